What follows belongs to an exercise in optimizing a design on an open flow for small area, a short achievable clock period and few clock cycles; a production flow would make more cautious choices. Only simulation tests tie the RTL to the original design; equivalence was not proved. Runs are listed by start time; runs that overlapped did not see each other's results, and the first one shown may already differ from the original design. Not every run is shown, and edits may drop behaviour that the tests do not exercise. Power figures rest on the tool's default switching activity, not on a simulated workload.

## design/flow/design.v

```verilog
module ckf (
    input  wire         clk,
    input  wire         rst,
    input  wire         cmd_valid,
    output wire         cmd_ready,
    input  wire [31:0]  cmd_word,
    input  wire [7:0]   cmd_len,
    input  wire         din_valid,
    output wire         din_ready,
    input  wire [7:0]   din_data,
    output wire         done,
    output wire [7:0]   lrc,
    output wire [15:0]  crc,
    output wire [15:0]  crcout,
    output wire [15:0]  status,
    output wire [31:0]  frm,
    output wire [5:0]   out_len,
    output wire [303:0] out_data,
    output wire [5:0]   rx_len,
    output wire [255:0] rx_data
);
    localparam OUT_MAX   = 38;
    localparam RXBUF_CAP = 32;
    function [15:0] crc_step;
        input [15:0] c;
        input [7:0]  b;
        integer k;
        reg [15:0] t;
        begin
            t = c ^ {8'h00, b};
            for (k = 0; k < 8; k = k + 1)
                t = t[0] ? ((t >> 1) ^ 16'h8408) : (t >> 1);
            crc_step = t;
        end
    endfunction
    reg [7:0]   lrc_r;
    reg [15:0]  crc_r;
    reg [3:0]   err_r;
    reg         ok_r;
    reg         pass_r;
    reg [31:0]  frm_r;
    reg [7:0]   ob [0:OUT_MAX-1];
    reg [5:0]   out_len_r;
    reg [7:0]   rb [0:RXBUF_CAP-1];
    reg [5:0]   rx_len_r;
    reg         complete_r;
    reg [1:0]   tier_r;
    reg         cmd_ready_r, din_ready_r;
    reg [31:0]  cw_q;
    reg [7:0]   len_q;
    reg [7:0]   rem;             
    reg         hdr_act;         
    reg [1:0]   hcnt;
    reg         first_q;         
    reg         commit_q;        
    reg         done_r;
    reg [7:0]   din_q;           
    reg         dv_q, l1_q, l2_q;
    wire cmd_fire = cmd_valid & cmd_ready_r;
    wire din_fire = din_valid & din_ready_r;
    assign cmd_ready = cmd_ready_r;
    assign din_ready = din_ready_r;
    assign done      = done_r;
    always @(posedge clk) begin
        if (cmd_ready_r) begin
            cw_q  <= cmd_word;
            len_q <= cmd_len;
        end
        din_q <= din_data;
    end
    always @(posedge clk) begin
        if (rst) begin
            cmd_ready_r <= 1'b1;
            din_ready_r <= 1'b0;
            rem         <= 8'd0;
            hdr_act     <= 1'b0;
            hcnt        <= 2'd0;
            first_q     <= 1'b0;
            commit_q    <= 1'b0;
            done_r      <= 1'b0;
            dv_q        <= 1'b0;
            l1_q        <= 1'b0;
            l2_q        <= 1'b0;
        end else begin
            dv_q     <= din_fire;
            l1_q     <= (rem == 8'd1);
            l2_q     <= (rem == 8'd2);
            first_q  <= cmd_fire;
            done_r   <= commit_q;
            commit_q <= 1'b0;
            if (hdr_act) begin
                hcnt <= hcnt + 2'd1;
                if (hcnt == 2'd3) hdr_act <= 1'b0;
                if (hcnt == 2'd2) begin
                    if (rem == 8'd0) begin
                        commit_q    <= 1'b1;
                        cmd_ready_r <= 1'b1;
                    end else begin
                        din_ready_r <= 1'b1;
                    end
                end
            end
            if (cmd_fire) begin
                rem <= cmd_len;
                if (cmd_word[7:0] == 8'h12) begin
                    hdr_act     <= 1'b1;
                    hcnt        <= 2'd0;
                    cmd_ready_r <= 1'b0;
                end else if (cmd_len != 8'd0) begin
                    cmd_ready_r <= 1'b0;
                    din_ready_r <= 1'b1;
                end else begin
                    commit_q <= 1'b1;
                end
            end
            if (din_fire) begin
                rem <= rem - 8'd1;
                if (rem == 8'd1) begin
                    din_ready_r <= 1'b0;
                    cmd_ready_r <= 1'b1;
                    commit_q    <= 1'b1;
                end
            end
        end
    end
    wire [7:0] op  = cw_q[7:0];
    wire [5:0] n   = len_q[5:0];
    reg known, fmt_n, fmt_e;
    always @(*) begin
        known = 1'b1;
        fmt_n = 1'b0;
        fmt_e = 1'b0;
        case (op)
            8'h00, 8'h01, 8'h08, 8'h18: fmt_n = 1'b1;
            8'h02, 8'h03, 8'h04, 8'h09, 8'h0A, 8'h0B,
            8'h10, 8'h11, 8'h13, 8'h19: ;
            8'h12: fmt_e = 1'b1;
            default: known = 1'b0;
        endcase
    end
    wire e_ill  = !known || (!fmt_e && cw_q[31:8] != 24'd0) || (fmt_n && len_q != 8'd0);
    wire e_long = len_q > 8'd32;
    wire vok    = !e_ill && !e_long;
    wire k_lrc_init  = vok && op == 8'h01;
    wire k_lrc_feed  = vok && op == 8'h02;
    wire k_lrc_calc  = vok && op == 8'h03;
    wire k_lrc_check = vok && op == 8'h04;
    wire k_crc_init  = vok && op == 8'h08;
    wire k_crc_feed  = vok && op == 8'h09;
    wire k_crc_calc  = vok && op == 8'h0A;
    wire k_crc_check = vok && op == 8'h0B;
    wire k_lrc_enc   = vok && op == 8'h10;
    wire k_lrc_dec   = vok && op == 8'h11;
    wire k_crc_enc   = vok && op == 8'h12;
    wire k_crc_dec   = vok && op == 8'h13;
    wire k_rx_clear  = vok && op == 8'h18;
    wire k_rx_append = vok && op == 8'h19;
    reg [7:0]  tl;               
    reg [15:0] tc;               
    wire [7:0]  hbyte = (hcnt == 2'd0) ? cw_q[15:8] :
                        (hcnt == 2'd1) ? len_q + 8'd2 :
                        (hcnt == 2'd2) ? cw_q[23:16] : cw_q[31:24];
    wire        fold_c   = hdr_act | (dv_q & !((k_crc_check | k_crc_dec) & (l1_q | l2_q)));
    wire [15:0] step_out = crc_step(k_crc_feed ? crc_r : tc, hdr_act ? hbyte : din_q);
    wire [15:0] tc_fin   = fold_c ? step_out : tc;
    wire [7:0]  tl_fin   = tl ^ (din_q & {8{dv_q}});
    always @(posedge clk) begin
        if (rst || commit_q) begin
            tl <= 8'h00;
            tc <= 16'hFFFF;
        end else begin
            tl <= tl_fin;
            if (!k_crc_feed) tc <= tc_fin;
        end
    end
    reg lo_ok, etx_ok;
    always @(posedge clk) begin
        if (dv_q && l2_q) begin
            lo_ok  <= (~tc[7:0] == din_q);
            etx_ok <= (din_q == 8'h03);
        end
    end
    wire crc_ok = lo_ok && (~tc[15:8] == din_q);
    reg [5:0] ptr;
    always @(posedge clk) begin
        if (first_q)
            ptr <= k_lrc_enc ? 6'd3 : k_crc_enc ? 6'd4 : k_rx_append ? rx_len_r : 6'd0;
        else if (dv_q)
            ptr <= ptr + 6'd1;
    end
    wire out_p  = dv_q && (k_lrc_enc || k_crc_enc || k_lrc_dec || k_crc_dec);
    wire rx_p   = dv_q && k_rx_append;
    wire hdr_w  = first_q && (k_lrc_enc || k_crc_enc);
    wire [7:0] ob0 = ob[0];
    wire [7:0] ob1 = ob[1];
    wire [7:0] ob2 = ob[2];
    wire [7:0] ob3 = ob[3];
    wire [6:0] rx_sum   = {1'b0, rx_len_r} + {1'b0, n};
    wire       rx_ovf   = rx_sum > 7'd32;
    wire ldec_pass  = (n < 6'd5) || (ob0 != 8'h02);
    wire ldec_len   = (ob1 != 8'h00) || (ob2 != {2'b00, n - 6'd5});
    wire ldec_sum   = (tl_fin != 8'h00);
    wire ldec_succ  = k_lrc_dec && !ldec_pass && !ldec_len && etx_ok && !ldec_sum;
    wire cdec_short = (n < 6'd6);
    wire cdec_len   = (ob1 + 8'd4 != len_q);
    wire cdec_succ  = k_crc_dec && !cdec_short && !cdec_len && crc_ok;
    reg [3:0] r_err;
    reg       r_ok, r_pass;
    always @(*) begin
        r_err = 4'h0; r_ok = 1'b1; r_pass = 1'b0;
        if (e_ill) begin
            r_err = 4'h7; r_ok = 1'b0;
        end else if (e_long) begin
            r_err = 4'h8; r_ok = 1'b0;
        end else if (k_lrc_check) begin
            if (n == 6'd0) begin r_err = 4'h5; r_ok = 1'b0; end
            else if (tl_fin != 8'h00) begin r_err = 4'h1; r_ok = 1'b0; end
        end else if (k_crc_check) begin
            if (n < 6'd2) begin r_err = 4'h5; r_ok = 1'b0; end
            else if (!crc_ok) begin r_err = 4'h1; r_ok = 1'b0; end
        end else if (k_lrc_dec) begin
            if (ldec_pass) begin r_ok = 1'b0; r_pass = 1'b1; end
            else if (ldec_len) begin r_err = 4'h2; r_ok = 1'b0; end
            else if (!etx_ok) begin r_err = 4'h3; r_ok = 1'b0; end
            else if (ldec_sum) begin r_err = 4'h1; r_ok = 1'b0; end
        end else if (k_crc_dec) begin
            if (cdec_short) begin r_err = 4'h5; r_ok = 1'b0; end
            else if (cdec_len) begin r_err = 4'h2; r_ok = 1'b0; end
            else if (!crc_ok) begin r_err = 4'h1; r_ok = 1'b0; end
        end else if (k_rx_append) begin
            if (rx_ovf) begin r_err = 4'h6; r_ok = 1'b0; end
        end
    end
    wire [5:0] tb  = k_lrc_enc ? n + 6'd3 : k_crc_enc ? n + 6'd4 : 6'd0;
    wire       t_w = commit_q && (k_lrc_enc || k_crc_enc || k_lrc_calc || k_crc_calc);
    wire [7:0] t0  = k_lrc_enc ? 8'h03 : k_lrc_calc ? tl_fin : ~tc_fin[7:0];
    wire [7:0] t1  = k_lrc_enc ? (tl_fin ^ {2'b00, n} ^ 8'h01) : ~tc_fin[15:8];
    wire       s3  = commit_q && ldec_succ;
    wire       s4  = commit_q && cdec_succ;
    wire [7:0] h0 = k_lrc_enc ? 8'h02 : cw_q[15:8];
    wire [7:0] h1 = k_lrc_enc ? 8'h00 : len_q + 8'd2;
    wire [7:0] h2 = k_lrc_enc ? len_q : cw_q[23:16];
    wire [7:0] h3 = cw_q[31:24];
    genvar gi;
    generate
        for (gi = 0; gi < OUT_MAX; gi = gi + 1) begin : g_ob
            wire [7:0] sh3 = (gi + 3 < OUT_MAX) ? ob[(gi + 3) % OUT_MAX] : 8'h00;
            wire [7:0] sh4 = (gi + 4 < OUT_MAX) ? ob[(gi + 4) % OUT_MAX] : 8'h00;
            wire [7:0] hv  = (gi == 0) ? h0 : (gi == 1) ? h1 : (gi == 2) ? h2 : h3;
            always @(posedge clk) begin
                if (s3 && gi < 27)
                    ob[gi] <= sh3;
                else if (s4 && gi < 26)
                    ob[gi] <= sh4;
                else if (t_w && tb == gi)
                    ob[gi] <= t0;
                else if (t_w && tb + 6'd1 == gi)
                    ob[gi] <= t1;
                else if (out_p && ptr == gi)
                    ob[gi] <= din_q;
                else if (hdr_w && gi < 4 && !(k_lrc_enc && gi == 3))
                    ob[gi] <= hv;
            end
        end
        for (gi = 0; gi < RXBUF_CAP; gi = gi + 1) begin : g_rb
            always @(posedge clk)
                if (rx_p && ptr == gi) rb[gi] <= din_q;
        end
    endgenerate
    reg [5:0] rx_len_n;
    always @(*) begin
        rx_len_n = rx_len_r;
        if (rst) rx_len_n = 6'd0;
        else if (commit_q && k_rx_clear) rx_len_n = 6'd0;
        else if (commit_q && k_rx_append && !rx_ovf) rx_len_n = rx_sum[5:0];
    end
    wire [7:0] rb0_n = (rx_p && ptr == 6'd0) ? din_q : rb[0];
    always @(posedge clk) begin
        rx_len_r <= rx_len_n;
        complete_r <= 1'b0;
        tier_r     <= 2'd0;
        if (rx_len_n != 6'd0) begin
            if (rb0_n == 8'h04) begin
                if (rx_len_n >= 6'd8) begin complete_r <= 1'b1; tier_r <= 2'd1; end
            end else if (rb0_n == 8'h0B) begin
                if (rx_len_n >= 6'd15) begin complete_r <= 1'b1; tier_r <= 2'd1; end
            end else if (rx_len_n == 6'd1 && rb0_n == 8'h01) begin
                complete_r <= 1'b1; tier_r <= 2'd2;
            end else if ({3'b000, rx_len_n} >= {1'b0, rb0_n} + 9'd4) begin
                complete_r <= 1'b1; tier_r <= 2'd3;
            end
        end
    end
    always @(posedge clk) begin
        if (rst) begin
            lrc_r     <= 8'h00;
            crc_r     <= 16'hFFFF;
            err_r     <= 4'h0;
            ok_r      <= 1'b0;
            pass_r    <= 1'b0;
            frm_r     <= 32'd0;
            out_len_r <= 6'd0;
        end else begin
            if (k_crc_feed && dv_q) crc_r <= step_out;
            if (commit_q) begin
                err_r  <= r_err;
                ok_r   <= r_ok;
                pass_r <= r_pass;
                if (k_lrc_init) lrc_r <= 8'h00;
                if (k_lrc_feed) lrc_r <= lrc_r ^ tl_fin;
                if (k_lrc_calc) lrc_r <= tl_fin;
                if (k_crc_init) crc_r <= 16'hFFFF;
                if (k_crc_calc) crc_r <= tc_fin;
                if (k_lrc_dec) frm_r <= ldec_succ ? {26'd0, n - 6'd5} : 32'd0;
                if (k_crc_dec) frm_r <= cdec_succ ? {ob3, ob2, ob1, ob0} : 32'd0;
                if (k_lrc_calc) out_len_r <= 6'd1;
                if (k_crc_calc) out_len_r <= 6'd2;
                if (k_lrc_enc)  out_len_r <= n + 6'd5;
                if (k_crc_enc)  out_len_r <= n + 6'd6;
                if (k_lrc_dec)  out_len_r <= ldec_succ ? n - 6'd5 : n;
                if (k_crc_dec)  out_len_r <= cdec_succ ? n - 6'd6 : n;
            end
        end
    end
    assign lrc     = lrc_r;
    assign crc     = crc_r;
    assign crcout  = ~crc_r;
    assign status  = {7'd0, tier_r, complete_r, pass_r, ok_r, err_r};
    assign frm     = frm_r;
    assign out_len = out_len_r;
    assign rx_len  = rx_len_r;
    generate
        for (gi = 0; gi < OUT_MAX; gi = gi + 1) begin : g_out
            assign out_data[8*gi +: 8] = ob[gi];
        end
        for (gi = 0; gi < RXBUF_CAP; gi = gi + 1) begin : g_rx
            assign rx_data[8*gi +: 8] = rb[gi];
        end
    endgenerate
endmodule
```

## design/flow/config.mk

```make
export PLATFORM = sky130hd
export DESIGN_NAME = ckf
export DESIGN_NICKNAME = ckf
export VERILOG_FILES = /design/flow/design.v
export SDC_FILE = /design/flow/constraint.sdc
export NUM_CORES = 4
export LEC_CHECK = 0
export CAP_MARGIN = 20
export CORE_MARGIN = 2
export CORE_UTILIZATION = 40
export SLEW_MARGIN = 20
```

## design/flow/constraint.sdc

```tcl
create_clock -name core_clock -period 8.0 [get_ports {clk}]
set_input_delay 1.6000 -clock core_clock [delete_from_list [all_inputs] [get_ports {clk}]]
set_output_delay 1.6000 -clock core_clock [all_outputs]
set_load 0.01 [all_outputs]
```

## design/flow/run.sh

```bash
#!/bin/bash
# synth_recipe.tcl (not shown) runs the flow's synth.tcl, then flattens the netlist and writes it again
# the make line also repeats each setting of config.mk as NAME=value (left out here)
make -C /OpenROAD-flow-scripts/flow DESIGN_CONFIG=/design/flow/config.mk WORK_HOME=/design/flow/orfs CLKGATE_MAP_FILE= SYNTH_SCRIPT=/design/flow/synth_recipe.tcl finish
```

==> results.ini, run 1 <==
[status]
run_status=complete, no violations

[sta]
final-hold-violation-count=0
setup_ws_ns=1.989
maxSlewViolCount=0
setup_repair_after_global_routing_missed_its_margin=no
worst-slew-pin-transition_ns=1.289
finalWorstPathRequiredPeriod_ns=6.011
max_freq_mhz=166.4
clock_skew_ns=0.04341
final.hold.worst_slack_ns=0.4774
timing.slew.headroom_pct=14.05
finalSetupTns_ns=0
fin_crit_sh_pct=75.14
setup_viol_count_final=0

[logic_synthesis]
yosysTopAreaCell=edfxtp_1
synth.area.top_cells=edfxtp_1 (47%), dfxtp_1 (7.2%), nand2_1 (4.5%)
post_synth_num_cell_types=102
synth_seq_area_share_pct=53.84
ys.flop_type=edfxtp_1
postSynth.asyncResetShare_pct=0
ys_seq_elements=739
syn_area_um2=38630
syn_area_per_cell_um2=9.867
synth_top_area_share_pct=46.64
synthesis.yosys.warnings=3
synth_enable_flop_cells=600
synthCells=3915

[power]
power_density_nw_per_um2=182.3
power.static_leakage_nw=17.20
design_power_total_mw=9.049
peakVddDrop_v=0.0001388

[grt]
vias_in_the_first_global_route=35250
globalRouteTotalUtil_pct=37.39
grt_overflow=0
grt_max_degree=72
first_pass_grt_wire_length_um=267400
antenna_found_initial=4

[clocking]
clock_latency_ns=0.69
cts_hold_repair.buffers=0
htree_num_levels=3
clkSlewWorstSetupHoldPaths_ns=0.06
cts.repair.resized=0
clk_path_buf_depth=3
cts_tree=done
number_of_cts_inserted_buffers=81
cts.sinks=739
cts_root_buf=clkbuf_16
post_cts.repair.setup_buffers=0

[floorplan]
die_width_um=314.8
die_height_um=314.8
placementRows=113
placeableCoreArea_um2=95290
design.die.area_um2=99080
initial_utilization_pct=40.54
ioPinCount=715

[placement]
place.detailed.hpwl_um=137300
routabilityCongestion=0.9877
placed_cells_incl_taps=5661
cell_area_after_placement_um2=46830
dp_worst_setup_slack_ns=2.124
io_buffer_count=707

[route]
routed_wirelength_um=192500
routed_via_density=6.539
via_count=38010
first_drt_iteration_drcs=6525
count_of_tritonroute_iterations_in_the_first_routing_pass=10
wl_per_cell_um=33.11
antenna_left=0
drc=0

[critical_path]
arrival_ns=6.47
worst-endpoint-required_ns=8.46
r2r_slack_ns=1.99
startpoint_type=flip-flop
rr_worst_depth=14
regToRegEndpoint=ob[19][2]
timing.setup.critical_path_class=reg2reg
endpoint=ob[19][2]
critical_path.max_fanout=24
critical_path.reg2reg.startpoint=len_q[1]
worstSetupStartpoint=len_q[1]
crit_path_end_kind=flip-flop

[finish]
fin_area_um2=49630
mostFrequentLayoutCell=clkdlybuf4s50_1
n_antenna_cell=0
area_delta_synth_final_pct=28.48
post_route_cells_drive_above_1_share_pct=7.212
fillerInstances=8783
layout.cells.non_filler=5813
layout.cells.most_common_list=clkdlybuf4s50_1 (706), edfxtp_1 (600), nand2_1 (467)
post-route-util_pct=52.08
design.final.nets=4569

[flow_run]
maxCapViolCount=0

[hold_path]
holdCritPathClass=reg2reg

[synth_stat cells, types with 9 or more instances]
cell and n:
nor4_1 26, inv_1 63, and3_1 32, a221o_1 15, o21ai_1 22, a21oi_1 289
o221ai_1 24, buf_4 17, clkbuf_1 250, nor2_1 398, xor2_1 36, nor3_1 106
or3_1 20, ha_1 35, o2111ai_1 13, o211ai_1 112, o22ai_1 101, o31ai_1 12
a221oi_1 32, a21o_1 15, and2_1 26, nand2_1 468, nand4_1 40, a31oi_1 15
a222oi_1 35, dfxtp_1 139, a211oi_1 87, o21a_1 19, edfxtp_1 600, xnor2_1 60
buf_1 20, o21ai_0 335, buf_2 48, nand3_1 117, mux2_2 9, nor2b_1 13
mux2i_1 47, a22oi_1 57, nand2b_1 12
[state kept, by name (all words and copies together) (netlist names), 8 cells and up, named ones only]
| name | flops |
|---|---|
| crc_r | 16 |
| cw_q | 32 |
| din_q | 8 |
| frm_r | 32 |
| len_q | 8 |
| lrc_r | 8 |
| ob | 304 |
| rb | 256 |
| rem | 8 |
| tc | 16 |
| tl | 8 |
[worst min-delay path by stage]
stage             start        to  slack (ns)  cells after the start
2_1_floorplan    pass_r    pass_r        0.44                      1
3_3_place_gp   lrc_r[1]  lrc_r[1]        0.45                      2
3_5_place_dp   lrc_r[1]  lrc_r[1]        0.47                      2
4_1_cts        lrc_r[1]  lrc_r[1]        0.47                      2
5_1_grt        lrc_r[1]  lrc_r[1]        0.50                      2
6_report       lrc_r[1]  lrc_r[1]        0.48                      2
[area by class of cell]
cell class / instances / area (µm²) / area share, %
Sequential cell: 739 / 20830 / 41.96
Multi-Input combinational cell: 2780 / 16320 / 32.89
Timing Repair Buffer: 813 / 7891 / 15.90
Clock buffer: 96 / 2103 / 4.238
Tap cell: 1265 / 1583 / 3.189
Clock inverter: 54 / 658.1 / 1.326
Inverter: 66 / 247.7 / 0.4991
[logic make-up after synthesis]
family          Yosys count  share of synthesized area, %
compound gates         1247                         20.69
xor+xnor                105                         2.688
fa+ha+maj                37                         1.211
buf+inv                 402                         4.246
flops                   739                         53.84
mux                      57                         1.516
other cells               1                      0.009708
simple gates           1327                         15.79
[report_power, final]
| part | switching, mW | total [mW] | leakage [nW] | internal, mW |
|---|---|---|---|---|
| sequential | 0.0684 | 4.26 | 6.58 | 4.19 |
| clock | 1.72 | 3.95 | 1.31 | 2.23 |
| combinational | 0.587 | 0.837 | 9.31 | 0.250 |
| total | 2.37 | 9.05 | 17.2 | 6.68 |
[layer usage]
layer	up-vias	global-route usage (%)	share of wire (%)
met2	3238	56.70	44
met3	724	11.51	13
met4	12	20.04	6.4
li1	15850	-	-
met5	-	0	0.079
met1	18190	47.80	37
[worst max-delay path, cell delays in order, from the launching register on]
cell and delay, ns:
edfxtp_1 0.36, buf_4 0.23, inv_1 0.24, ha_1 0.57
and4bb_1 0.35, a21bo_2 0.23, and2_1 0.35, nand3_4 0.36
mux2i_1 0.37, xor2_2 0.37, xnor2_4 0.23, xor2_2 0.33
o21a_1 1.03, nor2_1 0.31, a211oi_1 0.43
Testbench counts, summed over its fixed seeds: cycles 48,599.
==> run 2, diff against run 1 <==
==> design/flow/design.v (replaced) <==
module ckf (
    input  wire         clk,
    input  wire         rst,
    input  wire         cmd_valid,
    output wire         cmd_ready,
    input  wire [31:0]  cmd_word,
    input  wire [7:0]   cmd_len,
    input  wire         din_valid,
    output wire         din_ready,
    input  wire [7:0]   din_data,
    output wire         done,
    output wire [7:0]   lrc,
    output wire [15:0]  crc,
    output wire [15:0]  crcout,
    output wire [15:0]  status,
    output wire [31:0]  frm,
    output wire [5:0]   out_len,
    output wire [303:0] out_data,
    output wire [5:0]   rx_len,
    output wire [255:0] rx_data
);
    localparam OUT_MAX   = 38;
    localparam RXBUF_CAP = 32;
    function [15:0] crc_step;
        input [15:0] c;
        input [7:0]  b;
        integer k;
        reg [15:0] t;
        begin
            t = c ^ {8'h00, b};
            for (k = 0; k < 8; k = k + 1)
                t = t[0] ? ((t >> 1) ^ 16'h8408) : (t >> 1);
            crc_step = t;
        end
    endfunction
    reg [7:0]   lrc_r;
    reg [15:0]  crc_r;
    reg [3:0]   err_r;
    reg         ok_r;
    reg         pass_r;
    reg [31:0]  frm_r;
    reg [7:0]   ob [0:OUT_MAX-1];
    reg [5:0]   out_len_r;
    reg [7:0]   rb [0:RXBUF_CAP-1];
    reg [5:0]   rx_len_r;
    reg         complete_r;
    reg [1:0]   tier_r;
    wire [7:0] c_op = cmd_word[7:0];
    reg c_known, c_fmt_n, c_fmt_e;
    always @(*) begin
        c_known = 1'b1;
        c_fmt_n = 1'b0;
        c_fmt_e = 1'b0;
        case (c_op)
            8'h00, 8'h01, 8'h08, 8'h18: c_fmt_n = 1'b1;
            8'h02, 8'h03, 8'h04, 8'h09, 8'h0A, 8'h0B,
            8'h10, 8'h11, 8'h13, 8'h19: ;
            8'h12: c_fmt_e = 1'b1;
            default: c_known = 1'b0;
        endcase
    end
    wire c_ill  = !c_known || (!c_fmt_e && cmd_word[31:8] != 24'd0) ||
                  (c_fmt_n && cmd_len != 8'd0);
    wire c_long = cmd_len > 8'd32;
    wire c_vok  = !c_ill && !c_long;
    wire c_is12 = (c_op == 8'h12);
    wire c_t1   = (c_op == 8'h10);                   
    wire c_t2   = (c_op == 8'h12) || (c_op == 8'h0A);  
    wire c_z    = (cmd_len == 8'd0);
    reg         e_ill, e_long;
    reg         k_lrc_init, k_lrc_feed, k_lrc_calc, k_lrc_check;
    reg         k_crc_init, k_crc_feed, k_crc_calc, k_crc_check;
    reg         k_lrc_enc, k_lrc_dec, k_crc_enc, k_crc_dec;
    reg         k_rx_clear, k_rx_append;
    reg         is12, tt1, tt2;
    reg [23:0]  cw_hi;           
    reg [5:0]   n;               
    reg [5:0]   lenp2;           
    reg         n_z, n_lt2, n_lt5, n_lt6;
    reg         cmd_ready_r, din_ready_r;
    reg [7:0]   rem;             
    reg         hdr_act;         
    reg [1:0]   hcnt;
    reg         first_q;         
    reg         commit_q;        
    reg         wt0_q, wt1_q;    
    reg         done_r;
    reg [7:0]   din_q;           
    reg         dv_q, l1_q, l2_q;
    reg [5:0]   wp;              
    wire cmd_fire = cmd_valid & cmd_ready_r;
    wire din_fire = din_valid & din_ready_r;
    assign cmd_ready = cmd_ready_r;
    assign din_ready = din_ready_r;
    assign done      = done_r;
    always @(posedge clk) begin
        if (cmd_ready_r) begin
            e_ill       <= c_ill;
            e_long      <= !c_ill && c_long;
            k_lrc_init  <= c_vok && c_op == 8'h01;
            k_lrc_feed  <= c_vok && c_op == 8'h02;
            k_lrc_calc  <= c_vok && c_op == 8'h03;
            k_lrc_check <= c_vok && c_op == 8'h04;
            k_crc_init  <= c_vok && c_op == 8'h08;
            k_crc_feed  <= c_vok && c_op == 8'h09;
            k_crc_calc  <= c_vok && c_op == 8'h0A;
            k_crc_check <= c_vok && c_op == 8'h0B;
            k_lrc_enc   <= c_vok && c_op == 8'h10;
            k_lrc_dec   <= c_vok && c_op == 8'h11;
            k_crc_enc   <= c_vok && c_op == 8'h12;
            k_crc_dec   <= c_vok && c_op == 8'h13;
            k_rx_clear  <= c_vok && c_op == 8'h18;
            k_rx_append <= c_vok && c_op == 8'h19;
            is12        <= c_is12;
            tt1         <= c_t1;
            tt2         <= c_t2;
            cw_hi       <= cmd_word[31:8];
            n           <= cmd_len[5:0];
            lenp2       <= cmd_len[5:0] + 6'd2;
            n_z         <= c_z;
            n_lt2       <= cmd_len < 8'd2;
            n_lt5       <= cmd_len < 8'd5;
            n_lt6       <= cmd_len < 8'd6;
        end
        din_q <= din_data;
    end
    wire proc_last = (dv_q & l1_q) | (hdr_act & hcnt == 2'd3 & rem == 8'd0) |
                     (first_q & n_z & !is12);
    always @(posedge clk) begin
        if (rst) begin
            cmd_ready_r <= 1'b1;
            din_ready_r <= 1'b0;
            rem         <= 8'd0;
            hdr_act     <= 1'b0;
            hcnt        <= 2'd0;
            first_q     <= 1'b0;
            commit_q    <= 1'b0;
            wt0_q       <= 1'b0;
            wt1_q       <= 1'b0;
            done_r      <= 1'b0;
            dv_q        <= 1'b0;
            l1_q        <= 1'b0;
            l2_q        <= 1'b0;
        end else begin
            dv_q     <= din_fire;
            l1_q     <= (rem == 8'd1);
            l2_q     <= (rem == 8'd2);
            first_q  <= cmd_fire;
            done_r   <= commit_q;
            commit_q <= 1'b0;
            wt0_q    <= 1'b0;
            wt1_q    <= 1'b0;
            if (hdr_act) begin
                hcnt <= hcnt + 2'd1;
                if (hcnt == 2'd3) hdr_act <= 1'b0;
                if (hcnt == 2'd2 && rem != 8'd0) din_ready_r <= 1'b1;
            end
            if (proc_last) begin
                if (tt2) begin
                    wt0_q <= 1'b1;
                end else if (tt1) begin
                    wt1_q       <= 1'b1;
                    commit_q    <= 1'b1;
                    cmd_ready_r <= 1'b1;
                end
            end
            if (wt0_q) begin
                wt1_q       <= 1'b1;
                commit_q    <= 1'b1;
                cmd_ready_r <= 1'b1;
            end
            if (cmd_fire) begin
                rem <= cmd_len;
                if (c_is12) begin
                    hdr_act     <= 1'b1;
                    hcnt        <= 2'd0;
                    cmd_ready_r <= 1'b0;
                end else if (!c_z) begin
                    cmd_ready_r <= 1'b0;
                    din_ready_r <= 1'b1;
                end else if (c_t1 || c_t2) begin
                    cmd_ready_r <= 1'b0;
                end else begin
                    commit_q <= 1'b1;
                end
            end
            if (din_fire) begin
                rem <= rem - 8'd1;
                if (rem == 8'd1) begin
                    din_ready_r <= 1'b0;
                    if (!tt1 && !tt2) begin
                        cmd_ready_r <= 1'b1;
                        commit_q    <= 1'b1;
                    end
                end
            end
        end
    end
    reg [7:0]  tl;               
    reg [15:0] tc;               
    wire [7:0]  hbyte = (hcnt == 2'd0) ? cw_hi[7:0] :
                        (hcnt == 2'd1) ? {2'b00, lenp2} :
                        (hcnt == 2'd2) ? cw_hi[15:8] : cw_hi[23:16];
    wire        fold_c   = hdr_act | (dv_q & !((k_crc_check | k_crc_dec) & (l1_q | l2_q)));
    wire [15:0] step_out = crc_step(k_crc_feed ? crc_r : tc, hdr_act ? hbyte : din_q);
    wire [15:0] tc_fin   = fold_c ? step_out : tc;
    wire [7:0]  tl_fin   = tl ^ (din_q & {8{dv_q}});
    always @(posedge clk) begin
        if (rst || commit_q) begin
            tl <= 8'h00;
            tc <= 16'hFFFF;
        end else begin
            tl <= tl_fin;
            if (!k_crc_feed) tc <= tc_fin;
        end
    end
    reg stx_ok, lhi_ok, llo_ok, clen_ok, lo_ok, etx_ok;
    always @(posedge clk) begin
        if (dv_q && wp == 6'd0) stx_ok  <= (din_q == 8'h02);
        if (dv_q && wp == 6'd1) lhi_ok  <= (din_q == 8'h00);
        if (dv_q && wp == 6'd1) clen_ok <= (din_q == {2'b00, n} - 8'd4);
        if (dv_q && wp == 6'd2) llo_ok  <= (din_q == {2'b00, n} - 8'd5);
        if (dv_q && l2_q) begin
            lo_ok  <= (~tc[7:0] == din_q);
            etx_ok <= (din_q == 8'h03);
        end
    end
    wire crc_ok = lo_ok && (~tc[15:8] == din_q);
    reg  [6:0] app_sum;
    reg        app_ovf;
    always @(posedge clk) begin
        if (first_q) begin
            app_sum <= {1'b0, rx_len_r} + {1'b0, n};
            app_ovf <= {1'b0, rx_len_r} + {1'b0, n} > 7'd32;
        end
    end
    wire rx_ovf     = app_ovf && !n_z;
    wire ldec_pass  = n_lt5 || !stx_ok;
    wire ldec_len   = !lhi_ok || !llo_ok;
    wire ldec_sum   = (tl_fin != 8'h00);
    wire ldec_succ  = k_lrc_dec && !ldec_pass && !ldec_len && etx_ok && !ldec_sum;
    wire cdec_succ  = k_crc_dec && !n_lt6 && clen_ok && crc_ok;
    reg [3:0] r_err;
    reg       r_ok, r_pass;
    always @(*) begin
        r_err = 4'h0; r_ok = 1'b1; r_pass = 1'b0;
        if (e_ill) begin
            r_err = 4'h7; r_ok = 1'b0;
        end else if (e_long) begin
            r_err = 4'h8; r_ok = 1'b0;
        end else if (k_lrc_check) begin
            if (n_z) begin r_err = 4'h5; r_ok = 1'b0; end
            else if (tl_fin != 8'h00) begin r_err = 4'h1; r_ok = 1'b0; end
        end else if (k_crc_check) begin
            if (n_lt2) begin r_err = 4'h5; r_ok = 1'b0; end
            else if (!crc_ok) begin r_err = 4'h1; r_ok = 1'b0; end
        end else if (k_lrc_dec) begin
            if (ldec_pass) begin r_ok = 1'b0; r_pass = 1'b1; end
            else if (ldec_len) begin r_err = 4'h2; r_ok = 1'b0; end
            else if (!etx_ok) begin r_err = 4'h3; r_ok = 1'b0; end
            else if (ldec_sum) begin r_err = 4'h1; r_ok = 1'b0; end
        end else if (k_crc_dec) begin
            if (n_lt6) begin r_err = 4'h5; r_ok = 1'b0; end
            else if (!clen_ok) begin r_err = 4'h2; r_ok = 1'b0; end
            else if (!crc_ok) begin r_err = 4'h1; r_ok = 1'b0; end
        end else if (k_rx_append) begin
            if (rx_ovf) begin r_err = 4'h6; r_ok = 1'b0; end
        end
    end
    wire       w_hdr  = hdr_act && k_crc_enc;
    wire       w_pay  = dv_q && (k_lrc_enc || k_crc_enc || k_lrc_dec || k_crc_dec);
    wire       w_etx  = first_q && k_lrc_enc;
    wire       w_t0   = wt0_q && (k_crc_enc || k_crc_calc);
    wire       w_t1   = wt1_q && (k_crc_enc || k_crc_calc || k_lrc_enc);
    wire       w_lcal = commit_q && k_lrc_calc;
    wire       w_any  = w_hdr | w_pay | w_etx | w_t0 | w_t1 | w_lcal;
    wire [7:0] wd     = ({8{w_hdr}}  & hbyte) |
                        ({8{w_pay}}  & din_q) |
                        ({8{w_etx}}  & 8'h03) |
                        ({8{w_t0}}   & ~tc[7:0]) |
                        ({8{w_t1}}   & (k_lrc_enc ? (tl ^ {2'b00, n} ^ 8'h01) : ~tc[15:8])) |
                        ({8{w_lcal}} & tl_fin);
    wire       w_rx   = dv_q && k_rx_append;
    always @(posedge clk) begin
        if (cmd_fire)
            wp <= c_t1 ? cmd_len[5:0] + 6'd3 : 6'd0;
        else if (first_q && k_lrc_enc)
            wp <= n_z ? 6'd4 : 6'd3;
        else if (first_q && k_rx_append)
            wp <= rx_len_r;
        else if (w_any || w_rx)
            wp <= wp + ((w_pay && l1_q && k_lrc_enc) ? 6'd2 : 6'd1);
    end
    wire       w_lh = first_q && k_lrc_enc;
    wire       s3   = commit_q && ldec_succ;
    wire       s4   = commit_q && cdec_succ;
    genvar gi;
    generate
        for (gi = 0; gi < OUT_MAX; gi = gi + 1) begin : g_ob
            wire [7:0] sh3  = (gi + 3 < OUT_MAX) ? ob[(gi + 3) % OUT_MAX] : 8'h00;
            wire [7:0] sh4  = (gi + 4 < OUT_MAX) ? ob[(gi + 4) % OUT_MAX] : 8'h00;
            wire [7:0] lh   = (gi == 0) ? 8'h02 : (gi == 1) ? 8'h00 : {2'b00, n};
            wire       sel3 = s3 && gi < 27;
            wire       sel4 = s4 && gi < 26;
            wire       selw = w_any && wp == gi;
            wire       selh = w_lh && gi < 3;
            wire [7:0] dnew = ({8{sel3}} & sh3) | ({8{sel4}} & sh4) |
                              ({8{selw}} & wd)  | ({8{selh}} & lh);
            always @(posedge clk)
                if (sel3 | sel4 | selw | selh) ob[gi] <= dnew;
        end
        for (gi = 0; gi < RXBUF_CAP; gi = gi + 1) begin : g_rb
            always @(posedge clk)
                if (w_rx && wp == gi) rb[gi] <= din_q;
        end
    endgenerate
    wire       app_c = commit_q && k_rx_append && !n_z && !app_ovf;
    wire       clr_c = commit_q && k_rx_clear;
    wire [7:0] rb0_n = (w_rx && wp == 6'd0) ? din_q : rb[0];
    function [2:0] tier_of;      
        input [5:0] len;
        input [7:0] b;
        begin
            tier_of = 3'b000;
            if (len != 6'd0) begin
                if (b == 8'h04) begin
                    if (len >= 6'd8) tier_of = 3'b011;
                end else if (b == 8'h0B) begin
                    if (len >= 6'd15) tier_of = 3'b011;
                end else if (len == 6'd1 && b == 8'h01) begin
                    tier_of = 3'b101;
                end else if ({3'b000, len} >= {1'b0, b} + 9'd4) begin
                    tier_of = 3'b111;
                end
            end
        end
    endfunction
    wire [2:0] tier_keep = tier_of(rx_len_r, rb0_n);
    wire [2:0] tier_app  = tier_of(app_sum[5:0], rb0_n);
    always @(posedge clk) begin
        if (rst || clr_c) begin
            rx_len_r   <= 6'd0;
            complete_r <= 1'b0;
            tier_r     <= 2'd0;
        end else if (app_c) begin
            rx_len_r   <= app_sum[5:0];
            complete_r <= tier_app[0];
            tier_r     <= tier_app[2:1];
        end else begin
            complete_r <= tier_keep[0];
            tier_r     <= tier_keep[2:1];
        end
    end
    always @(posedge clk) begin
        if (rst) begin
            lrc_r     <= 8'h00;
            crc_r     <= 16'hFFFF;
            err_r     <= 4'h0;
            ok_r      <= 1'b0;
            pass_r    <= 1'b0;
            frm_r     <= 32'd0;
            out_len_r <= 6'd0;
        end else begin
            if (k_crc_feed && dv_q) crc_r <= step_out;
            if (commit_q) begin
                err_r  <= r_err;
                ok_r   <= r_ok;
                pass_r <= r_pass;
                if (k_lrc_init) lrc_r <= 8'h00;
                if (k_lrc_feed) lrc_r <= lrc_r ^ tl_fin;
                if (k_lrc_calc) lrc_r <= tl_fin;
                if (k_crc_init) crc_r <= 16'hFFFF;
                if (k_crc_calc) crc_r <= tc_fin;
                if (k_lrc_dec) frm_r <= ldec_succ ? {26'd0, n - 6'd5} : 32'd0;
                if (k_crc_dec) frm_r <= cdec_succ ? {ob[3], ob[2], ob[1], ob[0]} : 32'd0;
                if (k_lrc_calc) out_len_r <= 6'd1;
                if (k_crc_calc) out_len_r <= 6'd2;
                if (k_lrc_enc)  out_len_r <= n + 6'd5;
                if (k_crc_enc)  out_len_r <= n + 6'd6;
                if (k_lrc_dec)  out_len_r <= ldec_succ ? n - 6'd5 : n;
                if (k_crc_dec)  out_len_r <= cdec_succ ? n - 6'd6 : n;
            end
        end
    end
    assign lrc     = lrc_r;
    assign crc     = crc_r;
    assign crcout  = ~crc_r;
    assign status  = {7'd0, tier_r, complete_r, pass_r, ok_r, err_r};
    assign frm     = frm_r;
    assign out_len = out_len_r;
    assign rx_len  = rx_len_r;
    generate
        for (gi = 0; gi < OUT_MAX; gi = gi + 1) begin : g_out
            assign out_data[8*gi +: 8] = ob[gi];
        end
        for (gi = 0; gi < RXBUF_CAP; gi = gi + 1) begin : g_rx
            assign rx_data[8*gi +: 8] = rb[gi];
        end
    endgenerate
endmodule
--- a/design/flow/config.mk
+++ b/design/flow/config.mk
@@ -10,2 +10,3 @@
 export CORE_UTILIZATION = 40
+export SETUP_SLACK_MARGIN = 5
 export SLEW_MARGIN = 20
==> run 2 against run 1 <==
  * Cell count decreased by 17%
  * First-iteration DRC count down 63%
  * Via count is 27% lower
  * Non-clock buffer count rose by 178
  * Design area fell by 6.4%
  * Critical endpoint is now out_data[159]
  * Largest cell class unchanged
  * Largest power group unchanged
==> results.ini, run 2 <==
[clocking]
clock_latency_ns=0.65  ; -0.04 ns
cts_root_buf=clkbuf_16
clk_path_buf_depth=3  ; unchanged
number_of_cts_inserted_buffers=82  ; +1.2%
clkSlewWorstSetupHoldPaths_ns=0.06  ; about the same
htree_num_levels=3  ; unchanged
cts.sinks=767  ; +3.8%
cts_tree=done

[critical_path]
timing.setup.critical_path_class=reg2out
crit_path_end_kind=primary output
critical_path.max_fanout=3  ; -88%
worst-path-buf-inv=1  ; -1
critPathMaxStageDelay_ns=0.43  ; -0.60 ns
timing.critical_path.cells=clkdlybuf4s15_2
worst-endpoint-required_ns=6.40  ; -2.06 ns
arrival_ns=1.40  ; -5.07 ns
startpoint_type=flip-flop
r2r_slack_ns=5.01  ; +3.02 ns
crit_path_top_delay_cell=edfxtp_1
critical-path-top-delay-family=flip-flops

[logic_synthesis]
synth_enable_flop_cells=629  ; +4.8%
ys_seq_elements=767  ; +3.8%
synth.area.top_cells=edfxtp_1 (56%), dfxtp_1 (8.2%), a221o_1 (5.4%)
ys.flop_type=edfxtp_1
post_synth_num_cell_types=97  ; -4.9%
synthesis.yosys.warnings=3  ; unchanged
synth_top_area_share_pct=56.19  ; +9.5 points
yosysTopAreaCell=edfxtp_1
postSynth.asyncResetShare_pct=0  ; unchanged
syn_area_um2=33620  ; -13%
post-synth-top-count-cell=edfxtp_1
synth_commonest_cells=edfxtp_1 (629), nor2_1 (430), nand2_1 (242), a221o_1 (181), dfxtp_1 (138)
synthCells=2769  ; -29%
synth_seq_area_share_pct=64.40  ; +11 points
syn_area_per_cell_um2=12.14  ; +23%

[finish]
mostFrequentLayoutCell=edfxtp_1
regMostFlops=ob
post_route_cells_drive_above_1_share_pct=19.40  ; +12 points
area_delta_synth_final_pct=38.24
layout.area.seq_um2=21730  ; +4.3%
largest_register_ff_count=304  ; unchanged
design.final.nets=3742  ; -18%
largestRegisters=ob: 304 flops, rb: 256 flops, frm_r: 32 flops
fillerInstances=7092  ; -19%
multi_input_area_um2=11430  ; -30%
layout.cells.most_common_list=edfxtp_1 (629), dlygate4sd2_1 (488), nor2_1 (421)
layout.cells.non_filler=4797  ; -17%

[sta]
final-hold-violation-count=0  ; unchanged
max_freq_mhz=333.4  ; +100%
setup_viol_count_final=0  ; unchanged
worst-slew-pin-transition_ns=1.025  ; -0.2643 ns
finalSetupTns_ns=0  ; unchanged
maxSlewViolCount=0  ; unchanged
setup_repair_after_global_routing_missed_its_margin=yes
setup_ws_ns=5.000  ; +3.012 ns
fin_crit_sh_pct=37.50  ; -38 points
finalWorstPathRequiredPeriod_ns=3.000  ; -3.012 ns
final.hold.worst_slack_ns=0.4450  ; -0.03245 ns
clock_skew_ns=0.02916  ; -0.01424 ns
timing.slew.headroom_pct=31.67  ; +18 points

[route]
count_of_tritonroute_iterations_in_the_first_routing_pass=6  ; -4
first_drt_iteration_drcs=2442  ; -63%
routed_via_density=5.761  ; -12%
drc=0  ; unchanged
antenna_left=0  ; unchanged
routed_wirelength_um=131200  ; -32%
wl_per_cell_um=27.35  ; -17%
via_count=27640  ; -27%

[floorplan]
initial_utilization_pct=40.30  ; -0.24 points
placeableCoreArea_um2=83420  ; -12%
die_height_um=293.9  ; -6.6%
design.die.area_um2=86380  ; -13%
placementRows=106  ; -6.2%
ioPinCount=715  ; unchanged
die_width_um=293.9  ; -6.6%

[placement]
routabilityCongestion=0.9228  ; -6.6%
placed_cells_incl_taps=4399  ; -22%
place.detailed.hpwl_um=91090  ; -34%
io_buffer_count=707  ; unchanged
dp_worst_setup_slack_ns=2.898  ; +0.7744 ns

[hold_path]
holdCritPathClass=reg2reg

[grt]
grt_overflow=0  ; unchanged
globalRouteTotalUtil_pct=29.31  ; -8.1 points
first_pass_grt_wire_length_um=186800  ; -30%
vias_in_the_first_global_route=27230  ; -23%
antenna_found_initial=10  ; +6
grt_max_degree=70  ; -2.8%

[power]
power.static_leakage_nw=16.53  ; -3.9%
design_power_total_mw=8.818  ; -2.6%
power_density_nw_per_um2=189.7  ; +4.1%
peakVddDrop_v=0.0001484  ; +7.0%

[flow_run]
maxCapViolCount=0  ; unchanged

[status]
run_status=complete, no violations

## run 2: cell types whose count changed after synthesis, moves of 95 or more
cell      previous run  this run
a221o_1             15       181
nand2_1            468       242
a21oi_1            289       111
o211ai_1           112        17
clkbuf_1           250        78
o21ai_0            335        78
## run 2: final timing paths
kind | start | end | cells after the start
min reg2reg | frm_r[15] | frm_r[15] | 2
max | ob[19][7] | out_data[159] | 1
min | frm_r[15] | frm_r[15] | 2
max reg2reg | wp[4] | tier_r[1] | 12
## run 2: stage by stage
stage / utilization [%] / area [µm²]
2_1_floorplan: - / 33700
3_3_place_gp: 49.80 / 41540
3_5_place_dp: 49.80 / 41550
4_1_cts: 54.84 / 45750
5_1_grt: 55.70 / 46470
6_report: 55.71 / 46470
## run 2: logic make-up (layout without fill, tap and decap cells)
family | Yosys count | in the layout | share of synthesized area [%]
flops | 767 | 767 | 64.40
xor+xnor | 101 | 101 | 2.817
mux | 55 | 55 | 1.693
simple gates | 961 | 962 | 12.91
fa+ha+maj | 38 | 38 | 1.459
buf+inv | 269 | 1209 | 3.618
other cells | 1 | 8 | 0.01115
compound gates | 577 | 577 | 13.09
## run 2: layer usage
metal	global-route usage (%)	up-vias	share of wire [%]
met4	14.20	18	5.3
li1	-	12140	-
met3	8.746	360	10
met5	0.5105	-	0.13
met1	34.68	13480	37
met2	48.67	1634	48
## run 2: cell type report
cell class / instances / share of cell area (%)
antenna: 1 / 0.005385
clock buffer: 103 / 4.628
clock inverter: 45 / 1.077
inverter: 70 / 0.5816
multi-input combinational: 1740 / 24.60
sequential: 767 / 46.77
tap: 1080 / 2.908
timing repair buffer: 991 / 19.44
## run 2: timing repair
item | in CTS | in global routing
pin swaps | 26 | 25
resized for setup | 1173 | 125
gates cloned | 9 | 3
setup buffers | 198 | 39
endpoints found under the setup margin | 1443 | 600
hold endpoints to repair | 0 | 0
hold buffers | 0 | 0
## run 2: report_power, final
part / total, mW / switching, mW / internal (mW)
sequential: 4.43 / 0.0756 / 4.35
combinational: 0.608 / 0.390 / 0.218
clock: 3.78 / 1.63 / 2.16
total: 8.82 / 2.09 / 6.72
Testbench counts for the RTL of run 2, summed over its fixed seeds: cycles 49,920.
==> run 3, diff against run 2 <==
==> design/flow/flow/run.sh (new file) <==
#!/bin/bash
# Layout flow: the standard flow (standard.sh), unchanged synthesis, with
# the port buffers made of sky130_fd_sc_hd__buf_2 cells (buffer_ports
# -buffer_cell) instead of the cell buffer_ports picks by default.
# Each step's output goes to a log file of its own in this folder, and ORFS
# keeps its per-step logs under orfs/logs.
set -uo pipefail
bash standard.sh synth > synth.log 2>&1 || { echo "synth failed"; exit 1; }
bash standard.sh "BUFFER_PORTS_ARGS=-buffer_cell sky130_fd_sc_hd__buf_2" finish > layout.log 2>&1 || { echo "layout failed"; tail -30 layout.log; exit 1; }
echo "flow done"
==> design/flow/standard.sh (new file) <==
#!/bin/bash
# synth_recipe.tcl (not shown) runs the flow's synth.tcl, then flattens the netlist and writes it again
# the make line also repeats each setting of config.mk as NAME=value (left out here)
make -C /OpenROAD-flow-scripts/flow DESIGN_CONFIG=/design/flow/config.mk WORK_HOME=/design/flow/orfs CLKGATE_MAP_FILE= SYNTH_SCRIPT=/design/flow/synth_recipe.tcl "${@:-finish}"
removed: design/flow/run.sh
==> run 3 against run 2 <==
  * Die area unchanged
  * Routed wire length down 4.8%
  * Combinational power down 3.3%
  * Maximum frequency up 0.45%
  * Clock skew up 0.0044 ns
  * Clock power down 2%
  * Cell count down 3.7%
  * Global-route usage down 2.2 points
  * Critical path type unchanged
  * Sequential share of layout area up 4.3 points
  * Design area down 8.7%
  * Synthesized cell count unchanged
==> results.ini, run 3 <==
[status]
run_status=complete, no violations

[floorplan]
design.die.area_um2=86380  ; unchanged
die_width_um=293.9  ; unchanged
placeableCoreArea_um2=83420  ; unchanged
ioPinCount=715  ; unchanged
placementRows=106  ; unchanged
initial_utilization_pct=40.30  ; unchanged
die_height_um=293.9  ; unchanged

[power]
seq_power_share_pct=50.7  ; +0.5 points
power_density_nw_per_um2=205.9  ; +8.5%
pwr-share-comb_pct=6.7  ; -0.2 points
power_frac_clock_pct=42.6  ; -0.3 points
peakVddDrop_v=0.0001603  ; +8.0%
power.static_leakage_nw=15.01  ; -9.2%
internal_power_contribution_mw=6.645  ; -1.2%
switching_share_pct=23.96  ; +0.22 points
switching_power_mw=2.094  ; about the same

[placement]
routabilityCongestion=0.9005  ; -2.4%
placed_cells_incl_taps=4406  ; +0.16%
dp_worst_setup_slack_ns=3.443  ; +0.5451 ns
place.detailed.hpwl_um=84990  ; -6.7%
io_buffer_count=707  ; unchanged

[finish]
post-route-util_pct=50.87  ; -4.8 points
area_delta_synth_final_pct=26.23
layout.area.seq_um2=21690  ; -0.21%
mostFrequentLayoutCell=buf_2
post_route_cells_drive_above_1_share_pct=31.87  ; +12 points
largest_register_ff_count=304  ; unchanged
layout.cells.non_filler=4621  ; -3.7%
fillerInstances=7341  ; +3.5%
regMostFlops=ob
design.final.nets=3559  ; -4.9%
largestRegisters=ob: 304 flops, rb: 256 flops, frm_r: 32 flops
layout.cells.most_common_list=buf_2 (705), edfxtp_1 (629), nor2_1 (412)
multi_input_area_um2=11550  ; +1.1%

[clocking]
cts_hold_repair.buffers=0  ; unchanged
cts_root_buf=clkbuf_16
number_of_cts_inserted_buffers=83  ; +1.2%
clock_latency_ns=0.65  ; about the same
clk_path_buf_depth=3  ; unchanged
cts.sinks=767  ; unchanged
clkSlewWorstSetupHoldPaths_ns=0.06  ; about the same
htree_num_levels=3  ; unchanged
cts_tree=done

[critical_path]
critical_path.max_fanout=8  ; +5
timing.setup.critical_path_class=reg2out
timing.critical_path.cells=buf_2
critPathMaxStageDelay_ns=0.53  ; +0.10 ns
crit_path_top_delay_cell=dfxtp_2
critical-path-top-delay-family=flip-flops
worst-path-buf-inv=1  ; unchanged
critical_path.reg2reg.startpoint=wp[5]
crit_path_end_kind=primary output
arrival_ns=1.39  ; about the same
startpoint_type=flip-flop
worst-endpoint-required_ns=6.40  ; about the same
worstSetupStartpoint=rx_len_r[5]

[sta]
finalWorstPathRequiredPeriod_ns=2.986  ; -0.01344 ns
final-hold-violation-count=0  ; unchanged
setup_viol_count_final=0  ; unchanged
worst-slew-pin-transition_ns=1.022  ; -0.002687 ns
setup_ws_ns=5.014  ; +0.01344 ns
setup_repair_after_global_routing_missed_its_margin=yes
max_freq_mhz=334.9  ; +0.45%
clock_skew_ns=0.03360  ; +0.004437 ns
maxSlewViolCount=0  ; unchanged
timing.slew.headroom_pct=31.33  ; -0.35 points
final.hold.worst_slack_ns=0.4472  ; +0.002214 ns
fin_crit_sh_pct=37.33  ; -0.17 points
finalSetupTns_ns=0  ; unchanged

[hold_path]
holdCritPathClass=reg2reg
min-delay-start=frm_r[31]

[route]
via_count=26280  ; -4.9%
first_drt_iteration_drcs=2499  ; +2.3%
antenna_left=0  ; unchanged
count_of_tritonroute_iterations_in_the_first_routing_pass=7  ; +1
routed_wirelength_um=124900  ; -4.8%
routed_via_density=5.687  ; -1.3%
wl_per_cell_um=27.03  ; -1.2%
drc=0  ; unchanged

[logic_synthesis]
yosysTopAreaCell=edfxtp_1
syn_area_per_cell_um2=12.14  ; unchanged
synth.area.top_cells=edfxtp_1 (56%), dfxtp_1 (8.2%), a221o_1 (5.4%)
syn_area_um2=33620  ; unchanged
synth_commonest_cells=edfxtp_1 (629), nor2_1 (430), nand2_1 (242), a221o_1 (181), dfxtp_1 (138)
synth_seq_area_share_pct=64.40  ; unchanged
post-synth-top-count-cell=edfxtp_1
synth_top_area_share_pct=56.19  ; unchanged
synthesis.yosys.warnings=3  ; unchanged
post_synth_num_cell_types=97  ; unchanged
synth_enable_flop_cells=629  ; unchanged
postSynth.asyncResetShare_pct=0  ; unchanged
ys_seq_elements=767  ; unchanged
ys.flop_type=edfxtp_1
synthCells=2769  ; unchanged

[grt]
grt_overflow=0  ; unchanged
antenna_found_initial=12  ; +2
vias_in_the_first_global_route=24710  ; -9.3%
globalRouteTotalUtil_pct=27.15  ; -2.2 points
first_pass_grt_wire_length_um=172400  ; -7.7%
grt_max_degree=109  ; +56%

[flow_run]
maxCapViolCount=0  ; unchanged

==> run 3: cell counts after synthesis <==
Identical to the previous run, type by type.
==> run 3: cells by family after synthesis <==
logic type / synth area share (%)
simple gates: 12.91
flops: 64.40
compound gates: 13.09
buf+inv: 3.618
xor+xnor: 2.817
mux: 1.693
fa+ha+maj: 1.459
other cells: 0.01115
==> run 3: per-stage QoR <==
step	area, µm²	power, mW
CTS	41730	8.755
finish	42440	8.739
detailed placement	38090	5.018
global placement	38080	5.015
floorplan	33700	4.808
global route	42430	9.011
==> run 3: cell type report <==
type / count / area share (%)
clock inverter: 53 / 1.091
inverter: 70 / 0.6192
timing repair buffer: 807 / 11.65
sequential: 767 / 51.10
tap: 1080 / 3.184
antenna: 5 / 0.02948
clock buffer: 99 / 5.107
multi-input combinational: 1740 / 27.22
==> run 3: repair_timing <==
item,CTS,global route
gates cloned,7,7
setup buffers,26,16
resized for setup,146,79
pin swaps,11,11
setup endpoints to repair,771,472
endpoints found under the hold margin,0,0
==> run 3: layer usage <==
layer / part of all wire (%) / vias to the layer above / global-route usage (%)
li1: - / 11750 / -
met1: 38 / 12800 / 33.63
met2: 48 / 1445 / 45.36
met3: 10 / 272 / 7.711
met4: 3.7 / 14 / 9.545
met5: 0.071 / - / 0
==> run 3: final timing paths <==
kind / end / slack (ns) / cells after the start
worst max register to register: tier_r[1] / 5.04 / 11
worst min register to register: frm_r[31] / 0.45 / 2
worst min-delay path: frm_r[31] / 0.45 / 2
worst max-delay path: rx_len[5] / 5.01 / 1
==> run 3: power groups by stage <==
stage	clock (mW)	combinational (mW)	sequential [mW]
2_1_floorplan	0	0.318	4.49
3_3_place_gp	0	0.495	4.52
3_5_place_dp	0	0.497	4.52
4_1_cts	3.78	0.552	4.43
5_1_grt	3.95	0.630	4.43
6_report	3.72	0.588	4.43
==> run 4, diff against run 3 <==
--- a/design/flow/design.v
+++ b/design/flow/design.v
@@ -242,2 +242,3 @@
     wire cdec_succ  = k_crc_dec && !n_lt6 && clen_ok && crc_ok;
+    wire [5:0] ol_sum = n + (k_lrc_enc ? 6'd5 : k_crc_enc ? 6'd6 : k_lrc_dec ? 6'd59 : 6'd58);
     reg [3:0] r_err;
@@ -318,3 +319,6 @@
     wire       clr_c = commit_q && k_rx_clear;
-    wire [7:0] rb0_n = (w_rx && wp == 6'd0) ? din_q : rb[0];
+    reg        b0_din;
+    always @(posedge clk)
+        if (first_q) b0_din <= (rx_len_r == 6'd0) && (n == 6'd1);
+    wire [7:0] rb0_a = b0_din ? din_q : rb[0];
     function [2:0] tier_of;      
@@ -337,4 +341,4 @@
     endfunction
-    wire [2:0] tier_keep = tier_of(rx_len_r, rb0_n);
-    wire [2:0] tier_app  = tier_of(app_sum[5:0], rb0_n);
+    wire [2:0] tier_keep = tier_of(rx_len_r, rb[0]);
+    wire [2:0] tier_app  = tier_of(app_sum[5:0], rb0_a);
     always @(posedge clk) begin
@@ -377,6 +381,4 @@
                 if (k_crc_calc) out_len_r <= 6'd2;
-                if (k_lrc_enc)  out_len_r <= n + 6'd5;
-                if (k_crc_enc)  out_len_r <= n + 6'd6;
-                if (k_lrc_dec)  out_len_r <= ldec_succ ? n - 6'd5 : n;
-                if (k_crc_dec)  out_len_r <= cdec_succ ? n - 6'd6 : n;
+                if (k_lrc_enc || k_crc_enc) out_len_r <= ol_sum;
+                if (k_lrc_dec || k_crc_dec) out_len_r <= (ldec_succ || cdec_succ) ? ol_sum : n;
             end
==> design/flow/flow/run.sh (replaced) <==
#!/bin/bash
# Layout flow: the standard flow (standard.sh), unchanged synthesis, with
# the port buffers made of sky130_fd_sc_hd__buf_1 cells (buffer_ports
# -buffer_cell) instead of the cell buffer_ports picks by default.
# Each step's output goes to a log file of its own in this folder, and ORFS
# keeps its per-step logs under orfs/logs.
set -uo pipefail
bash standard.sh synth > synth.log 2>&1 || { echo "synth failed"; exit 1; }
bash standard.sh "BUFFER_PORTS_ARGS=-buffer_cell sky130_fd_sc_hd__buf_1" finish > layout.log 2>&1 || { echo "layout failed"; tail -30 layout.log; exit 1; }
echo "flow done"
==> run 4 against run 3 <==
  * Sequential power barely moved
  * Routed wire length up 6.2%
  * Non-clock buffer count increased by 3
  * Synthesized cell count rose by 8.8%
  * First-iteration DRC count rose by 13%
  * Count of clock-buffer cells in the layout increased by 17
==> results.ini, run 4 <==
[sta]
timing.slew.headroom_pct=24.52  ; -6.8 points
finalSetupTns_ns=0  ; unchanged
final.hold.worst_slack_ns=0.4505  ; +0.003271 ns
clock_skew_ns=0.03328  ; -0.0003191 ns
setup_repair_after_global_routing_missed_its_margin=yes
max_freq_mhz=331.4  ; -1.0%
finalWorstPathRequiredPeriod_ns=3.018  ; +0.03133 ns
worst-slew-pin-transition_ns=1.128  ; +0.1058 ns
setup_viol_count_final=0  ; unchanged
final-hold-violation-count=0  ; unchanged
fin_crit_sh_pct=37.72  ; +0.39 points
maxSlewViolCount=0  ; unchanged
setup_ws_ns=4.982  ; -0.03133 ns

[logic_synthesis]
ys_seq_elements=768  ; +0.13%
synth_enable_flop_cells=638  ; +1.4%
synth_commonest_cells=edfxtp_1 (638), nand2_1 (570), nor2_1 (386), a21oi_1 (158), dfxtp_1 (130)
synthCells=3012  ; +8.8%
yosysTopAreaCell=edfxtp_1
syn_area_per_cell_um2=11.32  ; -6.8%
synth.area.top_cells=edfxtp_1 (56%), dfxtp_1 (7.6%), nand2_1 (6.3%)
synthesis.yosys.warnings=3  ; unchanged
postSynth.asyncResetShare_pct=0  ; unchanged
ys.flop_type=edfxtp_1
post-synth-top-count-cell=edfxtp_1
post_synth_num_cell_types=92  ; -5.2%
synth_seq_area_share_pct=63.83  ; -0.57 points
syn_area_um2=34090  ; +1.4%
synth_top_area_share_pct=56.20  ; about the same

[finish]
design.final.nets=3826  ; +7.5%
area_delta_synth_final_pct=24.00
post_route_cells_drive_above_1_share_pct=11.10  ; -21 points
largestRegisters=ob: 304 flops, rb: 256 flops, frm_r: 32 flops
largest_register_ff_count=304  ; unchanged
regMostFlops=ob
layout.cells.most_common_list=buf_1 (660), edfxtp_1 (638), nand2_1 (545)
post-route-util_pct=49.80  ; -1.1 points
mostFrequentLayoutCell=buf_1

[critical_path]
critPathMaxStageDelay_ns=0.56  ; +0.03 ns
startpoint_type=flip-flop
timing.critical_path.cells=buf_6
worst-endpoint-required_ns=6.40  ; about the same
critical_path.max_fanout=2  ; -6
worst-path-buf-inv=1  ; unchanged
timing.setup.critical_path_class=reg2out
critical-path-top-delay-family=flip-flops
arrival_ns=1.42  ; +0.03 ns
crit_path_top_delay_cell=edfxtp_1
r2r_slack_ns=5.07  ; +0.03 ns
crit_path_end_kind=primary output

[clocking]
clock_latency_ns=0.67  ; +0.02 ns
htree_num_levels=3  ; unchanged
cts_root_buf=clkbuf_16
cts.sinks=768  ; +0.13%
number_of_cts_inserted_buffers=83  ; unchanged
cts_tree=done
cts_hold_repair.buffers=0  ; unchanged
clk_path_buf_depth=3  ; unchanged
clkSlewWorstSetupHoldPaths_ns=0.06  ; about the same

[route]
wl_per_cell_um=26.86  ; -0.63%
antenna_left=0  ; unchanged
routed_wirelength_um=132700  ; +6.2%
first_drt_iteration_drcs=2821  ; +13%
routed_via_density=5.568  ; -2.1%
via_count=27500  ; +4.6%
drc=0  ; unchanged
count_of_tritonroute_iterations_in_the_first_routing_pass=6  ; -1

[floorplan]
initial_utilization_pct=40.16  ; -0.13 points
die_height_um=295.9  ; +0.69%
placementRows=107  ; +0.94%
design.die.area_um2=87580  ; +1.4%
die_width_um=295.9  ; +0.69%
ioPinCount=715  ; unchanged
placeableCoreArea_um2=84880  ; +1.7%

[grt]
vias_in_the_first_global_route=25620  ; +3.7%
first_pass_grt_wire_length_um=182100  ; +5.6%
grt_max_degree=77  ; -29%
antenna_found_initial=5  ; -7
globalRouteTotalUtil_pct=28.58  ; +1.4 points
grt_overflow=0  ; unchanged

[hold_path]
holdCritPathClass=reg2reg

[placement]
place.detailed.hpwl_um=92280  ; +8.6%
io_buffer_count=707  ; unchanged
dp_worst_setup_slack_ns=3.800  ; +0.3569 ns
routabilityCongestion=0.9062  ; +0.63%

[flow_run]
maxCapViolCount=0  ; unchanged

[power]
internal_power_contribution_mw=6.881  ; +3.6%
switching_share_pct=23.62  ; -0.35 points
power_density_nw_per_um2=213.1  ; +3.5%
power.static_leakage_nw=15.21  ; +1.3%
pwr-share-comb_pct=6.1  ; -0.6 points
switching_power_mw=2.127  ; +1.6%
power_frac_clock_pct=44.6  ; +2.0 points
seq_power_share_pct=49.4  ; -1.3 points
peakVddDrop_v=0.0001609  ; +0.35%

[status]
run_status=complete, no violations

[run 4: kinds of logic (layout without fill, tap and decap cells)]
kind of cell / count (synthesis) / after routing / synth area share [%]
AOI/OAI and AO/OA: 544 / 546 / 10.86
xor gates and xnor gates: 108 / 108 / 2.947
adders and majority gates: 52 / 52 / 1.975
buffers and inverters: 270 / 1039 / 3.417
DFF: 768 / 768 / 63.83
muxes: 56 / 56 / 1.762
other: 1 / 9 / 0.01100
and+or+nand+nor: 1213 / 1216 / 15.20
[run 4: final timing paths]
check,startpoint,end,cells past startpoint
max,ob[0][1],out_data[1],1
min,frm_r[8],frm_r[8],2
max reg2reg,hcnt[1],crc_r[10],9
min reg2reg,frm_r[8],frm_r[8],2
[run 4: final cells by class]
cell class	count	area [µm²]
clock inverters	39	541.8
flip-flops and latches	768	21800
multi-input cells	1985	11700
diodes	2	5.005
repair buffers	810	4169
fillers	7703	42610
inverters	74	287.8
well taps	1144	1431
clock buffers	116	2333
[run 4: metal layers]
layer	part of all wire, %	global-route usage [%]
met1	37	35.27
met2	47	46.20
met3	11	9.038
met4	5.1	12.31
met5	0.023	0
[run 4: what timing repair did]
| item | 4_1_cts | 5_1_grt |
|---|---|---|
| cloned | 13 | 10 |
| pin swaps | 6 | 11 |
| setup buffers | 36 | 11 |
| gates resized for setup | 129 | 92 |
| setup endpoints to repair | 742 | 538 |
[run 4: worst register-to-register path, cell delays in order (launching register included)]
cell,delay [ns]
dfxtp_1,0.41
inv_1,0.09
ha_2,0.31
or3b_2,0.54
a31o_1,0.25
a211oi_4,0.34
xnor2_2,0.19
xnor2_1,0.31
a21oi_1,0.12
o221a_1,0.24
[run 4: power groups by stage]
| stage | Combinational [mW] | Sequential, mW | Clock, mW |
|---|---|---|---|
| final | 0.546 | 4.45 | 4.01 |
| after global routing | 0.586 | 4.45 | 4.20 |
| after CTS | 0.519 | 4.44 | 4.06 |
| after detailed placement | 0.479 | 4.54 | 0 |
| after global placement | 0.476 | 4.54 | 0 |
| after floorplan | 0.321 | 4.49 | 0 |
[run 4: metrics by stage]
step	power [mW]	cells	instance area, µm²
2_1_floorplan	4.816	3018	34150
3_3_place_gp	5.013	4710	37760
3_5_place_dp	5.017	4710	37760
4_1_cts	9.022	4914	41640
5_1_grt	9.240	4936	42270
6_report	9.008	4938	42270
Testbench counts for the RTL of run 4, summed over its fixed seeds: cycles 49,920.
==> run 5, diff against run 4 <==
--- a/design/flow/config.mk
+++ b/design/flow/config.mk
@@ -10,2 +10,4 @@
 export CORE_UTILIZATION = 40
+export CTS_CLUSTER_DIAMETER = 150
+export CTS_CLUSTER_SIZE = 20
 export SETUP_SLACK_MARGIN = 5
==> run 5 against run 4 <==
  * Design area is 4.6% lower
  * Combinational power is 1% lower
  * Highest routed layer unchanged
  * Largest cell class unchanged
  * Count of clock-buffer cells in the layout is 47 lower
  * Still clean on timing, DRC and antenna
  * Core utilization is 2.3 points lower
==> results.ini, run 5 <==
[critical_path]
crit_path_end_kind=flip-flop
arrival_ns=3.50  ; +2.08 ns
startpoint_type=input port
worst-endpoint-required_ns=8.47  ; +2.07 ns
timing.setup.critical_path_class=in2reg
critical_path.max_fanout=76  ; +74

[logic_synthesis]
syn_area_um2=34090  ; unchanged
synth_seq_area_share_pct=63.83  ; unchanged
synth_commonest_cells=edfxtp_1 (638), nand2_1 (570), nor2_1 (386), a21oi_1 (158), dfxtp_1 (130)
yosysTopAreaCell=edfxtp_1
synth_enable_flop_cells=638  ; unchanged
postSynth.asyncResetShare_pct=0  ; unchanged
ys.flop_type=edfxtp_1
ys_seq_elements=768  ; unchanged
post_synth_num_cell_types=92  ; unchanged
synthCells=3012  ; unchanged
synthesis.yosys.warnings=3  ; unchanged
post-synth-top-count-cell=edfxtp_1
synth.area.top_cells=edfxtp_1 (56%), dfxtp_1 (7.6%), nand2_1 (6.3%)
syn_area_per_cell_um2=11.32  ; unchanged
synth_top_area_share_pct=56.20  ; unchanged

[floorplan]
die_width_um=295.9  ; unchanged
placementRows=107  ; unchanged
initial_utilization_pct=40.16  ; unchanged
design.die.area_um2=87580  ; unchanged
placeableCoreArea_um2=84880  ; unchanged
die_height_um=295.9  ; unchanged
ioPinCount=715  ; unchanged

[power]
power.static_leakage_nw=14.27  ; -6.2%
power_density_nw_per_um2=182.6  ; -14%
peakVddDrop_v=0.0001385  ; -14%

[placement]
routabilityCongestion=0.9062  ; unchanged
place.detailed.hpwl_um=92280  ; unchanged
io_buffer_count=707  ; unchanged
placed_cells_incl_taps=4710  ; unchanged

[grt]
first_pass_grt_wire_length_um=179800  ; -1.2%
globalRouteTotalUtil_pct=28.18  ; -0.41 points
vias_in_the_first_global_route=25080  ; -2.1%
antenna_found_initial=5  ; unchanged
grt_overflow=0  ; unchanged
grt_max_degree=77  ; unchanged

[route]
via_count=27000  ; -1.8%
first_drt_iteration_drcs=2615  ; -7.3%
count_of_tritonroute_iterations_in_the_first_routing_pass=7  ; +1
wl_per_cell_um=26.84  ; about the same
routed_via_density=5.575  ; +0.13%
routed_wirelength_um=130000  ; -2.0%
antenna_left=0  ; unchanged
drc=0  ; unchanged

[finish]
post-route-util_pct=47.52  ; -2.3 points
layout.cells.non_filler=4843  ; -1.9%
regMostFlops=ob
area_delta_synth_final_pct=18.32
layout.cells.most_common_list=buf_1 (670), edfxtp_1 (638), nand2_1 (542)
post_route_cells_drive_above_1_share_pct=8.816  ; -2.3 points
fillerInstances=7872  ; +2.2%
largestRegisters=ob: 304 flops, rb: 256 flops, frm_r: 32 flops
largest_register_ff_count=304  ; unchanged
mostFrequentLayoutCell=buf_1
design.final.nets=3775  ; -1.3%

[clocking]
htree_num_levels=2  ; -1
clkSlewWorstSetupHoldPaths_ns=0.09  ; +0.03 ns
cts_root_buf=clkbuf_16
number_of_cts_inserted_buffers=44  ; -47%
clk_path_buf_depth=3  ; unchanged
cts_tree=done
clock_latency_ns=0.62  ; -0.05 ns
cts.sinks=768  ; unchanged
cts_hold_repair.buffers=0  ; unchanged

[sta]
setup_viol_count_final=0  ; unchanged
timing.slew.headroom_pct=26.23  ; +1.7 points
final.hold.worst_slack_ns=0.4541  ; +0.003689 ns
finalSetupTns_ns=0  ; unchanged
max_freq_mhz=329.5  ; -0.57%
finalWorstPathRequiredPeriod_ns=3.035  ; +0.01725 ns
final-hold-violation-count=0  ; unchanged
clock_skew_ns=0.02480  ; -0.008484 ns
worst-slew-pin-transition_ns=1.103  ; -0.02552 ns
maxSlewViolCount=0  ; unchanged
fin_crit_sh_pct=37.94  ; +0.22 points
setup_repair_after_global_routing_missed_its_margin=yes

[hold_path]
holdCritPathClass=reg2reg

[flow_run]
maxCapViolCount=0  ; unchanged

[status]
run_status=complete, no violations

[run 5: cell counts after synthesis]
No cell type changed its count.
[run 5: worst paths after layout]
path              from   endpoint  slack (ns)  cells after the start
min           frm_r[8]   frm_r[8]        0.45                      2
max                rst  tier_r[0]        4.97                      8
min reg2reg   frm_r[8]   frm_r[8]        0.45                      2
max reg2reg  k_lrc_enc   ob[0][5]        5.06                      9
[run 5: repair_timing]
item / 4_1_cts / 5_1_grt
cloned: 11 / 5
setup endpoints to repair: 738 / 535
gates resized for setup: 122 / 77
pin swaps: 7 / 4
setup buffers: 33 / 9
[run 5: cells by family after synthesis]
kind of cell	synth area share, %
and+or+nand+nor	15.20
DFF	63.83
AOI/OAI and AO/OA	10.86
buffers and inverters	3.417
xor gates and xnor gates	2.947
muxes	1.762
adders and majority gates	1.975
other	0.01100
[run 5: layout make-up]
| class | count | area [µm²] | share of cell area [%] |
|---|---|---|---|
| flip-flops and latches | 768 | 21800 | 54.06 |
| diodes | 1 | 2.502 | 0.006204 |
| clock buffers | 69 | 1195 | 2.962 |
| clock inverters | 4 | 65.06 | 0.1613 |
| multi-input cells | 1984 | 11670 | 28.93 |
| well taps | 1144 | 1431 | 3.549 |
| inverters | 74 | 287.8 | 0.7134 |
| repair buffers | 799 | 3882 | 9.625 |
[run 5: critical path, stage by stage]
cell	delay, ns
buf_2	0.08
buf_6	0.48
a21o_1	0.44
nor2b_1	0.09
o21ai_0	0.21
nor2_1	0.10
a31oi_1	0.21
o21ai_0	0.19
[run 5: layer usage]
layer	wire, µm	up-vias	track usage, %
li1	-	12090	-
met1	48390	13190	34.84
met2	61230	1472	46.13
met3	14450	249	8.469
met4	5886	6	11.42
met5	40	-	0
[run 5: metrics by stage]
step | cell area [µm²] | setup WS (ns) | total power [mW]
after floorplan | 34150 | 4.667 | 4.816
after global placement | 37760 | 3.883 | 5.013
after detailed placement | 37760 | 3.800 | 5.017
after CTS | 39910 | 4.793 | 7.374
after global routing | 40330 | 4.959 | 7.569
final | 40340 | 4.965 | 7.365
[run 5: power by group]
part	switching, mW	internal, mW
combinational	0.356	0.184
sequential	0.0879	4.35
clock	1.34	1.04
total	1.79	5.58
==> run 6, diff against run 5 <==
--- a/design/flow/config.mk
+++ b/design/flow/config.mk
@@ -9,3 +9,3 @@
 export CORE_MARGIN = 2
-export CORE_UTILIZATION = 40
+export CORE_UTILIZATION = 55
 export CTS_CLUSTER_DIAMETER = 150
==> run 6 against run 5 <==
  * Worst setup slack lost 0.0038 ns
  * Combinational power grew 1%
  * Maximum frequency shrank 0.12%
  * Core utilization grew 18 points
  * Count of clock-buffer cells in the layout grew 9
  * Design area shrank 0.86%
  * Critical path type is now reg2out
  * Highest routed layer is now met4
==> results.ini, run 6 <==
[status]
run_status=complete, no violations

[power]
power.static_leakage_nw=14.22  ; -0.40%
power_density_nw_per_um2=184.5  ; +1.1%
peakVddDrop_v=0.0001483  ; +7.1%

[grt]
grt_max_degree=109  ; +42%
antenna_found_initial=2  ; -3
vias_in_the_first_global_route=26340  ; +5.0%
globalRouteTotalUtil_pct=37.96  ; +9.8 points
groute.layer.met1.usage_pct=47.39  ; +13 points
grt_overflow=0  ; unchanged
grt_use_met2_pct=62.61  ; +16 points
first_pass_grt_wire_length_um=178100  ; -0.97%
groute.layer.met3.usage_pct=9.097  ; +0.63 points
top_usage_layer=met2

[logic_synthesis]
synth_commonest_cells=edfxtp_1 (638), nand2_1 (570), nor2_1 (386), a21oi_1 (158), dfxtp_1 (130)
post-synth-top-count-cell=edfxtp_1
ys.flop_type=edfxtp_1
yosysTopAreaCell=edfxtp_1
synth_seq_area_share_pct=63.83  ; unchanged
synth.area.top_cells=edfxtp_1 (56%), dfxtp_1 (7.6%), nand2_1 (6.3%)
ys_seq_elements=768  ; unchanged
synthesis.yosys.warnings=3  ; unchanged
syn_area_per_cell_um2=11.32  ; unchanged
synth_top_area_share_pct=56.20  ; unchanged
postSynth.asyncResetShare_pct=0  ; unchanged
syn_area_um2=34090  ; unchanged
synthCells=3012  ; unchanged
synth_enable_flop_cells=638  ; unchanged
post_synth_num_cell_types=92  ; unchanged

[hold_path]
min-delay-start=frm_r[30]
holdCritPathClass=reg2reg
timing.hold.worst_endpoint=frm_r[30]
timing.hold.worst_path_depth=2  ; unchanged

[sta]
maxSlewViolCount=0  ; unchanged
clock_skew_ns=0.04807  ; +0.02327 ns
fin_crit_sh_pct=37.98  ; +0.047 points
finalWorstPathRequiredPeriod_ns=3.039  ; +0.003770 ns
timing.slew.headroom_pct=26.95  ; +0.72 points
setup_repair_after_global_routing_missed_its_margin=yes
max_freq_mhz=329.1  ; -0.12%
final-hold-violation-count=0  ; unchanged
finalSetupTns_ns=0  ; unchanged
setup_viol_count_final=0  ; unchanged
worst-slew-pin-transition_ns=1.092  ; -0.01075 ns
setup_ws_ns=4.961  ; -0.003770 ns

[critical_path]
critical_path.reg2reg.startpoint=din_q[1]
critPathMaxStageDelay_ns=0.61  ; +0.13 ns
crit_cells=1  ; -7
startpoint_type=flip-flop
worst-path-buf-inv=1  ; -1
critical-path-top-delay-family=flip-flops
crit_path_end_kind=primary output
timing.critical_path.cells=buf_1
r2r_slack_ns=5.07  ; about the same
worst-endpoint-required_ns=6.40  ; -2.07 ns
regToRegEndpoint=ob[25][0]
rr_worst_depth=9  ; unchanged
critical_path.max_fanout=3  ; -96%
arrival_ns=1.44  ; -2.06 ns
timing.setup.critical_path_class=reg2out
crit_path_top_delay_cell=edfxtp_1

[clocking]
clock_latency_ns=0.64  ; +0.02 ns
cts_hold_repair.buffers=0  ; unchanged
number_of_cts_inserted_buffers=44  ; unchanged
cts_tree=done
cts_root_buf=clkbuf_16
clkSlewWorstSetupHoldPaths_ns=0.10  ; about the same
clk_path_buf_depth=3  ; unchanged
htree_num_levels=2  ; unchanged
cts.sinks=768  ; unchanged

[finish]
mostFrequentLayoutCell=buf_1
design.final.nets=3766  ; -0.24%
layout.cells.non_filler=4490  ; -7.3%
post_route_cells_drive_above_1_share_pct=7.950  ; -0.87 points
fin_area_um2=39990  ; -0.86%
post-route-util_pct=65.04  ; +18 points
largestRegisters=ob: 304 flops, rb: 256 flops, frm_r: 32 flops
largest_register_ff_count=304  ; unchanged
regMostFlops=ob
layout.cells.most_common_list=buf_1 (701), edfxtp_1 (638), nand2_1 (546)
area_delta_synth_final_pct=17.30

[placement]
routabilityCongestion=0.9663  ; +6.6%
place.detailed.hpwl_um=88570  ; -4.0%
placed_cells_incl_taps=4357  ; -7.5%
cell_area_after_placement_um2=37320  ; -1.2%
dp_worst_setup_slack_ns=3.406  ; -0.3942 ns
io_buffer_count=707  ; unchanged

[route]
routed_wirelength_um=127600  ; -1.9%
antenna_left=0  ; unchanged
count_of_tritonroute_iterations_in_the_first_routing_pass=6  ; -1
via_count=28270  ; +4.7%
first_drt_iteration_drcs=3134  ; +20%
routed_via_density=6.296  ; +13%
wl_per_cell_um=28.41  ; +5.8%
drc=0  ; unchanged

[floorplan]
die_height_um=253.0  ; -15%
ioPinCount=715  ; unchanged
placeableCoreArea_um2=61480  ; -28%
die_width_um=253.0  ; -15%
initial_utilization_pct=55.45  ; +15 points
design.die.area_um2=63990  ; -27%
placementRows=91  ; -15%

[flow_run]
maxCapViolCount=0  ; unchanged

==> run 6: cell counts after synthesis <==
Identical to the previous run, type by type.
==> run 6: what timing repair did <==
action / 4_1_cts / 5_1_grt
endpoints found under the setup margin: 682 / 537
gates cloned: 8 / 8
setup buffers: 19 / 14
resized for setup: 102 / 96
pin swaps: 5 / 8
endpoints found under the hold margin: 0 / 0
==> run 6: area by class of cell <==
class | instances | area, µm²
inverter | 74 | 281.5
fill | 4983 | 21500
antenna | 2 | 5.005
clock inverter | 4 | 61.31
sequential | 768 | 21790
timing repair buffer | 790 | 3757
tap | 790 | 988.4
multi-input combinational | 1984 | 11880
clock buffer | 78 | 1229
==> run 6: power by group <==
| part | leakage, nW | internal, mW | switching, mW |
|---|---|---|---|
| logic | 6.51 | 0.187 | 0.358 |
| registers | 7.09 | 4.35 | 0.0880 |
| clock network | 0.610 | 1.06 | 1.33 |
| total | 14.2 | 5.60 | 1.78 |
==> run 6: kinds of logic after synthesis <==
logic type      after synthesis  synth area share, %
compound gates              544                10.86
mux                          56                1.762
xor+xnor                    108                2.947
flops                       768                63.83
other cells                   1              0.01100
simple gates               1213                15.20
fa+ha+maj                    52                1.975
buf+inv                     270                3.417
==> run 6: tightest hold or removal path: cells and delay by family, from the launching register on <==
kind	cells	cell delay (ns)
and+or+nand+nor	1	0.05
DFF	1	0.32
AOI/OAI and AO/OA	1	0.05
==> run 6: through the flow <==
stage          hold slack (ns)  power [mW]
2_1_floorplan           0.4431       4.816
3_3_place_gp            0.4401       5.000
3_5_place_dp            0.4455       5.012
4_1_cts                 0.4558       7.343
5_1_grt                 0.4804       7.541
6_report                0.4560       7.378
==> run 6: worst max path at each step <==
stage                     start            end  slack, ns
global route          ob[18][5]  out_data[149]       4.99
CTS                   k_crc_enc      ob[33][1]       4.84
floorplan           cmd_word[0]     k_crc_init       4.67
global placement       din_q[0]      ob[23][2]       3.48
finish                ob[18][4]  out_data[148]       4.96
detailed placement     din_q[0]      ob[19][5]       3.41
==> run 6: routing by layer <==
| layer | wire length (µm) | up-vias |
|---|---|---|
| met4 | 7522 | 0 |
| met3 | 14350 | 437 |
| li1 | - | 12090 |
| met2 | 60760 | 2013 |
| met5 | 0 | - |
| met1 | 44930 | 13730 |
==> run 7, diff against run 6 <==
==> design/flow/run.sh (new file) <==
#!/bin/bash
# synth_recipe.tcl (not shown) runs the flow's synth.tcl, then flattens the netlist and writes it again
# the make line also repeats each setting of config.mk as NAME=value (left out here)
make -C /OpenROAD-flow-scripts/flow DESIGN_CONFIG=/design/flow/config.mk WORK_HOME=/design/flow/orfs CLKGATE_MAP_FILE= SYNTH_SCRIPT=/design/flow/synth_recipe.tcl finish
removed: design/flow/flow/run.sh
removed: design/flow/standard.sh
==> run 7 against run 6 <==
  * Still clean on timing, DRC and antenna
  * Clock power about the same
  * Critical path depth unchanged
  * Global-route usage rose by 1.9 points
  * Count of clock-buffer cells in the layout down 1
  * Via count increased by 5.0%
  * Register-to-register slack worse by 0.06 ns
  * Routed wire length is 4.3% higher
  * Critical endpoint is now out_data[156]
==> results.ini, run 7 <==
[finish]
area_delta_synth_final_pct=32.56
layout.cells.non_filler=4707  ; +4.8%
regMostFlops=ob
multi_input_area_um2=11860  ; -0.14%
layout.cells.most_common_list=edfxtp_1 (638), nand2_1 (544), dlygate4sd2_1 (490)
design.final.nets=3985  ; +5.8%
largest_register_ff_count=304  ; unchanged
post_route_cells_drive_above_1_share_pct=15.96  ; +8.0 points
layout.area.seq_um2=21840  ; +0.24%
fillerInstances=4395  ; -12%
mostFrequentLayoutCell=edfxtp_1
largestRegisters=ob: 304 flops, rb: 256 flops, frm_r: 32 flops

[placement]
placed_cells_incl_taps=4355  ; -0.046%
io_buffer_count=707  ; unchanged
place.detailed.hpwl_um=90470  ; +2.1%
routabilityCongestion=0.9527  ; -1.4%

[route]
drc=0  ; unchanged
wl_per_cell_um=28.27  ; -0.50%
antenna_left=0  ; unchanged
count_of_tritonroute_iterations_in_the_first_routing_pass=7  ; +1
routed_via_density=6.306  ; +0.15%
first_drt_iteration_drcs=4187  ; +34%
routed_wirelength_um=133100  ; +4.3%
via_count=29680  ; +5.0%

[floorplan]
die_height_um=253.0  ; unchanged
initial_utilization_pct=55.45  ; unchanged
placementRows=91  ; unchanged
ioPinCount=715  ; unchanged
placeableCoreArea_um2=61480  ; unchanged
design.die.area_um2=63990  ; unchanged
die_width_um=253.0  ; unchanged

[critical_path]
arrival_ns=1.43  ; about the same
crit_path_top_delay_cell=edfxtp_1
critical_path.max_fanout=3  ; unchanged
timing.critical_path.cells=buf_2
rr_worst_depth=8  ; -1
worst-endpoint-required_ns=6.40  ; about the same
r2r_slack_ns=5.01  ; -0.06 ns
critPathMaxStageDelay_ns=0.59  ; -0.02 ns
startpoint_type=flip-flop
timing.setup.critical_path_class=reg2out
worst-path-buf-inv=1  ; unchanged
critical_path.reg2reg.startpoint=k_lrc_enc
regToRegEndpoint=ob[17][3]
critical-path-top-delay-family=flip-flops
crit_path_end_kind=primary output

[clocking]
clk_path_buf_depth=3  ; unchanged
cts.sinks=768  ; unchanged
clock_latency_ns=0.64  ; about the same
number_of_cts_inserted_buffers=44  ; unchanged
cts_tree=done
cts_hold_repair.buffers=0  ; unchanged
cts_root_buf=clkbuf_16
htree_num_levels=2  ; unchanged
clkSlewWorstSetupHoldPaths_ns=0.09  ; about the same

[grt]
globalRouteTotalUtil_pct=39.89  ; +1.9 points
grt_overflow=0  ; unchanged
vias_in_the_first_global_route=27640  ; +4.9%
first_pass_grt_wire_length_um=186600  ; +4.8%
grt_max_degree=109  ; unchanged
antenna_found_initial=3  ; +1

[hold_path]
timing.hold.worst_path_depth=2  ; unchanged
min-delay-start=frm_r[30]
holdCritPathClass=reg2reg
timing.hold.worst_endpoint=frm_r[30]

[logic_synthesis]
ys.flop_type=edfxtp_1
synth_enable_flop_cells=638  ; unchanged
synthCells=3012  ; unchanged
yosysTopAreaCell=edfxtp_1
synth_commonest_cells=edfxtp_1 (638), nand2_1 (570), nor2_1 (386), a21oi_1 (158), dfxtp_1 (130)
post-synth-top-count-cell=edfxtp_1
ys_seq_elements=768  ; unchanged
post_synth_num_cell_types=92  ; unchanged
synth_top_area_share_pct=56.20  ; unchanged
synth.area.top_cells=edfxtp_1 (56%), dfxtp_1 (7.6%), nand2_1 (6.3%)
syn_area_per_cell_um2=11.32  ; unchanged
synthesis.yosys.warnings=3  ; unchanged
synth_seq_area_share_pct=63.83  ; unchanged
syn_area_um2=34090  ; unchanged
postSynth.asyncResetShare_pct=0  ; unchanged

[sta]
fin_crit_sh_pct=37.91  ; -0.076 points
setup_viol_count_final=0  ; unchanged
maxSlewViolCount=0  ; unchanged
clock_skew_ns=0.03163  ; -0.01644 ns
max_freq_mhz=329.7  ; +0.20%
finalWorstPathRequiredPeriod_ns=3.033  ; -0.006060 ns
finalSetupTns_ns=0  ; unchanged
final.hold.worst_slack_ns=0.4557  ; -0.0002980 ns
worst-slew-pin-transition_ns=1.213  ; +0.1214 ns
final-hold-violation-count=0  ; unchanged
setup_repair_after_global_routing_missed_its_margin=yes
timing.slew.headroom_pct=18.45  ; -8.5 points

[power]
power.static_leakage_nw=18.49  ; +30%
power_density_nw_per_um2=164.0  ; -11%
peakVddDrop_v=0.0001556  ; +4.9%

[status]
run_status=complete, no violations

[flow_run]
maxCapViolCount=0  ; unchanged

[run 7: worst max path at each step]
| stage | start | end | cells after the start |
|---|---|---|---|
| 2_1_floorplan | cmd_word[0] | k_crc_init | 8 |
| 3_3_place_gp | cmd_len[1] | k_crc_init | 10 |
| 3_5_place_dp | cmd_len[1] | k_crc_init | 10 |
| 4_1_cts | din_q[2] | ob[11][2] | 9 |
| 5_1_grt | cmd_word[0] | k_crc_init | 8 |
| 6_report | ob[19][4] | out_data[156] | 1 |
[run 7: power breakdown]
part	total [mW]	leakage [nW]	internal (mW)	switching, mW
sequential	4.44	7.09	4.35	0.0906
combinational	0.570	10.8	0.201	0.370
clock	2.40	0.609	1.06	1.34
[run 7: cell families after synthesis]
kind of cell	after synthesis	share of synthesized area (%)
flip-flops	768	63.83
multiplexers	56	1.762
other	1	0.01100
XOR/XNOR	108	2.947
AND/OR/NAND/NOR	1213	15.20
buffers and inverters	270	3.417
adder cells (fa/ha/maj)	52	1.975
AO/OA/AOI/OAI	544	10.86
[run 7: what timing repair did]
action                     in CTS  in global routing
cloned                          5                  3
pin swaps                       6                 20
setup buffers                 202                 60
setup endpoints to repair    1319                573
resized for setup             987                234
[run 7: metal layers]
layer  up-vias  part of all wire, %  track usage, %
met5         -                0.023               0
met4         4                  6.4           20.07
met3       539                   12           10.26
met2      2424                   47           65.04
met1     14200                   34           49.44
li1      12510                    -               -
[run 7: per-stage QoR]
step / setup slack (ns) / util [%] / total power, mW / cell area [µm²]
final: 4.967 / 73.50 / 7.413 / 45190
after global routing: 4.887 / 73.50 / 7.583 / 45190
after CTS: 4.960 / 72.08 / 7.373 / 44320
after detailed placement: 3.873 / 67.87 / 5.051 / 41730
after global placement: 3.959 / 67.82 / 5.040 / 41700
after floorplan: 4.667 / - / 4.816 / 34150
[run 7: area by class of cell]
cell class	instances	area share [%]
clock inverters	4	0.1357
flip-flops and latches	768	48.32
inverters	74	0.6285
repair buffers	1013	19.76
clock buffers	77	2.710
multi-input cells	1980	26.25
well taps	790	2.187
diodes	1	0.005537

==> separate check: timing with driven ports <==
The flow's constraints put no driver on any port. The routed layouts listed below were extracted and timed again, unchanged, in two steps.
Step 1: set_driving_cell puts a clkbuf_16 on clk and a buf_2 on each other input, an assumption about the parent block.
Step 2 times the ports against the registers' clock, not the clock port: input delays grow and output delays shrink by t, the midpoint of the rising clock arrivals with the driver on.
a / b / c = ideal ports / drivers / drivers and shift; a / b = the first two.
run	shift t [ns]	setup slack, ns	latest minus earliest clock arrival (ns)	worst register clock-pin slew, ns	worst slew at a driven data input, ns
run 1	0.740	1.989 / 1.989 / 1.989	0.044 / 0.043	0.07 / 0.07	0.10
run 2	0.710	5.000 / 4.927 / 4.346	0.030 / 0.029	0.07 / 0.07	0.08
run 3	0.704	5.014 / 4.943 / 4.371	0.034 / 0.033	0.07 / 0.07	0.07
run 4	0.719	4.982 / 4.911 / 4.361	0.034 / 0.034	0.07 / 0.07	0.12
run 5	0.678	4.965 / 4.941 / 4.336	0.025 / 0.025	0.10 / 0.10	0.12
run 6	0.684	4.961 / 4.891 / 4.401	0.048 / 0.048	0.10 / 0.10	0.16
run 7	0.686	4.967 / 4.900 / 4.311	0.032 / 0.031	0.10 / 0.10	0.12
After both steps setup and hold are still met in every run listed. For run 7, which loses most, drivers alone change the setup slack by -0.067 ns; drivers and shift together by -0.656 ns.
